What follows belongs to an exercise in optimizing a design on an open flow for small area, a short achievable clock period and few clock cycles per item; a production flow would make more cautious choices.
Function was checked by simulation only, so behaviour that the tests miss may differ from the original.
The runs stand in the order in which they began. Some may have run side by side, so a run need not build on the results above it, and the first need not be the original design.
Not every run is shown, and edits may drop behaviour that the tests do not exercise.

`flow/design.v`:
```
module fp64_round_pack (
    input  wire               sign,
    input  wire signed [13:0] e,
    input  wire [105:0]       n,
    output reg  [63:0]        r
);
    reg [6:0]   sh;
    reg [105:0] m;
    reg         lost;
    reg [52:0]  sig;
    reg         g, st, rup;
    reg [62:0]  base;
    always @* begin
        sh   = 7'd0;
        m    = n;
        lost = 1'b0;
        if (e < 14'sd1) begin
            sh   = ((14'sd1 - e) > 14'sd127) ? 7'd127 : (14'sd1 - e);
            m    = n >> sh;
            lost = |(n & ~({106{1'b1}} << sh));
        end
        sig = m[105:53];
        g   = m[52];
        st  = (|m[51:0]) | lost;
        rup = g & (st | sig[0]);
        if (e < 14'sd1)
            base = {11'd0, sig[51:0]};
        else
            base = {e[10:0], sig[51:0]};
        if (e >= 14'sd2047)
            r = {sign, 11'h7ff, 52'd0};
        else
            r = {sign, base + {62'd0, rup}};
    end
endmodule
module fp64_mul (
    input  wire [63:0] a,
    input  wire [63:0] b,
    output reg  [63:0] r
);
    wire        sa = a[63], sb = b[63];
    wire [10:0] ea_f = a[62:52], eb_f = b[62:52];
    wire [51:0] fa = a[51:0], fb = b[51:0];
    wire a_nan  = (ea_f == 11'h7ff) && (fa != 52'd0);
    wire b_nan  = (eb_f == 11'h7ff) && (fb != 52'd0);
    wire a_inf  = (ea_f == 11'h7ff) && (fa == 52'd0);
    wire b_inf  = (eb_f == 11'h7ff) && (fb == 52'd0);
    wire a_zero = (ea_f == 11'd0) && (fa == 52'd0);
    wire b_zero = (eb_f == 11'd0) && (fb == 52'd0);
    wire s      = sa ^ sb;
    wire [52:0]  ma = {ea_f != 11'd0, fa};
    wire [52:0]  mb = {eb_f != 11'd0, fb};
    wire [10:0]  ea = (ea_f == 11'd0) ? 11'd1 : ea_f;
    wire [10:0]  eb = (eb_f == 11'd0) ? 11'd1 : eb_f;
    wire [105:0] p  = ma * mb;
    reg [6:0] lz;
    integer i;
    always @* begin
        lz = 7'd0;
        for (i = 0; i < 106; i = i + 1)
            if (p[i]) lz = 7'd105 - i[6:0];
    end
    wire [105:0]       n = p << lz;
    wire signed [13:0] e = $signed({3'b000, ea}) + $signed({3'b000, eb})
                           - $signed({7'd0, lz}) - 14'sd1022;
    wire [63:0] rounded;
    fp64_round_pack u_rp (.sign(s), .e(e), .n(n), .r(rounded));
    always @* begin
        if (a_nan || b_nan || (a_inf && b_zero) || (a_zero && b_inf))
            r = 64'h7ff8000000000000;
        else if (a_inf || b_inf)
            r = {s, 11'h7ff, 52'd0};
        else if (a_zero || b_zero)
            r = {s, 63'd0};
        else
            r = rounded;
    end
endmodule
module fp64_add (
    input  wire [63:0] a,
    input  wire [63:0] b,
    input  wire        sub,
    output reg  [63:0] r
);
    wire        sa = a[63];
    wire        sb = b[63] ^ sub;
    wire [10:0] ea_f = a[62:52], eb_f = b[62:52];
    wire [51:0] fa = a[51:0], fb = b[51:0];
    wire a_nan  = (ea_f == 11'h7ff) && (fa != 52'd0);
    wire b_nan  = (eb_f == 11'h7ff) && (fb != 52'd0);
    wire a_inf  = (ea_f == 11'h7ff) && (fa == 52'd0);
    wire b_inf  = (eb_f == 11'h7ff) && (fb == 52'd0);
    wire a_zero = (ea_f == 11'd0) && (fa == 52'd0);
    wire b_zero = (eb_f == 11'd0) && (fb == 52'd0);
    wire        swap = {eb_f, fb} > {ea_f, fa};
    wire        sx   = swap ? sb : sa;
    wire        sy   = swap ? sa : sb;
    wire [10:0] ex_f = swap ? eb_f : ea_f;
    wire [10:0] ey_f = swap ? ea_f : eb_f;
    wire [51:0] fx   = swap ? fb : fa;
    wire [51:0] fy   = swap ? fa : fb;
    wire [52:0] mx = {ex_f != 11'd0, fx};
    wire [52:0] my = {ey_f != 11'd0, fy};
    wire [10:0] ex = (ex_f == 11'd0) ? 11'd1 : ex_f;
    wire [10:0] ey = (ey_f == 11'd0) ? 11'd1 : ey_f;
    wire [10:0] d  = ex - ey;
    wire [5:0]  dsh = (d > 11'd63) ? 6'd63 : d[5:0];
    wire [56:0] X    = {1'b0, mx, 3'b000};
    wire [56:0] Y0   = {1'b0, my, 3'b000};
    wire [56:0] Ysh  = Y0 >> dsh;
    wire        lost = |(Y0 & ~({57{1'b1}} << dsh));
    wire [56:0] Y    = Ysh | {56'd0, lost};
    wire        eff_sub = sx ^ sy;
    wire [56:0] S    = eff_sub ? (X - Y) : (X + Y);
    reg [5:0] lz;
    integer i;
    always @* begin
        lz = 6'd0;
        for (i = 0; i < 57; i = i + 1)
            if (S[i]) lz = 6'd56 - i[5:0];
    end
    wire [56:0]        N = S << lz;
    wire signed [13:0] e = $signed({3'b000, ex}) + 14'sd1 - $signed({8'd0, lz});
    wire [63:0] rounded;
    fp64_round_pack u_rp (.sign(sx), .e(e), .n({N, 49'd0}), .r(rounded));
    always @* begin
        if (a_nan || b_nan || (a_inf && b_inf && (sa != sb)))
            r = 64'h7ff8000000000000;
        else if (a_inf)
            r = {sa, 11'h7ff, 52'd0};
        else if (b_inf)
            r = {sb, 11'h7ff, 52'd0};
        else if (a_zero && b_zero)
            r = {sa & sb, 63'd0};
        else if (S == 57'd0)
            r = 64'd0;
        else
            r = rounded;
    end
endmodule
module fp64_div (
    input  wire        clk,
    input  wire        rst,
    input  wire        start,
    input  wire [63:0] a,
    input  wire [63:0] b,
    output reg         busy,
    output reg         done,
    output reg  [63:0] r
);
    wire        sa = a[63], sb = b[63];
    wire [10:0] ea_f = a[62:52], eb_f = b[62:52];
    wire [51:0] fa = a[51:0], fb = b[51:0];
    wire a_nan  = (ea_f == 11'h7ff) && (fa != 52'd0);
    wire b_nan  = (eb_f == 11'h7ff) && (fb != 52'd0);
    wire a_inf  = (ea_f == 11'h7ff) && (fa == 52'd0);
    wire b_inf  = (eb_f == 11'h7ff) && (fb == 52'd0);
    wire a_zero = (ea_f == 11'd0) && (fa == 52'd0);
    wire b_zero = (eb_f == 11'd0) && (fb == 52'd0);
    wire [52:0] ma = {ea_f != 11'd0, fa};
    wire [52:0] mb = {eb_f != 11'd0, fb};
    wire [10:0] ea = (ea_f == 11'd0) ? 11'd1 : ea_f;
    wire [10:0] eb = (eb_f == 11'd0) ? 11'd1 : eb_f;
    reg [5:0] lza, lzb;
    integer i;
    always @* begin
        lza = 6'd0;
        lzb = 6'd0;
        for (i = 0; i < 53; i = i + 1) begin
            if (ma[i]) lza = 6'd52 - i[5:0];
            if (mb[i]) lzb = 6'd52 - i[5:0];
        end
    end
    reg [53:0]        rem;       
    reg [52:0]        dvs;       
    reg [55:0]        quo;       
    reg [5:0]         cnt;
    reg               sgn;
    reg signed [13:0] eq;        
    reg               special;
    reg [63:0]        spec_r;
    wire [54:0] diff = {1'b0, rem} - {2'b00, dvs};
    wire        qbit = !diff[54];
    wire               lzq  = !quo[55];
    wire [55:0]        qn   = lzq ? {quo[54:0], 1'b0} : quo;
    wire               stk  = (rem != 54'd0);
    wire signed [13:0] e    = eq - $signed({13'd0, lzq});
    wire [63:0]        rounded;
    fp64_round_pack u_rp (.sign(sgn), .e(e), .n({qn, 49'd0, stk}), .r(rounded));
    always @(posedge clk) begin
        if (rst) begin
            busy <= 1'b0;
            done <= 1'b0;
        end else begin
            done <= 1'b0;
            if (start && !busy) begin
                sgn     <= sa ^ sb;
                special <= 1'b1;
                if (a_nan || b_nan || (a_inf && b_inf) || (a_zero && b_zero))
                    spec_r <= 64'h7ff8000000000000;
                else if (a_inf || b_zero)
                    spec_r <= {sa ^ sb, 11'h7ff, 52'd0};
                else if (a_zero || b_inf)
                    spec_r <= {sa ^ sb, 63'd0};
                else
                    special <= 1'b0;
                rem  <= {1'b0, ma << lza};
                dvs  <= mb << lzb;
                quo  <= 56'd0;
                eq   <= $signed({3'b000, ea}) - $signed({8'd0, lza})
                        - $signed({3'b000, eb}) + $signed({8'd0, lzb}) + 14'sd1023;
                cnt  <= 6'd0;
                busy <= 1'b1;
            end else if (busy) begin
                if (cnt == 6'd56) begin
                    r    <= special ? spec_r : rounded;
                    busy <= 1'b0;
                    done <= 1'b1;
                end else begin
                    quo <= {quo[54:0], qbit};
                    rem <= qbit ? {diff[52:0], 1'b0} : {rem[52:0], 1'b0};
                    cnt <= cnt + 6'd1;
                end
            end
        end
    end
endmodule
module bessel0_fp64 (
    input  wire        clk,
    input  wire        rst,
    input  wire        in_valid,
    output wire        in_ready,
    input  wire [63:0] x,
    output reg         out_valid,
    input  wire        out_ready,
    output reg  [63:0] y
);
    localparam [63:0] ONE  = 64'h3ff0000000000000;
    localparam [63:0] HALF = 64'h3fe0000000000000;
    localparam [5:0]  LAST = 6'd63;           
    localparam [2:0] S_IDLE = 3'd0,
                     S_HX   = 3'd1,
                     S_MUL1 = 3'd2,
                     S_DIV  = 3'd3,
                     S_WAIT = 3'd4,
                     S_MUL2 = 3'd5,
                     S_ADD  = 3'd6,
                     S_DONE = 3'd7;
    reg [2:0]  state;
    reg [5:0]  idx;
    reg [63:0] xr, hx, t, s, m, sq;
    assign in_ready = (state == S_IDLE);
    reg [63:0] idx_f;
    reg [2:0]  msb;
    integer k;
    always @* begin
        msb = 3'd0;
        for (k = 0; k < 6; k = k + 1)
            if (idx[k]) msb = k[2:0];
        idx_f = {1'b0, 11'd1023 + {8'd0, msb}, 52'd0};
        idx_f[51:46] = idx << (3'd6 - msb);
    end
    reg [63:0] mul_a, mul_b;
    always @* begin
        case (state)
            S_HX:    begin mul_a = xr; mul_b = HALF; end
            S_MUL1:  begin mul_a = t;  mul_b = hx;   end
            default: begin mul_a = t;  mul_b = t;    end
        endcase
    end
    wire [63:0] mul_r, add_r, div_r;
    wire        div_busy, div_done;
    fp64_mul u_mul (.a(mul_a), .b(mul_b), .r(mul_r));
    fp64_add u_add (.a(s), .b(sq), .sub(1'b0), .r(add_r));
    fp64_div u_div (.clk(clk), .rst(rst), .start(state == S_DIV), .a(m), .b(idx_f),
                    .busy(div_busy), .done(div_done), .r(div_r));
    always @(posedge clk) begin
        if (rst) begin
            state     <= S_IDLE;
            out_valid <= 1'b0;
        end else begin
            case (state)
                S_IDLE: if (in_valid) begin
                    xr    <= x;
                    state <= S_HX;
                end
                S_HX: begin
                    hx    <= mul_r;
                    t     <= ONE;
                    s     <= ONE;
                    idx   <= 6'd1;
                    state <= S_MUL1;
                end
                S_MUL1: begin
                    m     <= mul_r;
                    state <= S_DIV;
                end
                S_DIV:  state <= S_WAIT;
                S_WAIT: if (div_done) begin
                    t     <= div_r;
                    state <= S_MUL2;
                end
                S_MUL2: begin
                    sq    <= mul_r;         
                    state <= S_ADD;
                end
                S_ADD: begin
                    s <= add_r;
                    if (idx == LAST) begin
                        y         <= add_r;
                        out_valid <= 1'b1;
                        state     <= S_DONE;
                    end else begin
                        idx   <= idx + 6'd1;
                        state <= S_MUL1;
                    end
                end
                default: if (out_ready) begin    
                    out_valid <= 1'b0;
                    state     <= S_IDLE;
                end
            endcase
        end
    end
endmodule
```
`flow/config.mk`:
```
export PLATFORM = sky130hd
export DESIGN_NAME = bessel0_fp64
export DESIGN_NICKNAME = bessel0_fp64
export VERILOG_FILES = /design/flow/design.v
export SDC_FILE = /design/flow/constraint.sdc
export NUM_CORES = 4
export LEC_CHECK = 0
export ABC_CLOCK_PERIOD_IN_PS = 20000
export CAP_MARGIN = 20
export CORE_MARGIN = 2
export CORE_UTILIZATION = 30
export PLACE_DENSITY = 0.5
export SLEW_MARGIN = 20
```
`flow/constraint.sdc`:
```
create_clock -name core_clock -period 30.0 [get_ports {clk}]
set_input_delay 6.0000 -clock core_clock [delete_from_list [all_inputs] [get_ports {clk}]]
set_output_delay 6.0000 -clock core_clock [all_outputs]
set_load 0.01 [all_outputs]
```
`flow/run.sh`:
```
#!/bin/bash
# synth_recipe.tcl (not shown) runs the flow's synth.tcl, then flattens the netlist and writes it again
# the make line also repeats each setting of config.mk as NAME=value (left out here)
make -C /OpenROAD-flow-scripts/flow DESIGN_CONFIG=/design/flow/config.mk WORK_HOME=/design/flow/orfs CLKGATE_MAP_FILE= SYNTH_SCRIPT=/design/flow/synth_recipe.tcl finish
```
==> results of run 1 <==
[flip-flops by register name, indices dropped and copies added (netlist names), 14 cells and up]
signal,cells
u_div.rem,54
s,64
m,64
sq,64
u_div.quo,56
u_div.eq,14
xr,64
t,64
hx,64
u_div.r,64
y,64
[routing by layer]
metal / global-route usage / part of all wire / wire length, um
met5: 0 / 0.00040 / 418
met4: 0.130 / 0.050 / 51200
met3: 0.0790 / 0.11 / 109000
met2: 0.468 / 0.41 / 422000
met1: 0.468 / 0.44 / 452000
[through the flow]
step	setup WS, ps	utilization	hold slack [ps]	cells
after detailed placement	3910	0.326	448	30659
after global placement	2270	0.325	480	30646
after global routing	2460	0.330	488	30802
final	2930	0.330	492	30825
after floorplan	9090	-	418	23028
after CTS	3760	0.330	482	30786
[final cells by class]
type | count | area, um2 | area share
diodes | 38 | 95.1 | 0.000475
clock buffers | 75 | 1770 | 0.00884
clock inverters | 52 | 571 | 0.00285
inverters | 2817 | 10600 | 0.0528
multi-input cells | 18036 | 149000 | 0.742
flip-flops and latches | 666 | 19900 | 0.0996
well taps | 8064 | 10100 | 0.0504
repair buffers | 1077 | 8670 | 0.0433
[worst paths after layout]
kind	from	endpoint	slack, ps
max	state[1]	hx[56]	2930
min	m[63]	u_div.sgn	490
max reg2reg	state[1]	hx[56]	2930
min reg2reg	m[63]	u_div.sgn	490
[cells in the mapped netlist, types with 156 or more instances]
cell	instances	area, um2
a211oi_1	281	2110
a21o_1	200	1500
a21oi_1	1120	5610
a22oi_1	211	1580
a31oi_1	197	1230
and2_1	171	1070
and3_1	189	1180
clkbuf_1	1221	4580
edfxtp_1	660	19800
fa_1	2612	52300
ha_1	774	9680
inv_1	2804	10500
mux2i_1	778	7790
nand2_1	1402	5260
nand2b_1	193	1210
nand3_1	524	2620
nand4_1	245	1530
nor2_1	4170	15700
nor3_1	572	2860
nor4_1	190	1190
o211ai_1	315	2360
o21ai_0	916	4580
o22ai_1	243	1520
or2_2	156	976
xnor2_1	253	2220
xor2_1	164	1440
[cells by family (layout without fill, tap and decap cells)]
family          after synthesis  in the layout
simple gates               8260           8260
compound gates             5032           5032
xor+xnor                    417            417
flops                       666            666
fa+ha+maj                  3388           3388
buf+inv                    4326           4021
mux                         935            935
other cells                   2             42
==> reports/results.txt, run 1 <==
The ratio of routed vias to standard cells was 6.09. The run finished with no timing, DRC or antenna violations. Leaving out fill and tap cells, the most frequent cell in the layout is nor2_1.

The buffer cell driving the clock tree root was clkbuf_16. The setup path with the least slack is of type reg2reg. The floorplan step defined a die boundary enclosing 617000 um2. The via count of the first global-routing pass is 183k. The total overflow left after global routing is 0. The die is 785 um wide. The arrival time at the worst endpoint was 27420 ps; the area growth from synthesis to final layout was 9.39%. Broken down by cell family, the worst path's largest delay share belongs to compound AO/OA/AOI/OAI gates. In the layout the commonest cells are 4126 x nor2_1, 2802 x inv_1, 2611 x fa_1. The worst stage delay on the critical path is 1040 ps. The fraction of layout cells with a size suffix above 1 was 0.0821. The adder-cell share of the synthesized area is 0.339. The startpoint class of the critical path was a flop.

The slowest stage of the critical path is the o31ai_1 cell. After detailed placement, the total cell area comes to 198000 um2. Number of antenna violations at the first check in global routing: 88. For the final HPWL from detailed placement, the log shows 832000 um.

Derived from the worst setup path, the maximum achievable clock frequency is 36.9 MHz. The minimum clock period after layout was 27070 ps. Across the run, the number of max-cap violations was 0.

The logs give 0.109 for the register area share after synthesis and 286 for the number of cell rows. Clock-pin slew was measured on the worst setup and hold paths at 70 ps. The run gives 26.1k as the count of nets after finishing.

The fraction of the mapped netlist area in compound gates was 0.185. Counting flops with a built-in enable in the synthesized netlist gives 660. In this run the worst hold path is classified as reg2reg.

The number of buffers on the longest clock path is 3, and the final routed wire length divided by cell count is 33.6 um. The total global routing track utilization was 0.326; the simple-gate share of the synthesized area was 0.202. The primary flip-flop cell chosen by synthesis mapping was edfxtp_1. After synthesis the cells add up to 183000 um2. After clock tree synthesis, the setup repair step added 0 buffers. Total CTS buffers: 70. The number of slew-limit violations in the final report is 0.

The number of setup violations in the final report was 0. The critical path runs through a total of 75 cells. For the number of resized instances in the post-cts repair step, the log shows 0. The number of buffers and inverters on the critical path is 18. For the worst setup path, the data required time is 30350 ps. For the pin with the worst max-slew slack, the measured transition is 1340 ps. Between clock sinks in the finished design, the worst skew comes to 54.4 ps.

The most frequent cell on the critical path was inv_1. Setup repair after global routing left no endpoint under its margin. The pre-antenna-repair detailed-routing pass consisted of 9 iterations. The final-report hold violation count is 0. The largest family of logic cells by synthesized area was adder cells.

134 I/O pins were placed. Counting flops and latches in the post-synthesis netlist gives 666. For the final routed database, the setup TNS stands at 0 ps.

In this run, the number of DRC markers left after iteration 0 of detailed routing was 25.2k. The CTS H-tree depth came out at 3. During synthesis, Yosys emitted a total of 5 warnings. The final period utilization is 0.902, and the number of vias in the routed layout is 188k.

Global-route wire length before repair: 1450000 um. After detailed routing, the total wire length is 1030000 um. The async set or reset register ratio after synthesis is 0. The xor/xnor cell area share of the yosys netlist is 0.0199. The placeable core area is 607000 um2, and the post-synthesis cell count is 23.0k.

Each instance of the synthesized netlist takes up on average 7.95 um2. The multiplexer area fraction after synthesis is 0.0537. The hold-fix buffer count after cts was 0. The worst hold path passes through 0 cells. After detailed routing, the number of remaining DRC violations is 0. From bottom edge to top edge, the die measures 785 um. With fillers left out, the area of the finished cells amounts to 200000 um2. The count of buffers inserted at the top-level ports was 133; the clock sink total was 666. The clock latency reported for the late side of the worst-skew pair was 700 ps.

The detail route stage leaves a number of antenna-violating nets equal to 0. The final-layout fill cell count was 64.8k; the number of library cell types mapped by synthesis was 148. For the pin count of the biggest net entering global routing, the log shows 127. STA classifies the critical path endpoint as a flop. The run gives 0.0989 as the relative max-transition margin.

The number of cells on the worst reg-to-reg path is 75. For the starting utilization of the core area, the log shows 0.302. In this run the worst path has a maximum fanout of 59. TritonCTS built the clock tree. For the routability congestion estimate, the log shows 1.03.
Testbench counts, summed over its fixed seeds: cycles 500,352, items 128.
Power of run 1 is left out: the tool's default activity adds up to more than one toggle a clock period on the data nets, which glitch-free logic cannot reach.
==> run 2: too many edits to list; what changed since run 1 <==
flow/design.v: 325 -> 7033 lines; modules unchanged: 0
  fa_cell: new, 4 lines
  ha_cell: new, 4 lines
  bessel0_fp64: edited, 98 -> 7025 lines, shown in part
  removed: fp64_round_pack, fp64_mul, fp64_add, fp64_div
==> module fa_cell as of run 2 <==
module fa_cell (input wire a, input wire b, input wire c, output wire s, output wire co);
    assign s  = a ^ b ^ c;
    assign co = (a & b) | (a & c) | (b & c);
endmodule
==> module ha_cell as of run 2 <==
module ha_cell (input wire a, input wire b, output wire s, output wire co);
    assign s  = a ^ b;
    assign co = a & b;
endmodule
==> module bessel0_fp64, changes in run 2, first 51 of 7096 lines <==
@@ -10,87 +10,7014 @@
 );
-    localparam [63:0] ONE  = 64'h3ff0000000000000;
-    localparam [63:0] HALF = 64'h3fe0000000000000;
-    localparam [5:0]  LAST = 6'd63;           
-    localparam [2:0] S_IDLE = 3'd0,
-                     S_HX   = 3'd1,
-                     S_MUL1 = 3'd2,
-                     S_DIV  = 3'd3,
-                     S_WAIT = 3'd4,
-                     S_MUL2 = 3'd5,
-                     S_ADD  = 3'd6,
-                     S_DONE = 3'd7;
-    reg [2:0]  state;
-    reg [5:0]  idx;
-    reg [63:0] xr, hx, t, s, m, sq;
-    assign in_ready = (state == S_IDLE);
-    reg [63:0] idx_f;
-    reg [2:0]  msb;
-    integer k;
-    always @* begin
-        msb = 3'd0;
-        for (k = 0; k < 6; k = k + 1)
-            if (idx[k]) msb = k[2:0];
-        idx_f = {1'b0, 11'd1023 + {8'd0, msb}, 52'd0};
-        idx_f[51:46] = idx << (3'd6 - msb);
-    end
-    reg [63:0] mul_a, mul_b;
-    always @* begin
-        case (state)
-            S_HX:    begin mul_a = xr; mul_b = HALF; end
-            S_MUL1:  begin mul_a = t;  mul_b = hx;   end
-            default: begin mul_a = t;  mul_b = t;    end
-        endcase
-    end
-    wire [63:0] mul_r, add_r, div_r;
-    wire        div_busy, div_done;
-    fp64_mul u_mul (.a(mul_a), .b(mul_b), .r(mul_r));
-    fp64_add u_add (.a(s), .b(sq), .sub(1'b0), .r(add_r));
-    fp64_div u_div (.clk(clk), .rst(rst), .start(state == S_DIV), .a(m), .b(idx_f),
-                    .busy(div_busy), .done(div_done), .r(div_r));
+    function [54:0] rnd56;
+        input [55:0] P;
+        input        stlo;
+        input [5:0]  K0;
+        reg [56:0] E, low, Pr, gm, lm, sm;
+        reg [5:0]  Ls;
+        reg        g, st, lsb, rup;
+        integer    j;
+        begin
+            E  = {1'b0, P};
--- a/flow/config.mk
+++ b/flow/config.mk
@@ -7,7 +7,10 @@
 export LEC_CHECK = 0
-export ABC_CLOCK_PERIOD_IN_PS = 20000
+export ABC_AREA = 1
+export ABC_CLOCK_PERIOD_IN_PS = 5000
 export CAP_MARGIN = 20
 export CORE_MARGIN = 2
-export CORE_UTILIZATION = 30
-export PLACE_DENSITY = 0.5
+export CORE_UTILIZATION = 45
+export PLACE_DENSITY = 0.6
 export SLEW_MARGIN = 20
+export SYNTH_HIERARCHICAL = 1
+export SYNTH_MINIMUM_KEEP_SIZE = 0
==> reports/results.txt, run 2 <==
The number of library cell types mapped by synthesis came out at 87 (was 148). The maximum clock rate came out at 79.0 MHz (was 36.9 MHz). The run gives 0 (unchanged) as the total congestion overflow after global routing. The run gives 157k (was 183k) as the via count of the first global-routing pass. Ratio of routed vias to standard cells: 6.07 (was 6.09). The final HPWL from detailed placement is 535000 um (was 832000 um). The largest area contributor in the synthesized netlist is fa_1 (unchanged). The fraction of layout cells with a size suffix above 1 works out to 0.0555 (was 0.0821). The chip width came out at 637 um (was 785 um). The remaining design rule violation count was 0 (unchanged); the post-layout worst setup margin was 17350 ps (was 2930 ps).

The startpoint class of the critical path was a flop (unchanged). The run gives 7 (was 5) as the number of warnings printed during yosys synthesis. The highest net fanout along the worst path was 14 (was 59). The tools report the number of resized instances in the post-cts repair step as 0 (unchanged). For the number of setup buffers added after CTS, the log shows 0 (unchanged). Most used cells in the layout excluding fill and tap cells: 3913 x nand2_1, 2363 x xor2_1, 2298 x fa_1 (was 4126 x nor2_1, 2802 x inv_1, 2611 x fa_1).

The number of buffers on the longest clock path was 4 (was 3); the area fraction of the dominant cell type after synthesis was 0.255 (was 0.286). The run gives 38.8k (was 64.8k) as the final-layout fill cell count. The starting utilization of the core area was 0.452 (was 0.302).

The master of the slowest instance on the critical path was a21oi_1 (was o31ai_1). For the count of nets after finishing, the log shows 23.9k (was 26.1k). Total global routing track utilization: 0.355 (was 0.326).

For the number of DRC violations after detailed-routing iteration 0, the log shows 19.1k (was 25.2k). Most frequent cell on the critical path: nand2_1 (was inv_1). The run gives 125 (was 127) as the pin count of the biggest net entering global routing. Ranked by flip-flop count, first place goes to y.

The number of storage elements in the synthesis netlist was 1972 (was 666). The flip-flop count of the largest register, all copies and words added is 63, and the async set or reset register ratio after synthesis is 0 (unchanged). The height of the die was 637 um (was 785 um); the number of nets with antenna violations after detailed routing was 0 (unchanged). The cell area after synthesis was 181000 um2 (was 183000 um2); the final period utilization was 0.422 (was 0.902). For the arrival time at the worst endpoint, the log shows 13430 ps (was 27420 ps). The logs give 0 (unchanged) for the number of violations of the max-capacitance limit and 0 (unchanged) for the number of setup violations in the final report. The tools report the total negative slack for setup checks as 0 ps (unchanged). TritonCTS built the clock tree. The slew at the pin closest to its max-slew limit came out at 1340 ps (about the same). The global routing's busiest layer is met2 (unchanged). The global routing met2 resource utilization was 0.514 (was 0.468); the CTS H-tree depth was 4 (was 3).

The count of buffers inserted at the top-level ports was 131 (was 133); the count of flip-flops with a built-in enable after synthesis was 63 (was 660). For the clock latency reported for the late side of the worst-skew pair, the log shows 910 ps (was 700 ps). The most common cell after layout, fill and taps aside is nand2_1 (was nor2_1). The tools report the routability congestion estimate as 1.03 (about the same). The number of vias in the routed layout came out at 161k (was 188k). The worst stage delay on the critical path was 790 ps (was 1040 ps); the number of primary I/O pins was 134 (unchanged). The logs give 0.0962 (was 0.0989) for the relative max-transition margin and 0.455 (was 0.468) for the met1 track demand over resource in global routing.

The minimum clock period after layout came out at 12650 ps (was 27070 ps). For the global-route wire length before repair, the log shows 1070000 um (was 1450000 um). The total CTS buffers is 194 (was 70), and the data required time at the worst endpoint is 30770 ps (was 30350 ps).

The largest registers in the layout are y: 63 flops, pp1: 56 flops, qq1: 56 flops. Top cells by area, synth: fa_1 25%, dfxtp_1 21%, xor2_1 12% (was fa_1 29%, edfxtp_1 11%, nor2_1 8.5%). The kind of critical path is reg2reg (unchanged). Most common cell in the synthesized netlist: nand2_1 (was nor2_1). The placeable core area is 399000 um2 (was 607000 um2). The final wirelength was 737000 um (was 1030000 um); the number of cell rows was 232 (was 286). Buffer cell driving the clock tree root: clkbuf_16 (unchanged). Hold-fix buffer count after cts: 0 (unchanged).

Area growth from synthesis to final layout: 7.40% (was 9.39%). The run finished with no timing, DRC or antenna violations. The average size of a mapped cell is 8.38 um2 (was 7.95 um2). The primary flip-flop cell chosen by synthesis mapping was dfxtp_1 (was edfxtp_1). The tools report the final hold slack as 245 ps (was 492 ps). The global routing usage on met3 came out at 0.111 (was 0.0790). The run gives 0.485 (was 0.330) as the utilization after layout. Most frequent cells after synthesis: 3915 x nand2_1, 2373 x xor2_1, 2298 x fa_1, 2114 x o22ai_1, 2087 x inv_1 (was 4170 x nor2_1, 2804 x inv_1, 2612 x fa_1, 1402 x nand2_1, 1221 x clkbuf_1).

The post-synthesis cell count was 21.5k (was 23.0k); the number of slew-limit violations in the final report was 0 (unchanged). The clock edge transition at the registers on the reported setup and hold paths was 70 ps (about the same). The tools report the clock sink total as 1972 (was 666). The path category of the worst min-delay check was reg2reg (unchanged). For the number of antenna violations at the first check in global routing, the log shows 42 (was 88).

Number of search-and-repair iterations in the first detailed-routing pass: 12 (was 9). The category of the worst setup path capture point was a flop (unchanged). The setup skew after layout is 116 ps (was 54.4 ps), and the die area is 406000 um2 (was 617000 um2). Final routed wire length divided by cell count: 27.8 um (was 33.6 um). The tools report the final-report hold violation count as 0 (unchanged). Setup repair after global routing left no endpoint under its margin. The logs give 17570 ps (was 3910 ps) for the post-placement worst setup slack and 0.222 (was 0.109) for the register area share after synthesis.
==> run 2: path summary, 6_finish.rpt <==
check / startpoint / to / slack (ps) / cells past startpoint
setup / recovery: it7[2] / te8[10] / 17350 / 58
hold / removal: sn1[2] / sn2[2] / 240 / 0
setup reg to reg: it7[2] / te8[10] / 17350 / 58
hold reg to reg: sn1[2] / sn2[2] / 240 / 0
==> run 2: modules after synthesis (local to each module, per instance) <==
| module | flops+latches | cells | cell area [um2] |
|---|---|---|---|
| bessel0_fp64 | 1972 | 19439 | 139000 |
| fa_cell | 0 | 1 | 20.0 |
| ha_cell | 0 | 1 | 12.5 |
==> run 2: metal layers <==
metal  share of wire  routed length (um)
met5         0.00078                 576
met4           0.082               60600
met3            0.12               86300
met2            0.41              302000
met1            0.39              288000
==> run 2: logic make-up after synthesis <==
kind of cell	count (synthesis)	synth area share
AND/OR/NAND/NOR	6600	0.154
AO/OA/AOI/OAI	4079	0.135
buffers and inverters	3539	0.0747
adder cells (fa/ha/maj)	2817	0.291
XOR/XNOR	2513	0.122
flip-flops	1972	0.222
multiplexers	21	0.00116
other	2	0.0000416
==> run 2: final cells by class <==
type / instances / area (um2) / area share
multi-input combinational: 16135 / 128000 / 0.658
clock inverter: 100 / 1230 / 0.00633
tap: 5265 / 6590 / 0.0340
inverter: 2248 / 8470 / 0.0437
timing repair buffer: 492 / 4210 / 0.0217
antenna: 30 / 75.1 / 0.000387
sequential: 1972 / 40200 / 0.207
clock buffer: 247 / 5450 / 0.0281
==> run 2: worst max-delay path, delay by kind of cell, from the launching register on <==
| kind | cells | cell delay [ps] |
|---|---|---|
| flops | 1 | 400 |
| compound gates | 9 | 2560 |
| buf+inv | 12 | 2100 |
| fa+ha+maj | 7 | 2080 |
| xor+xnor | 2 | 590 |
| simple gates | 28 | 4850 |
==> run 2: per-stage QoR <==
stage          instances  area, um2
6_report           26489     194000
5_1_grt            26463     194000
4_1_cts            26452     194000
3_5_place_dp       26105     187000
3_3_place_gp       26105     187000
2_1_floorplan      21646     181000
Testbench counts for the RTL of run 2, summed over its fixed seeds: cycles 8,104, items 128.
Power of run 2 is left out for the same reason.
==> run 3, diff against run 2 <==
--- a/flow/design.v
+++ b/flow/design.v
@@ -1 +1,117 @@
+module round56 (
+    input  wire [55:0] p,
+    input  wire        stlo,
+    input  wire [5:0]  k0,
+    output wire [54:0] r
+);
+    reg [56:0] e, low, gm, lm, sm, pr;
+    reg [5:0]  ls;
+    reg        g, st, lsb, rup, all56, all55, zero;
+    reg [1:0]  lead;
+    integer    j;
+    always @* begin
+        e  = {1'b0, p};
+        ls = (k0 == 6'd0) ? (p[55] ? 6'd3 : 6'd2) : (k0 + 6'd2);
+        for (j = 0; j < 57; j = j + 1) low[j] = (j < ls);
+        gm  = low & ~(low >> 1);
+        sm  = low >> 1;
+        lm  = (low << 1) & ~low;
+        g   = |(e & gm);
+        st  = stlo | (|(e & sm));
+        lsb = |(e & lm);
+        rup = g & (st | lsb);
+        pr  = ((e | low) + {56'd0, rup}) & ~low;
+        all56 = &(e[55:0] | low[55:0]);
+        all55 = &(e[54:0] | low[54:0]);
+        zero  = ~rup & ~(|(e[55:0] & ~low[55:0]));
+        if (rup & all56)                 lead = 2'd2;
+        else if (e[55] | (rup & all55))  lead = 2'd1;
+        else                             lead = 2'd0;
+    end
+    assign r = {zero, lead, lead[1] ? 52'd0 : (lead[0] ? pr[54:3] : pr[53:2])};
+endmodule
+module round56n (
+    input  wire [55:0] p,
+    input  wire        stlo,
+    output wire [54:0] r
+);
+    reg [56:0] e, low, gm, lm, sm, pr;
+    reg [5:0]  ls;
+    reg        g, st, lsb, rup, all56, all55, zero;
+    reg [1:0]  lead;
+    integer    j;
+    always @* begin
+        e  = {1'b0, p};
+        ls = p[55] ? 6'd3 : 6'd2;
+        for (j = 0; j < 57; j = j + 1) low[j] = (j < ls);
+        gm  = low & ~(low >> 1);
+        sm  = low >> 1;
+        lm  = (low << 1) & ~low;
+        g   = |(e & gm);
+        st  = stlo | (|(e & sm));
+        lsb = |(e & lm);
+        rup = g & (st | lsb);
+        pr  = ((e | low) + {56'd0, rup}) & ~low;
+        all56 = &(e[55:0] | low[55:0]);
+        all55 = &(e[54:0] | low[54:0]);
+        zero  = ~rup & ~(|(e[55:0] & ~low[55:0]));
+        if (rup & all56)                 lead = 2'd2;
+        else if (e[55] | (rup & all55))  lead = 2'd1;
+        else                             lead = 2'd0;
+    end
+    assign r = {zero, lead, lead[1] ? 52'd0 : (lead[0] ? pr[54:3] : pr[53:2])};
+endmodule
+module cpa44 (
+    input  wire [43:0] x,
+    input  wire [43:0] y,
+    output wire        co
+);
+    wire [44:0] s = {1'b0, x} + {1'b0, y};
+    assign co = s[44];
+endmodule
+module cpa62c (
+    input  wire [61:0] x,
+    input  wire [61:0] y,
+    input  wire        ci,
+    output wire [61:0] s
+);
+    wire [62:0] t = {x, 1'b1} + {y, ci};
+    assign s = t[62:1];
+endmodule
+module sum_align (
+    input  wire [51:0] mb,
+    input  wire [51:0] ms,
+    input  wire [5:0]  sh,
+    output wire [56:0] sum
+);
+    wire [55:0] a = {1'b1, ms, 3'b000};
+    reg  [55:0] lm;
+    integer     j;
+    always @* for (j = 0; j < 56; j = j + 1) lm[j] = (j < sh);
+    wire [55:0] as = (a >> sh) | {55'd0, |(a & lm)};
+    assign sum = {2'b01, mb, 3'b000} + {1'b0, as};
+endmodule
+module sum_round (
+    input  wire [56:0]        sum,
+    input  wire signed [12:0] eb,
+    output wire [51:0]        f,
+    output wire [9:0]         e,
+    output wire               ovf
+);
+    wire [52:0] sg  = sum[56] ? sum[56:4] : sum[55:3];
+    wire        g   = sum[56] ? sum[3] : sum[2];
+    wire        st  = sum[56] ? (|sum[2:0]) : (|sum[1:0]);
+    wire        rup = g & (st | sg[0]);
+    wire [53:0] rs  = {1'b0, sg} + {53'd0, rup};
+    wire        all = &sg;
+    wire [1:0]  inc = {1'b0, sum[56]} + {1'b0, rup & all};
+    wire signed [12:0] e1 = eb + 13'sd1;
+    wire signed [12:0] e2 = eb + 13'sd2;
+    wire o0 = eb > 13'sd1023;
+    wire o1 = eb > 13'sd1022;
+    wire o2 = eb > 13'sd1021;
+    assign f   = rs[53] ? 52'd0 : rs[51:0];
+    assign e   = inc[1] ? e2[9:0] : inc[0] ? e1[9:0] : eb[9:0];
+    assign ovf = inc[1] ? o2 : inc[0] ? o1 : o0;
+endmodule
 module fa_cell (input wire a, input wire b, input wire c, output wire s, output wire co);
@@ -18,27 +134,2 @@
 );
-    function [54:0] rnd56;
-        input [55:0] P;
-        input        stlo;
-        input [5:0]  K0;
-        reg [56:0] E, low, Pr, gm, lm, sm;
-        reg [5:0]  Ls;
-        reg        g, st, lsb, rup;
-        integer    j;
-        begin
-            E  = {1'b0, P};
-            Ls = (K0 == 6'd0) ? (P[55] ? 6'd3 : 6'd2) : (K0 + 6'd2);
-            for (j = 0; j < 57; j = j + 1) low[j] = (j < Ls);
-            gm  = low & ~(low >> 1);
-            sm  = low >> 1;
-            lm  = (low << 1) & ~low;
-            g   = |(E & gm);
-            st  = stlo | (|(E & sm));
-            lsb = |(E & lm);
-            rup = g & (st | lsb);
-            Pr  = ((E | low) + {56'd0, rup}) & ~low;
-            rnd56[54]    = (Pr == 57'd0);
-            rnd56[53:52] = Pr[56] ? 2'd2 : (Pr[55] ? 2'd1 : 2'd0);
-            rnd56[51:0]  = Pr[56] ? 52'd0 : (Pr[55] ? Pr[54:3] : Pr[53:2]);
-        end
-    endfunction
     function [5:0] kshift;
@@ -111,14 +202,35 @@
     endfunction
+    function [80:0] booth;
+        input [51:0] f;
+        reg [54:0] b;
+        integer    j;
+        begin
+            b = {2'b01, f, 1'b0};
+            for (j = 0; j < 27; j = j + 1) begin
+                booth[j]      = b[2*j+1] ^ b[2*j];
+                booth[27 + j] = (b[2*j+2] & ~b[2*j+1] & ~b[2*j]) | (~b[2*j+2] & b[2*j+1] & b[2*j]);
+                booth[54 + j] = b[2*j+2];
+            end
+        end
+    endfunction
     localparam [6:0] PASS_FIRST = 7'd2;
     localparam [6:0] PASS_HOLD  = 7'd65;
-    reg v1; reg [6:0] it1; reg [2:0] sn1; reg fn1; reg fo1; reg fz1; reg [51:0] hf1; reg [10:0] hx1; reg [5:0] dd1; reg [7:0] d31;
-    reg v2; reg [6:0] it2; reg [2:0] sn2; reg fn2; reg fo2; reg fz2; reg [51:0] hf2; reg [10:0] hx2; reg [5:0] dd2; reg [7:0] d32;
-    reg v3; reg [6:0] it3; reg [2:0] sn3; reg fn3; reg fo3; reg fz3; reg [51:0] hf3; reg [10:0] hx3; reg [5:0] dd3; reg [7:0] d33;
-    reg v4; reg [6:0] it4; reg [2:0] sn4; reg fn4; reg fo4; reg fz4; reg [51:0] hf4; reg [10:0] hx4; reg [5:0] dd4; reg [7:0] d34;
-    reg v5; reg [6:0] it5; reg [2:0] sn5; reg fn5; reg fo5; reg fz5; reg [51:0] hf5; reg [10:0] hx5; reg [5:0] dd5; reg [7:0] d35;
-    reg v6; reg [6:0] it6; reg [2:0] sn6; reg fn6; reg fo6; reg fz6; reg [51:0] hf6; reg [10:0] hx6; reg [5:0] dd6; reg [7:0] d36;
-    reg v7; reg [6:0] it7; reg [2:0] sn7; reg fn7; reg fo7; reg fz7; reg [51:0] hf7; reg [10:0] hx7; reg [5:0] dd7; reg [7:0] d37;
-    reg v8; reg [6:0] it8; reg [2:0] sn8; reg fn8; reg fo8; reg fz8; reg [51:0] hf8; reg [10:0] hx8; reg [5:0] dd8; reg [7:0] d38;
-    reg [55:0] pp1, qq1;
-    reg        pst1, qst1;
+    reg v1; reg [6:0] it1; reg [3:0] sn1; reg fn1; reg fo1; reg fz1; reg [51:0] hf1; reg [10:0] hx1; reg [5:0] dd1; reg [7:0] d31;
+    reg v2; reg [6:0] it2; reg [3:0] sn2; reg fn2; reg fo2; reg fz2; reg [51:0] hf2; reg [10:0] hx2; reg [5:0] dd2; reg [7:0] d32;
+    reg v3; reg [6:0] it3; reg [3:0] sn3; reg fn3; reg fo3; reg fz3; reg [51:0] hf3; reg [10:0] hx3; reg [5:0] dd3; reg [7:0] d33;
+    reg v4; reg [6:0] it4; reg [3:0] sn4; reg fn4; reg fo4; reg fz4; reg [51:0] hf4; reg [10:0] hx4; reg [5:0] dd4; reg [7:0] d34;
+    reg v5; reg [6:0] it5; reg [3:0] sn5; reg fn5; reg fo5; reg fz5; reg [51:0] hf5; reg [10:0] hx5; reg [5:0] dd5; reg [7:0] d35;
+    reg v6; reg [6:0] it6; reg [3:0] sn6; reg fn6; reg fo6; reg fz6; reg [51:0] hf6; reg [10:0] hx6; reg [5:0] dd6; reg [7:0] d36;
+    reg v7; reg [6:0] it7; reg [3:0] sn7; reg fn7; reg fo7; reg fz7; reg [51:0] hf7; reg [10:0] hx7; reg [5:0] dd7; reg [7:0] d37;
+    reg v8; reg [6:0] it8; reg [3:0] sn8; reg fn8; reg fo8; reg fz8; reg [51:0] hf8; reg [10:0] hx8; reg [5:0] dd8; reg [7:0] d38;
+    reg v9; reg [6:0] it9; reg [3:0] sn9; reg fn9; reg fo9; reg fz9; reg [51:0] hf9; reg [10:0] hx9; reg [5:0] dd9; reg [7:0] d39;
+    reg v10; reg [6:0] it10; reg [3:0] sn10; reg fn10; reg fo10; reg fz10; reg [51:0] hf10; reg [10:0] hx10; reg [5:0] dd10; reg [7:0] d310;
+    reg v11; reg [6:0] it11; reg [3:0] sn11; reg fn11; reg fo11; reg fz11; reg [51:0] hf11; reg [10:0] hx11; reg [5:0] dd11; reg [7:0] d311;
+    reg v12; reg [6:0] it12; reg [3:0] sn12; reg fn12; reg fo12; reg fz12; reg [51:0] hf12; reg [10:0] hx12; reg [5:0] dd12; reg [7:0] d312;
+    reg v13; reg [6:0] it13; reg [3:0] sn13; reg fn13; reg fo13; reg fz13; reg [51:0] hf13; reg [10:0] hx13; reg [5:0] dd13; reg [7:0] d313;
+    reg v14; reg [6:0] it14; reg [3:0] sn14; reg fn14; reg fo14; reg fz14; reg [51:0] hf14; reg [10:0] hx14; reg [5:0] dd14; reg [7:0] d314;
+    reg v15; reg [6:0] it15; reg [3:0] sn15; reg fn15; reg fo15; reg fz15; reg [51:0] hf15; reg [10:0] hx15; reg [5:0] dd15; reg [7:0] d315;
+    reg v16; reg [6:0] it16; reg [3:0] sn16; reg fn16; reg fo16; reg fz16; reg [51:0] hf16; reg [10:0] hx16; reg [5:0] dd16; reg [7:0] d316;
+    reg [61:0] pxh1, pyh1, qxh1, qyh1;
+    reg        pci1, pst1, qci1, qst1;
     reg signed [12:0] ep1, eq1;
@@ -126,3 +238,2 @@
     reg [51:0] sf1; reg [9:0] se1;
-    reg [51:0] sf3; reg [9:0] se3;
     reg [51:0] sf4; reg [9:0] se4;
@@ -132,2 +243,10 @@
     reg [51:0] sf8; reg [9:0] se8;
+    reg [51:0] sf9; reg [9:0] se9;
+    reg [51:0] sf10; reg [9:0] se10;
+    reg [51:0] sf11; reg [9:0] se11;
+    reg [51:0] sf12; reg [9:0] se12;
+    reg [51:0] sf13; reg [9:0] se13;
+    reg [51:0] sf14; reg [9:0] se14;
+    reg [51:0] sf15; reg [9:0] se15;
+    reg [51:0] sf16; reg [9:0] se16;
     reg [5:0] dr2; reg [55:0] dq2; reg signed [12:0] er2;
@@ -138,92 +257,103 @@
     reg [5:0] dr7; reg [55:0] dq7; reg signed [12:0] er7;
+    reg [5:0] dr8; reg [55:0] dq8; reg signed [12:0] er8;
+    reg [5:0] dr9; reg [55:0] dq9; reg signed [12:0] er9;
+    reg [5:0] dr10; reg [55:0] dq10; reg signed [12:0] er10;
+    reg [5:0] dr11; reg [55:0] dq11; reg signed [12:0] er11;
+    reg [5:0] dr12; reg [55:0] dq12; reg signed [12:0] er12;
+    reg [5:0] dr13; reg [55:0] dq13; reg signed [12:0] er13;
+    reg [5:0] dr14; reg [55:0] dq14; reg signed [12:0] er14;
+    reg [5:0] dr15; reg [55:0] dq15; reg signed [12:0] er15;
     reg [51:0] mb2, ms2; reg signed [12:0] eb2; reg [5:0] sh2;
-    reg [51:0] tf8;  reg signed [11:0] te8;
-    reg [2:0]  in_seq, out_seq;
-    assign in_ready = ~v7;
-    wire ins = in_valid & ~v7 & ~rst;
-    wire [52:0]  s1_t = {1'b1, tf8};
-    wire [52:0]  s1_h = {1'b1, hf8};
+    reg [56:0] su3; reg signed [12:0] eb3;
+    reg [51:0] tf16;  reg signed [11:0] te16;
+    reg [26:0] bo16, bt16, bn16;    
+    reg signed [13:0] ez15; reg [5:0] kz15;
+    reg [3:0]  in_seq, out_seq;
+    assign in_ready = ~v15;
+    wire ins = in_valid & ~v15 & ~rst;
+    wire [52:0]  s1_t = {1'b1, tf16};
+    wire [52:0]  s1_h = {1'b1, hf16};
     wire [105:0] s1_mx, s1_my, s1_qx, s1_qy;
     wire [54:0] bm_bb = {1'd0, s1_t, 1'b0};
-    wire bm_o0 = bm_bb[1] ^ bm_bb[0];
-    wire bm_t0 = (bm_bb[2] & ~bm_bb[1] & ~bm_bb[0]) | (~bm_bb[2] & bm_bb[1] & bm_bb[0]);
-    wire bm_n0 = bm_bb[2];
-    wire bm_o1 = bm_bb[3] ^ bm_bb[2];
-    wire bm_t1 = (bm_bb[4] & ~bm_bb[3] & ~bm_bb[2]) | (~bm_bb[4] & bm_bb[3] & bm_bb[2]);
-    wire bm_n1 = bm_bb[4];
-    wire bm_o2 = bm_bb[5] ^ bm_bb[4];
-    wire bm_t2 = (bm_bb[6] & ~bm_bb[5] & ~bm_bb[4]) | (~bm_bb[6] & bm_bb[5] & bm_bb[4]);
-    wire bm_n2 = bm_bb[6];
-    wire bm_o3 = bm_bb[7] ^ bm_bb[6];
-    wire bm_t3 = (bm_bb[8] & ~bm_bb[7] & ~bm_bb[6]) | (~bm_bb[8] & bm_bb[7] & bm_bb[6]);
-    wire bm_n3 = bm_bb[8];
-    wire bm_o4 = bm_bb[9] ^ bm_bb[8];
-    wire bm_t4 = (bm_bb[10] & ~bm_bb[9] & ~bm_bb[8]) | (~bm_bb[10] & bm_bb[9] & bm_bb[8]);
-    wire bm_n4 = bm_bb[10];
-    wire bm_o5 = bm_bb[11] ^ bm_bb[10];
-    wire bm_t5 = (bm_bb[12] & ~bm_bb[11] & ~bm_bb[10]) | (~bm_bb[12] & bm_bb[11] & bm_bb[10]);
-    wire bm_n5 = bm_bb[12];
-    wire bm_o6 = bm_bb[13] ^ bm_bb[12];
-    wire bm_t6 = (bm_bb[14] & ~bm_bb[13] & ~bm_bb[12]) | (~bm_bb[14] & bm_bb[13] & bm_bb[12]);
-    wire bm_n6 = bm_bb[14];
-    wire bm_o7 = bm_bb[15] ^ bm_bb[14];
-    wire bm_t7 = (bm_bb[16] & ~bm_bb[15] & ~bm_bb[14]) | (~bm_bb[16] & bm_bb[15] & bm_bb[14]);
-    wire bm_n7 = bm_bb[16];
-    wire bm_o8 = bm_bb[17] ^ bm_bb[16];
-    wire bm_t8 = (bm_bb[18] & ~bm_bb[17] & ~bm_bb[16]) | (~bm_bb[18] & bm_bb[17] & bm_bb[16]);
-    wire bm_n8 = bm_bb[18];
-    wire bm_o9 = bm_bb[19] ^ bm_bb[18];
-    wire bm_t9 = (bm_bb[20] & ~bm_bb[19] & ~bm_bb[18]) | (~bm_bb[20] & bm_bb[19] & bm_bb[18]);
-    wire bm_n9 = bm_bb[20];
-    wire bm_o10 = bm_bb[21] ^ bm_bb[20];
-    wire bm_t10 = (bm_bb[22] & ~bm_bb[21] & ~bm_bb[20]) | (~bm_bb[22] & bm_bb[21] & bm_bb[20]);
-    wire bm_n10 = bm_bb[22];
-    wire bm_o11 = bm_bb[23] ^ bm_bb[22];
-    wire bm_t11 = (bm_bb[24] & ~bm_bb[23] & ~bm_bb[22]) | (~bm_bb[24] & bm_bb[23] & bm_bb[22]);
-    wire bm_n11 = bm_bb[24];
-    wire bm_o12 = bm_bb[25] ^ bm_bb[24];
-    wire bm_t12 = (bm_bb[26] & ~bm_bb[25] & ~bm_bb[24]) | (~bm_bb[26] & bm_bb[25] & bm_bb[24]);
-    wire bm_n12 = bm_bb[26];
-    wire bm_o13 = bm_bb[27] ^ bm_bb[26];
-    wire bm_t13 = (bm_bb[28] & ~bm_bb[27] & ~bm_bb[26]) | (~bm_bb[28] & bm_bb[27] & bm_bb[26]);
-    wire bm_n13 = bm_bb[28];
-    wire bm_o14 = bm_bb[29] ^ bm_bb[28];
-    wire bm_t14 = (bm_bb[30] & ~bm_bb[29] & ~bm_bb[28]) | (~bm_bb[30] & bm_bb[29] & bm_bb[28]);
-    wire bm_n14 = bm_bb[30];
-    wire bm_o15 = bm_bb[31] ^ bm_bb[30];
-    wire bm_t15 = (bm_bb[32] & ~bm_bb[31] & ~bm_bb[30]) | (~bm_bb[32] & bm_bb[31] & bm_bb[30]);
-    wire bm_n15 = bm_bb[32];
-    wire bm_o16 = bm_bb[33] ^ bm_bb[32];
-    wire bm_t16 = (bm_bb[34] & ~bm_bb[33] & ~bm_bb[32]) | (~bm_bb[34] & bm_bb[33] & bm_bb[32]);
-    wire bm_n16 = bm_bb[34];
-    wire bm_o17 = bm_bb[35] ^ bm_bb[34];
-    wire bm_t17 = (bm_bb[36] & ~bm_bb[35] & ~bm_bb[34]) | (~bm_bb[36] & bm_bb[35] & bm_bb[34]);
-    wire bm_n17 = bm_bb[36];
-    wire bm_o18 = bm_bb[37] ^ bm_bb[36];
-    wire bm_t18 = (bm_bb[38] & ~bm_bb[37] & ~bm_bb[36]) | (~bm_bb[38] & bm_bb[37] & bm_bb[36]);
-    wire bm_n18 = bm_bb[38];
-    wire bm_o19 = bm_bb[39] ^ bm_bb[38];
-    wire bm_t19 = (bm_bb[40] & ~bm_bb[39] & ~bm_bb[38]) | (~bm_bb[40] & bm_bb[39] & bm_bb[38]);
-    wire bm_n19 = bm_bb[40];
-    wire bm_o20 = bm_bb[41] ^ bm_bb[40];
-    wire bm_t20 = (bm_bb[42] & ~bm_bb[41] & ~bm_bb[40]) | (~bm_bb[42] & bm_bb[41] & bm_bb[40]);
-    wire bm_n20 = bm_bb[42];
-    wire bm_o21 = bm_bb[43] ^ bm_bb[42];
-    wire bm_t21 = (bm_bb[44] & ~bm_bb[43] & ~bm_bb[42]) | (~bm_bb[44] & bm_bb[43] & bm_bb[42]);
-    wire bm_n21 = bm_bb[44];
-    wire bm_o22 = bm_bb[45] ^ bm_bb[44];
-    wire bm_t22 = (bm_bb[46] & ~bm_bb[45] & ~bm_bb[44]) | (~bm_bb[46] & bm_bb[45] & bm_bb[44]);
-    wire bm_n22 = bm_bb[46];
-    wire bm_o23 = bm_bb[47] ^ bm_bb[46];
-    wire bm_t23 = (bm_bb[48] & ~bm_bb[47] & ~bm_bb[46]) | (~bm_bb[48] & bm_bb[47] & bm_bb[46]);
-    wire bm_n23 = bm_bb[48];
-    wire bm_o24 = bm_bb[49] ^ bm_bb[48];
-    wire bm_t24 = (bm_bb[50] & ~bm_bb[49] & ~bm_bb[48]) | (~bm_bb[50] & bm_bb[49] & bm_bb[48]);
-    wire bm_n24 = bm_bb[50];
-    wire bm_o25 = bm_bb[51] ^ bm_bb[50];
-    wire bm_t25 = (bm_bb[52] & ~bm_bb[51] & ~bm_bb[50]) | (~bm_bb[52] & bm_bb[51] & bm_bb[50]);
-    wire bm_n25 = bm_bb[52];
-    wire bm_o26 = bm_bb[53] ^ bm_bb[52];
-    wire bm_t26 = (bm_bb[54] & ~bm_bb[53] & ~bm_bb[52]) | (~bm_bb[54] & bm_bb[53] & bm_bb[52]);
-    wire bm_n26 = bm_bb[54];
+    wire bm_o0 = bo16[0];
+    wire bm_t0 = bt16[0];
+    wire bm_n0 = bn16[0];
+    wire bm_o1 = bo16[1];
+    wire bm_t1 = bt16[1];
+    wire bm_n1 = bn16[1];
+    wire bm_o2 = bo16[2];
+    wire bm_t2 = bt16[2];
+    wire bm_n2 = bn16[2];
+    wire bm_o3 = bo16[3];
+    wire bm_t3 = bt16[3];
+    wire bm_n3 = bn16[3];
+    wire bm_o4 = bo16[4];
+    wire bm_t4 = bt16[4];
+    wire bm_n4 = bn16[4];
+    wire bm_o5 = bo16[5];
+    wire bm_t5 = bt16[5];
+    wire bm_n5 = bn16[5];
+    wire bm_o6 = bo16[6];
+    wire bm_t6 = bt16[6];
+    wire bm_n6 = bn16[6];
+    wire bm_o7 = bo16[7];
+    wire bm_t7 = bt16[7];
+    wire bm_n7 = bn16[7];
+    wire bm_o8 = bo16[8];
+    wire bm_t8 = bt16[8];
+    wire bm_n8 = bn16[8];
+    wire bm_o9 = bo16[9];
+    wire bm_t9 = bt16[9];
+    wire bm_n9 = bn16[9];
+    wire bm_o10 = bo16[10];
+    wire bm_t10 = bt16[10];
+    wire bm_n10 = bn16[10];
+    wire bm_o11 = bo16[11];
+    wire bm_t11 = bt16[11];
+    wire bm_n11 = bn16[11];
+    wire bm_o12 = bo16[12];
+    wire bm_t12 = bt16[12];
+    wire bm_n12 = bn16[12];
+    wire bm_o13 = bo16[13];
+    wire bm_t13 = bt16[13];
+    wire bm_n13 = bn16[13];
+    wire bm_o14 = bo16[14];
+    wire bm_t14 = bt16[14];
+    wire bm_n14 = bn16[14];
+    wire bm_o15 = bo16[15];
+    wire bm_t15 = bt16[15];
+    wire bm_n15 = bn16[15];
+    wire bm_o16 = bo16[16];
+    wire bm_t16 = bt16[16];
+    wire bm_n16 = bn16[16];
+    wire bm_o17 = bo16[17];
+    wire bm_t17 = bt16[17];
+    wire bm_n17 = bn16[17];
+    wire bm_o18 = bo16[18];
+    wire bm_t18 = bt16[18];
+    wire bm_n18 = bn16[18];
+    wire bm_o19 = bo16[19];
+    wire bm_t19 = bt16[19];
+    wire bm_n19 = bn16[19];
+    wire bm_o20 = bo16[20];
+    wire bm_t20 = bt16[20];
+    wire bm_n20 = bn16[20];
+    wire bm_o21 = bo16[21];
+    wire bm_t21 = bt16[21];
+    wire bm_n21 = bn16[21];
+    wire bm_o22 = bo16[22];
+    wire bm_t22 = bt16[22];
+    wire bm_n22 = bn16[22];
+    wire bm_o23 = bo16[23];
+    wire bm_t23 = bt16[23];
+    wire bm_n23 = bn16[23];
+    wire bm_o24 = bo16[24];
+    wire bm_t24 = bt16[24];
+    wire bm_n24 = bn16[24];
+    wire bm_o25 = bo16[25];
+    wire bm_t25 = bt16[25];
+    wire bm_n25 = bn16[25];
+    wire bm_o26 = bo16[26];
+    wire bm_t26 = bt16[26];
+    wire bm_n26 = bn16[26];
     wire bm_1 = (((bm_o0 & s1_h[0])) ^ bm_n0);
@@ -4545,83 +4675,83 @@
     wire [54:0] bq_bb = {1'd0, s1_t, 1'b0};
-    wire bq_o0 = bq_bb[1] ^ bq_bb[0];
-    wire bq_t0 = (bq_bb[2] & ~bq_bb[1] & ~bq_bb[0]) | (~bq_bb[2] & bq_bb[1] & bq_bb[0]);
-    wire bq_n0 = bq_bb[2];
-    wire bq_o1 = bq_bb[3] ^ bq_bb[2];
-    wire bq_t1 = (bq_bb[4] & ~bq_bb[3] & ~bq_bb[2]) | (~bq_bb[4] & bq_bb[3] & bq_bb[2]);
-    wire bq_n1 = bq_bb[4];
-    wire bq_o2 = bq_bb[5] ^ bq_bb[4];
-    wire bq_t2 = (bq_bb[6] & ~bq_bb[5] & ~bq_bb[4]) | (~bq_bb[6] & bq_bb[5] & bq_bb[4]);
-    wire bq_n2 = bq_bb[6];
-    wire bq_o3 = bq_bb[7] ^ bq_bb[6];
-    wire bq_t3 = (bq_bb[8] & ~bq_bb[7] & ~bq_bb[6]) | (~bq_bb[8] & bq_bb[7] & bq_bb[6]);
-    wire bq_n3 = bq_bb[8];
-    wire bq_o4 = bq_bb[9] ^ bq_bb[8];
-    wire bq_t4 = (bq_bb[10] & ~bq_bb[9] & ~bq_bb[8]) | (~bq_bb[10] & bq_bb[9] & bq_bb[8]);
-    wire bq_n4 = bq_bb[10];
-    wire bq_o5 = bq_bb[11] ^ bq_bb[10];
-    wire bq_t5 = (bq_bb[12] & ~bq_bb[11] & ~bq_bb[10]) | (~bq_bb[12] & bq_bb[11] & bq_bb[10]);
-    wire bq_n5 = bq_bb[12];
-    wire bq_o6 = bq_bb[13] ^ bq_bb[12];
-    wire bq_t6 = (bq_bb[14] & ~bq_bb[13] & ~bq_bb[12]) | (~bq_bb[14] & bq_bb[13] & bq_bb[12]);
-    wire bq_n6 = bq_bb[14];
-    wire bq_o7 = bq_bb[15] ^ bq_bb[14];
-    wire bq_t7 = (bq_bb[16] & ~bq_bb[15] & ~bq_bb[14]) | (~bq_bb[16] & bq_bb[15] & bq_bb[14]);
-    wire bq_n7 = bq_bb[16];
-    wire bq_o8 = bq_bb[17] ^ bq_bb[16];
-    wire bq_t8 = (bq_bb[18] & ~bq_bb[17] & ~bq_bb[16]) | (~bq_bb[18] & bq_bb[17] & bq_bb[16]);
-    wire bq_n8 = bq_bb[18];
-    wire bq_o9 = bq_bb[19] ^ bq_bb[18];
-    wire bq_t9 = (bq_bb[20] & ~bq_bb[19] & ~bq_bb[18]) | (~bq_bb[20] & bq_bb[19] & bq_bb[18]);
-    wire bq_n9 = bq_bb[20];
-    wire bq_o10 = bq_bb[21] ^ bq_bb[20];
-    wire bq_t10 = (bq_bb[22] & ~bq_bb[21] & ~bq_bb[20]) | (~bq_bb[22] & bq_bb[21] & bq_bb[20]);
-    wire bq_n10 = bq_bb[22];
-    wire bq_o11 = bq_bb[23] ^ bq_bb[22];
-    wire bq_t11 = (bq_bb[24] & ~bq_bb[23] & ~bq_bb[22]) | (~bq_bb[24] & bq_bb[23] & bq_bb[22]);
-    wire bq_n11 = bq_bb[24];
-    wire bq_o12 = bq_bb[25] ^ bq_bb[24];
-    wire bq_t12 = (bq_bb[26] & ~bq_bb[25] & ~bq_bb[24]) | (~bq_bb[26] & bq_bb[25] & bq_bb[24]);
-    wire bq_n12 = bq_bb[26];
-    wire bq_o13 = bq_bb[27] ^ bq_bb[26];
-    wire bq_t13 = (bq_bb[28] & ~bq_bb[27] & ~bq_bb[26]) | (~bq_bb[28] & bq_bb[27] & bq_bb[26]);
-    wire bq_n13 = bq_bb[28];
-    wire bq_o14 = bq_bb[29] ^ bq_bb[28];
-    wire bq_t14 = (bq_bb[30] & ~bq_bb[29] & ~bq_bb[28]) | (~bq_bb[30] & bq_bb[29] & bq_bb[28]);
-    wire bq_n14 = bq_bb[30];
-    wire bq_o15 = bq_bb[31] ^ bq_bb[30];
-    wire bq_t15 = (bq_bb[32] & ~bq_bb[31] & ~bq_bb[30]) | (~bq_bb[32] & bq_bb[31] & bq_bb[30]);
-    wire bq_n15 = bq_bb[32];
-    wire bq_o16 = bq_bb[33] ^ bq_bb[32];
-    wire bq_t16 = (bq_bb[34] & ~bq_bb[33] & ~bq_bb[32]) | (~bq_bb[34] & bq_bb[33] & bq_bb[32]);
-    wire bq_n16 = bq_bb[34];
-    wire bq_o17 = bq_bb[35] ^ bq_bb[34];
-    wire bq_t17 = (bq_bb[36] & ~bq_bb[35] & ~bq_bb[34]) | (~bq_bb[36] & bq_bb[35] & bq_bb[34]);
-    wire bq_n17 = bq_bb[36];
-    wire bq_o18 = bq_bb[37] ^ bq_bb[36];
-    wire bq_t18 = (bq_bb[38] & ~bq_bb[37] & ~bq_bb[36]) | (~bq_bb[38] & bq_bb[37] & bq_bb[36]);
-    wire bq_n18 = bq_bb[38];
-    wire bq_o19 = bq_bb[39] ^ bq_bb[38];
-    wire bq_t19 = (bq_bb[40] & ~bq_bb[39] & ~bq_bb[38]) | (~bq_bb[40] & bq_bb[39] & bq_bb[38]);
-    wire bq_n19 = bq_bb[40];
-    wire bq_o20 = bq_bb[41] ^ bq_bb[40];
-    wire bq_t20 = (bq_bb[42] & ~bq_bb[41] & ~bq_bb[40]) | (~bq_bb[42] & bq_bb[41] & bq_bb[40]);
-    wire bq_n20 = bq_bb[42];
-    wire bq_o21 = bq_bb[43] ^ bq_bb[42];
-    wire bq_t21 = (bq_bb[44] & ~bq_bb[43] & ~bq_bb[42]) | (~bq_bb[44] & bq_bb[43] & bq_bb[42]);
-    wire bq_n21 = bq_bb[44];
-    wire bq_o22 = bq_bb[45] ^ bq_bb[44];
-    wire bq_t22 = (bq_bb[46] & ~bq_bb[45] & ~bq_bb[44]) | (~bq_bb[46] & bq_bb[45] & bq_bb[44]);
-    wire bq_n22 = bq_bb[46];
-    wire bq_o23 = bq_bb[47] ^ bq_bb[46];
-    wire bq_t23 = (bq_bb[48] & ~bq_bb[47] & ~bq_bb[46]) | (~bq_bb[48] & bq_bb[47] & bq_bb[46]);
-    wire bq_n23 = bq_bb[48];
-    wire bq_o24 = bq_bb[49] ^ bq_bb[48];
-    wire bq_t24 = (bq_bb[50] & ~bq_bb[49] & ~bq_bb[48]) | (~bq_bb[50] & bq_bb[49] & bq_bb[48]);
-    wire bq_n24 = bq_bb[50];
-    wire bq_o25 = bq_bb[51] ^ bq_bb[50];
-    wire bq_t25 = (bq_bb[52] & ~bq_bb[51] & ~bq_bb[50]) | (~bq_bb[52] & bq_bb[51] & bq_bb[50]);
-    wire bq_n25 = bq_bb[52];
-    wire bq_o26 = bq_bb[53] ^ bq_bb[52];
-    wire bq_t26 = (bq_bb[54] & ~bq_bb[53] & ~bq_bb[52]) | (~bq_bb[54] & bq_bb[53] & bq_bb[52]);
-    wire bq_n26 = bq_bb[54];
+    wire bq_o0 = bo16[0];
+    wire bq_t0 = bt16[0];
+    wire bq_n0 = bn16[0];
+    wire bq_o1 = bo16[1];
+    wire bq_t1 = bt16[1];
+    wire bq_n1 = bn16[1];
+    wire bq_o2 = bo16[2];
+    wire bq_t2 = bt16[2];
+    wire bq_n2 = bn16[2];
+    wire bq_o3 = bo16[3];
+    wire bq_t3 = bt16[3];
+    wire bq_n3 = bn16[3];
+    wire bq_o4 = bo16[4];
+    wire bq_t4 = bt16[4];
+    wire bq_n4 = bn16[4];
+    wire bq_o5 = bo16[5];
+    wire bq_t5 = bt16[5];
+    wire bq_n5 = bn16[5];
+    wire bq_o6 = bo16[6];
+    wire bq_t6 = bt16[6];
+    wire bq_n6 = bn16[6];
+    wire bq_o7 = bo16[7];
+    wire bq_t7 = bt16[7];
+    wire bq_n7 = bn16[7];
+    wire bq_o8 = bo16[8];
+    wire bq_t8 = bt16[8];
+    wire bq_n8 = bn16[8];
+    wire bq_o9 = bo16[9];
+    wire bq_t9 = bt16[9];
+    wire bq_n9 = bn16[9];
+    wire bq_o10 = bo16[10];
+    wire bq_t10 = bt16[10];
+    wire bq_n10 = bn16[10];
+    wire bq_o11 = bo16[11];
+    wire bq_t11 = bt16[11];
+    wire bq_n11 = bn16[11];
+    wire bq_o12 = bo16[12];
+    wire bq_t12 = bt16[12];
+    wire bq_n12 = bn16[12];
+    wire bq_o13 = bo16[13];
+    wire bq_t13 = bt16[13];
+    wire bq_n13 = bn16[13];
+    wire bq_o14 = bo16[14];
+    wire bq_t14 = bt16[14];
+    wire bq_n14 = bn16[14];
+    wire bq_o15 = bo16[15];
+    wire bq_t15 = bt16[15];
+    wire bq_n15 = bn16[15];
+    wire bq_o16 = bo16[16];
+    wire bq_t16 = bt16[16];
+    wire bq_n16 = bn16[16];
+    wire bq_o17 = bo16[17];
+    wire bq_t17 = bt16[17];
+    wire bq_n17 = bn16[17];
+    wire bq_o18 = bo16[18];
+    wire bq_t18 = bt16[18];
+    wire bq_n18 = bn16[18];
+    wire bq_o19 = bo16[19];
+    wire bq_t19 = bt16[19];
+    wire bq_n19 = bn16[19];
+    wire bq_o20 = bo16[20];
+    wire bq_t20 = bt16[20];
+    wire bq_n20 = bn16[20];
+    wire bq_o21 = bo16[21];
+    wire bq_t21 = bt16[21];
+    wire bq_n21 = bn16[21];
+    wire bq_o22 = bo16[22];
+    wire bq_t22 = bt16[22];
+    wire bq_n22 = bn16[22];
+    wire bq_o23 = bo16[23];
+    wire bq_t23 = bt16[23];
+    wire bq_n23 = bn16[23];
+    wire bq_o24 = bo16[24];
+    wire bq_t24 = bt16[24];
+    wire bq_n24 = bn16[24];
+    wire bq_o25 = bo16[25];
+    wire bq_t25 = bt16[25];
+    wire bq_n25 = bn16[25];
+    wire bq_o26 = bo16[26];
+    wire bq_t26 = bt16[26];
+    wire bq_n26 = bn16[26];
     wire bq_1 = bq_o0;
@@ -6839,23 +6969,45 @@
     assign s1_qy = {bq_806, bq_2210, bq_2208, bq_2206, bq_2204, bq_2202, bq_2200, bq_2198, bq_2196, bq_2194, bq_2192, bq_2190, bq_2188, bq_2186, bq_2184, bq_2182, bq_2180, bq_2178, bq_2176, bq_2174, bq_2172, bq_2170, bq_2168, bq_2166, bq_2164, bq_2162, bq_2160, bq_2158, bq_2156, bq_2154, bq_2152, bq_2150, bq_2148, bq_2146, bq_2144, bq_2142, bq_2140, bq_2138, bq_2136, bq_2134, bq_2132, bq_2130, bq_2128, bq_2126, bq_2124, bq_2122, bq_2120, bq_2118, bq_2116, bq_2114, bq_2112, bq_2110, bq_2108, bq_2106, bq_2104, bq_2102, bq_2100, bq_2098, bq_2096, bq_2094, bq_2092, bq_2090, bq_2088, bq_2086, bq_2084, bq_2082, bq_2080, bq_2078, bq_2076, bq_2074, bq_2072, bq_2070, bq_2068, bq_2066, bq_2064, bq_2062, bq_2060, bq_2058, bq_2056, bq_2054, bq_2052, bq_2050, bq_2048, bq_2046, bq_2044, bq_2042, bq_2040, bq_2038, bq_2036, bq_2034, bq_2032, bq_2030, bq_2028, bq_2026, bq_2024, bq_2022, bq_2020, bq_2018, bq_2016, bq_2014, bq_1820, bq_6, bq_8, 1'b0, 1'b0, 1'b0};
-    wire [105:0] s1_ms = s1_mx + s1_my;
-    wire [105:0] s1_qs = s1_qx + s1_qy;
+    function [5:0] tz53;
+        input [52:0] v;
+        integer j;
+        begin
+            tz53 = 6'd0;
+            for (j = 52; j >= 0; j = j - 1)
+                if (v[j]) tz53 = j[5:0];
+        end
+    endfunction
+    wire [5:0] s1_tzt = tz53(s1_t);
+    wire [5:0] s1_tzh = tz53(s1_h);
+    wire s1_ps = ({1'b0, s1_tzt} + {1'b0, s1_tzh}) < 7'd50;
+    wire s1_qs = s1_tzt < 6'd25;
+    wire s1_pc, s1_qc;
+    cpa44 u_lo_p (.x(s1_mx[43:0]), .y(s1_my[43:0]), .co(s1_pc));
+    cpa44 u_lo_q (.x(s1_qx[43:0]), .y(s1_qy[43:0]), .co(s1_qc));
     always @(posedge clk) begin
-        pp1  <= s1_ms[105:50];
-        qq1  <= s1_qs[105:50];
-        pst1 <= |s1_ms[49:0];
-        qst1 <= |s1_qs[49:0];
-        ep1  <= {te8[11], te8} + $signed({2'b00, hx8}) - 13'sd1023;
-        eq1  <= {te8[11], te8} + {te8[11], te8};
-        d01  <= $signed({4'd0, se8}) - ({te8[11], te8[11], te8} + {te8[11], te8[11], te8});
-        sf1  <= sf8; se1 <= se8;
+        pxh1 <= s1_mx[105:44]; pyh1 <= s1_my[105:44]; pci1 <= s1_pc; pst1 <= s1_ps;
+        qxh1 <= s1_qx[105:44]; qyh1 <= s1_qy[105:44]; qci1 <= s1_qc; qst1 <= s1_qs;
+        ep1  <= {te16[11], te16} + $signed({2'b00, hx16}) - 13'sd1023;
+        eq1  <= {te16[11], te16} + {te16[11], te16};
+        d01  <= $signed({4'd0, se16}) - ({te16[11], te16[11], te16} + {te16[11], te16[11], te16});
+        sf1  <= sf16; se1 <= se16;
     end
     always @(posedge clk) begin
-        it1 <= it8; sn1 <= sn8; fn1 <= fn8; fo1 <= fo8; fz1 <= fz8; hf1 <= hf8; hx1 <= hx8; dd1 <= dd8; d31 <= d38;
-        if (rst) v1 <= 1'b0; else v1 <= v8;
+        it1 <= it16; sn1 <= sn16; fn1 <= fn16; fo1 <= fo16; fz1 <= fz16; hf1 <= hf16; hx1 <= hx16; dd1 <= dd16; d31 <= d316;
+        if (rst) v1 <= 1'b0; else v1 <= v16;
     end
+    wire [61:0] s2_pw, s2_qw;
+    cpa62c u_hi_p (.x(pxh1), .y(pyh1), .ci(pci1), .s(s2_pw));
+    cpa62c u_hi_q (.x(qxh1), .y(qyh1), .ci(qci1), .s(s2_qw));
+    wire [55:0] s2_pp = s2_pw[61:6];
+    wire [55:0] s2_qq = s2_qw[61:6];
     wire [5:0]  s2_k  = kshift({ep1[12], ep1});
-    wire [54:0] s2_pr = rnd56(pp1, pst1, s2_k);
-    wire [54:0] s2_qr = rnd56(qq1, qst1, 6'd0);
-    wire signed [12:0] s2_pe = ep1 + $signed({11'd0, s2_pr[53:52]});
-    wire signed [12:0] s2_qe = eq1 + $signed({11'd0, s2_qr[53:52]});
+    wire [54:0] s2_pr, s2_qr;
+    round56  u_rnd_p (.p(s2_pp), .stlo(pst1), .k0(s2_k), .r(s2_pr));
+    round56n u_rnd_q (.p(s2_qq), .stlo(qst1), .r(s2_qr));
+    wire signed [12:0] s2_p1 = ep1 + 13'sd1, s2_p2 = ep1 + 13'sd2;
+    wire signed [12:0] s2_q1 = eq1 + 13'sd1, s2_q2 = eq1 + 13'sd2;
+    wire signed [12:0] s2_pe = s2_pr[53] ? s2_p2 : s2_pr[52] ? s2_p1 : ep1;
+    wire signed [12:0] s2_qe = s2_qr[53] ? s2_q2 : s2_qr[52] ? s2_q1 : eq1;
+    wire s2_po0 = ep1 > 13'sd1023, s2_po1 = ep1 > 13'sd1022, s2_po2 = ep1 > 13'sd1021;
+    wire s2_qo0 = eq1 > 13'sd1023, s2_qo1 = eq1 > 13'sd1022, s2_qo2 = eq1 > 13'sd1021;
     wire s2_pz   = (s2_k == 6'd55) | s2_pr[54];
@@ -6863,6 +7015,8 @@
     wire s2_sv   = ~fz1 & ~fo1 & (it1 <= 7'd64);
-    wire s2_povf = s2_pe > 13'sd1023;
-    wire s2_qovf = s2_qe > 13'sd1023;
-    wire signed [13:0] s2_dp = d01 - $signed({12'd0, s2_qr[53:52]});
-    wire signed [13:0] s2_dn = $signed({12'd0, s2_qr[53:52]}) - d01;
+    wire s2_povf = s2_pr[53] ? s2_po2 : s2_pr[52] ? s2_po1 : s2_po0;
+    wire s2_qovf = s2_qr[53] ? s2_qo2 : s2_qr[52] ? s2_qo1 : s2_qo0;
+    wire signed [13:0] s2_dp0 = d01, s2_dp1 = d01 - 14'sd1, s2_dp2 = d01 - 14'sd2;
+    wire signed [13:0] s2_dn0 = -d01, s2_dn1 = 14'sd1 - d01, s2_dn2 = 14'sd2 - d01;
+    wire signed [13:0] s2_dp = s2_qr[53] ? s2_dp2 : s2_qr[52] ? s2_dp1 : s2_dp0;
+    wire signed [13:0] s2_dn = s2_qr[53] ? s2_dn2 : s2_qr[52] ? s2_dn1 : s2_dn0;
     wire               s2_sw = s2_sv & s2_dp[13];
@@ -6870,9 +7024,4 @@
     wire [5:0]         s2_sh = (~s2_sv | (s2_ad > 14'd63)) ? 6'd63 : s2_ad[5:0];
-    wire [7:0] s2_d1 = {2'b00, dd1};
-    wire [7:0] s2_d2 = {1'b0, dd1, 1'b0};
-    wire [61:0] s2_w0 = {2'b01, s2_pr[51:0], 8'd0};
-    wire [61:0] s2_w1 = dstep(s2_w0, s2_d1, s2_d2, d31);
-    wire [61:0] s2_w2 = dstep(s2_w1, s2_d1, s2_d2, d31);
     always @(posedge clk) begin
-        dr2 <= s2_w2[61:56]; dq2 <= s2_w2[55:0]; er2 <= s2_pe;
+        dr2 <= {2'b01, s2_pr[51:48]}; dq2 <= {s2_pr[47:0], 8'd0}; er2 <= s2_pe;
         mb2 <= s2_sw ? s2_qr[51:0] : sf1;
@@ -6888,15 +7037,4 @@
     end
-    wire [55:0]        s3_a   = {1'b1, ms2, 3'b000};
-    reg  [55:0]        s3_lm;
-    integer            s3_j;
-    always @* for (s3_j = 0; s3_j < 56; s3_j = s3_j + 1) s3_lm[s3_j] = (s3_j < sh2);
-    wire [55:0]        s3_as  = (s3_a >> sh2) | {55'd0, |(s3_a & s3_lm)};
-    wire [56:0]        s3_sum = {2'b01, mb2, 3'b000} + {1'b0, s3_as};
-    wire [52:0]        s3_sg  = s3_sum[56] ? s3_sum[56:4] : s3_sum[55:3];
-    wire               s3_g   = s3_sum[56] ? s3_sum[3] : s3_sum[2];
-    wire               s3_st  = s3_sum[56] ? (|s3_sum[2:0]) : (|s3_sum[1:0]);
-    wire               s3_rup = s3_g & (s3_st | s3_sg[0]);
-    wire [53:0]        s3_rs  = {1'b0, s3_sg} + {53'd0, s3_rup};
-    wire signed [12:0] s3_e   = eb2 + $signed({11'd0, s3_sum[56] + s3_rs[53]});
-    wire               s3_ovf = s3_e > 13'sd1023;
+    wire [56:0] s3_su;
+    sum_align u_add1 (.mb(mb2), .ms(ms2), .sh(sh2), .sum(s3_su));
     wire [7:0] s3_d1 = {2'b00, dd2};
@@ -6906,15 +7044,27 @@
     wire [61:0] s3_w2 = dstep(s3_w1, s3_d1, s3_d2, d32);
-    wire [61:0] s3_w3 = dstep(s3_w2, s3_d1, s3_d2, d32);
-    wire [61:0] s3_w4 = dstep(s3_w3, s3_d1, s3_d2, d32);
-    wire [61:0] s3_w5 = dstep(s3_w4, s3_d1, s3_d2, d32);
     always @(posedge clk) begin
-        dr3 <= s3_w5[61:56]; dq3 <= s3_w5[55:0]; er3 <= er2;
-        it3 <= it2; sn3 <= sn2; fn3 <= fn2; fz3 <= fz2; hf3 <= hf2; hx3 <= hx2; dd3 <= dd2; d33 <= d32;
-        sf3 <= s3_rs[53] ? 52'd0 : s3_rs[51:0];
-        se3 <= s3_e[9:0];
-        fo3 <= fo2 | s3_ovf;
+        dr3 <= s3_w2[61:56]; dq3 <= s3_w2[55:0]; er3 <= er2;
+        su3 <= s3_su; eb3 <= eb2;
+        it3 <= it2; sn3 <= sn2; fn3 <= fn2; fo3 <= fo2; fz3 <= fz2; hf3 <= hf2; hx3 <= hx2; dd3 <= dd2; d33 <= d32;
         if (rst) v3 <= 1'b0; else v3 <= v2;
     end
-    wire s4_fin = v3 & it3[6] & (sn3 == out_seq);
-    wire s4_ho  = s4_fin & (~out_valid | out_ready);
+    wire [51:0] s4_f;
+    wire [9:0]  s4_e;
+    wire        s4_ovf;
+    sum_round u_add2 (.sum(su3), .eb(eb3), .f(s4_f), .e(s4_e), .ovf(s4_ovf));
+    wire [7:0] s4_d1 = {2'b00, dd3};
+    wire [7:0] s4_d2 = {1'b0, dd3, 1'b0};
+    wire [61:0] s4_w0 = {dr3, dq3};
+    wire [61:0] s4_w1 = dstep(s4_w0, s4_d1, s4_d2, d33);
+    wire [61:0] s4_w2 = dstep(s4_w1, s4_d1, s4_d2, d33);
+    wire [61:0] s4_w3 = dstep(s4_w2, s4_d1, s4_d2, d33);
+    always @(posedge clk) begin
+        dr4 <= s4_w3[61:56]; dq4 <= s4_w3[55:0]; er4 <= er3;
+        sf4 <= s4_f; se4 <= s4_e;
+        it4 <= it3; sn4 <= sn3; fn4 <= fn3; fz4 <= fz3; hf4 <= hf3; hx4 <= hx3; dd4 <= dd3; d34 <= d33;
+        fo4 <= fo3 | s4_ovf;
+        if (rst) v4 <= 1'b0; else v4 <= v3;
+    end
+    wire ho_fin = v4 & it4[6] & (sn4 == out_seq);
+    wire ho     = ho_fin & (~out_valid | out_ready);
     always @(posedge clk) begin
@@ -6922,7 +7072,7 @@
             out_valid <= 1'b0;
-            out_seq   <= 3'd0;
+            out_seq   <= 4'd0;
         end else begin
-            if (s4_ho) begin
+            if (ho) begin
                 out_valid <= 1'b1;
-                out_seq   <= out_seq + 3'd1;
+                out_seq   <= out_seq + 4'd1;
             end else if (out_ready)
@@ -6930,20 +7080,6 @@
         end
-        if (s4_ho)
-            y <= fn3 ? 64'h7ff8000000000000 :
-                 fo3 ? 64'h7ff0000000000000 :
-                       {1'b0, {1'b0, se3} + 11'd1023, sf3};
-    end
-    wire [7:0] s4_d1 = {2'b00, dd3};
-    wire [7:0] s4_d2 = {1'b0, dd3, 1'b0};
-    wire [61:0] s4_w0 = {dr3, dq3};
-    wire [61:0] s4_w1 = dstep(s4_w0, s4_d1, s4_d2, d33);
-    wire [61:0] s4_w2 = dstep(s4_w1, s4_d1, s4_d2, d33);
-    wire [61:0] s4_w3 = dstep(s4_w2, s4_d1, s4_d2, d33);
-    wire [61:0] s4_w4 = dstep(s4_w3, s4_d1, s4_d2, d33);
-    wire [61:0] s4_w5 = dstep(s4_w4, s4_d1, s4_d2, d33);
-    always @(posedge clk) begin
-        dr4 <= s4_w5[61:56]; dq4 <= s4_w5[55:0]; er4 <= er3;
-        sf4 <= sf3; se4 <= se3;
-        it4 <= it3; sn4 <= sn3; fn4 <= fn3; fo4 <= fo3; fz4 <= fz3; hf4 <= hf3; hx4 <= hx3; dd4 <= dd3; d34 <= d33;
-        if (rst) v4 <= 1'b0; else v4 <= v3 & ~s4_ho;
+        if (ho)
+            y <= fn4 ? 64'h7ff8000000000000 :
+                 fo4 ? 64'h7ff0000000000000 :
+                       {1'b0, {1'b0, se4} + 11'd1023, sf4};
     end
@@ -6955,9 +7091,7 @@
     wire [61:0] s5_w3 = dstep(s5_w2, s5_d1, s5_d2, d34);
-    wire [61:0] s5_w4 = dstep(s5_w3, s5_d1, s5_d2, d34);
-    wire [61:0] s5_w5 = dstep(s5_w4, s5_d1, s5_d2, d34);
     always @(posedge clk) begin
-        dr5 <= s5_w5[61:56]; dq5 <= s5_w5[55:0]; er5 <= er4;
+        dr5 <= s5_w3[61:56]; dq5 <= s5_w3[55:0]; er5 <= er4;
         sf5 <= sf4; se5 <= se4;
         it5 <= it4; sn5 <= sn4; fn5 <= fn4; fo5 <= fo4; fz5 <= fz4; hf5 <= hf4; hx5 <= hx4; dd5 <= dd4; d35 <= d34;
-        if (rst) v5 <= 1'b0; else v5 <= v4;
+        if (rst) v5 <= 1'b0; else v5 <= v4 & ~ho;
     end
@@ -6968,7 +7102,4 @@
     wire [61:0] s6_w2 = dstep(s6_w1, s6_d1, s6_d2, d35);
-    wire [61:0] s6_w3 = dstep(s6_w2, s6_d1, s6_d2, d35);
-    wire [61:0] s6_w4 = dstep(s6_w3, s6_d1, s6_d2, d35);
-    wire [61:0] s6_w5 = dstep(s6_w4, s6_d1, s6_d2, d35);
     always @(posedge clk) begin
-        dr6 <= s6_w5[61:56]; dq6 <= s6_w5[55:0]; er6 <= er5;
+        dr6 <= s6_w2[61:56]; dq6 <= s6_w2[55:0]; er6 <= er5;
         sf6 <= sf5; se6 <= se5;
@@ -6982,7 +7113,4 @@
     wire [61:0] s7_w2 = dstep(s7_w1, s7_d1, s7_d2, d36);
-    wire [61:0] s7_w3 = dstep(s7_w2, s7_d1, s7_d2, d36);
-    wire [61:0] s7_w4 = dstep(s7_w3, s7_d1, s7_d2, d36);
-    wire [61:0] s7_w5 = dstep(s7_w4, s7_d1, s7_d2, d36);
     always @(posedge clk) begin
-        dr7 <= s7_w5[61:56]; dq7 <= s7_w5[55:0]; er7 <= er6;
+        dr7 <= s7_w2[61:56]; dq7 <= s7_w2[55:0]; er7 <= er6;
         sf7 <= sf6; se7 <= se6;
@@ -6995,37 +7123,131 @@
     wire [61:0] s8_w1 = dstep(s8_w0, s8_d1, s8_d2, d37);
-    wire [8:0]  s8_nd = normdiv(it7[5:0]);
-    wire signed [13:0] s8_e0 = {er7[12], er7} - $signed({11'd0, s8_nd[8:6]}) - 14'sd1;
-    wire [5:0]  s8_k  = kshift(s8_e0);
-    wire [54:0] s8_tr = rnd56(s8_w1[55:0], |s8_w1[61:56], s8_k);
-    wire signed [13:0] s8_te = s8_e0 + $signed({12'd0, s8_tr[53:52]});
-    wire s8_tz = (s8_k == 6'd55) | s8_tr[54];
-    wire s8_dv = ~fz7 & (it7 <= 7'd63);
-    wire [6:0]  s8_it = (it7 >= PASS_HOLD) ? PASS_HOLD : it7 + 7'd1;
-    wire [8:0]  s8_nn = normdiv(s8_it[5:0]);
-    wire [7:0]  s8_n3 = {2'b00, s8_nn[5:0]} + {1'b0, s8_nn[5:0], 1'b0};
+    wire [61:0] s8_w2 = dstep(s8_w1, s8_d1, s8_d2, d37);
+    always @(posedge clk) begin
+        dr8 <= s8_w2[61:56]; dq8 <= s8_w2[55:0]; er8 <= er7;
+        sf8 <= sf7; se8 <= se7;
+        it8 <= it7; sn8 <= sn7; fn8 <= fn7; fo8 <= fo7; fz8 <= fz7; hf8 <= hf7; hx8 <= hx7; dd8 <= dd7; d38 <= d37;
+        if (rst) v8 <= 1'b0; else v8 <= v7;
+    end
+    wire [7:0] s9_d1 = {2'b00, dd8};
+    wire [7:0] s9_d2 = {1'b0, dd8, 1'b0};
+    wire [61:0] s9_w0 = {dr8, dq8};
+    wire [61:0] s9_w1 = dstep(s9_w0, s9_d1, s9_d2, d38);
+    wire [61:0] s9_w2 = dstep(s9_w1, s9_d1, s9_d2, d38);
+    always @(posedge clk) begin
+        dr9 <= s9_w2[61:56]; dq9 <= s9_w2[55:0]; er9 <= er8;
+        sf9 <= sf8; se9 <= se8;
+        it9 <= it8; sn9 <= sn8; fn9 <= fn8; fo9 <= fo8; fz9 <= fz8; hf9 <= hf8; hx9 <= hx8; dd9 <= dd8; d39 <= d38;
+        if (rst) v9 <= 1'b0; else v9 <= v8;
+    end
+    wire [7:0] s10_d1 = {2'b00, dd9};
+    wire [7:0] s10_d2 = {1'b0, dd9, 1'b0};
+    wire [61:0] s10_w0 = {dr9, dq9};
+    wire [61:0] s10_w1 = dstep(s10_w0, s10_d1, s10_d2, d39);
+    wire [61:0] s10_w2 = dstep(s10_w1, s10_d1, s10_d2, d39);
+    always @(posedge clk) begin
+        dr10 <= s10_w2[61:56]; dq10 <= s10_w2[55:0]; er10 <= er9;
+        sf10 <= sf9; se10 <= se9;
+        it10 <= it9; sn10 <= sn9; fn10 <= fn9; fo10 <= fo9; fz10 <= fz9; hf10 <= hf9; hx10 <= hx9; dd10 <= dd9; d310 <= d39;
+        if (rst) v10 <= 1'b0; else v10 <= v9;
+    end
+    wire [7:0] s11_d1 = {2'b00, dd10};
+    wire [7:0] s11_d2 = {1'b0, dd10, 1'b0};
+    wire [61:0] s11_w0 = {dr10, dq10};
+    wire [61:0] s11_w1 = dstep(s11_w0, s11_d1, s11_d2, d310);
+    wire [61:0] s11_w2 = dstep(s11_w1, s11_d1, s11_d2, d310);
+    always @(posedge clk) begin
+        dr11 <= s11_w2[61:56]; dq11 <= s11_w2[55:0]; er11 <= er10;
+        sf11 <= sf10; se11 <= se10;
+        it11 <= it10; sn11 <= sn10; fn11 <= fn10; fo11 <= fo10; fz11 <= fz10; hf11 <= hf10; hx11 <= hx10; dd11 <= dd10; d311 <= d310;
+        if (rst) v11 <= 1'b0; else v11 <= v10;
+    end
+    wire [7:0] s12_d1 = {2'b00, dd11};
+    wire [7:0] s12_d2 = {1'b0, dd11, 1'b0};
+    wire [61:0] s12_w0 = {dr11, dq11};
+    wire [61:0] s12_w1 = dstep(s12_w0, s12_d1, s12_d2, d311);
+    wire [61:0] s12_w2 = dstep(s12_w1, s12_d1, s12_d2, d311);
+    always @(posedge clk) begin
+        dr12 <= s12_w2[61:56]; dq12 <= s12_w2[55:0]; er12 <= er11;
+        sf12 <= sf11; se12 <= se11;
+        it12 <= it11; sn12 <= sn11; fn12 <= fn11; fo12 <= fo11; fz12 <= fz11; hf12 <= hf11; hx12 <= hx11; dd12 <= dd11; d312 <= d311;
+        if (rst) v12 <= 1'b0; else v12 <= v11;
+    end
+    wire [7:0] s13_d1 = {2'b00, dd12};
+    wire [7:0] s13_d2 = {1'b0, dd12, 1'b0};
+    wire [61:0] s13_w0 = {dr12, dq12};
+    wire [61:0] s13_w1 = dstep(s13_w0, s13_d1, s13_d2, d312);
+    wire [61:0] s13_w2 = dstep(s13_w1, s13_d1, s13_d2, d312);
+    always @(posedge clk) begin
+        dr13 <= s13_w2[61:56]; dq13 <= s13_w2[55:0]; er13 <= er12;
+        sf13 <= sf12; se13 <= se12;
+        it13 <= it12; sn13 <= sn12; fn13 <= fn12; fo13 <= fo12; fz13 <= fz12; hf13 <= hf12; hx13 <= hx12; dd13 <= dd12; d313 <= d312;
+        if (rst) v13 <= 1'b0; else v13 <= v12;
+    end
+    wire [7:0] s14_d1 = {2'b00, dd13};
+    wire [7:0] s14_d2 = {1'b0, dd13, 1'b0};
+    wire [61:0] s14_w0 = {dr13, dq13};
+    wire [61:0] s14_w1 = dstep(s14_w0, s14_d1, s14_d2, d313);
+    wire [61:0] s14_w2 = dstep(s14_w1, s14_d1, s14_d2, d313);
+    always @(posedge clk) begin
+        dr14 <= s14_w2[61:56]; dq14 <= s14_w2[55:0]; er14 <= er13;
+        sf14 <= sf13; se14 <= se13;
+        it14 <= it13; sn14 <= sn13; fn14 <= fn13; fo14 <= fo13; fz14 <= fz13; hf14 <= hf13; hx14 <= hx13; dd14 <= dd13; d314 <= d313;
+        if (rst) v14 <= 1'b0; else v14 <= v13;
+    end
+    wire [8:0]  sq_nd = normdiv(it14[5:0]);
+    wire signed [13:0] sq_e0 = {er14[12], er14} - $signed({11'd0, sq_nd[8:6]}) - 14'sd1;
+    wire [7:0] s15_d1 = {2'b00, dd14};
+    wire [7:0] s15_d2 = {1'b0, dd14, 1'b0};
+    wire [61:0] s15_w0 = {dr14, dq14};
+    wire [61:0] s15_w1 = dstep(s15_w0, s15_d1, s15_d2, d314);
+    wire [61:0] s15_w2 = dstep(s15_w1, s15_d1, s15_d2, d314);
+    always @(posedge clk) begin
+        dr15 <= s15_w2[61:56]; dq15 <= s15_w2[55:0]; er15 <= er14;
+        sf15 <= sf14; se15 <= se14;
+        it15 <= it14; sn15 <= sn14; fn15 <= fn14; fo15 <= fo14; fz15 <= fz14; hf15 <= hf14; hx15 <= hx14; dd15 <= dd14; d315 <= d314;
+        ez15 <= sq_e0; kz15 <= kshift(sq_e0);
+        if (rst) v15 <= 1'b0; else v15 <= v14;
+    end
+    wire [7:0] s16_d1 = {2'b00, dd15};
+    wire [7:0] s16_d2 = {1'b0, dd15, 1'b0};
+    wire [61:0] s16_w0 = {dr15, dq15};
+    wire [54:0] sz_tr;
+    round56 u_rnd_t (.p(s16_w0[55:0]), .stlo(|s16_w0[61:56]), .k0(kz15), .r(sz_tr));
+    wire signed [13:0] sz_e1 = ez15 + 14'sd1;
+    wire signed [13:0] sz_e2 = ez15 + 14'sd2;
+    wire signed [13:0] sz_te = sz_tr[53] ? sz_e2 : sz_tr[52] ? sz_e1 : ez15;
+    wire sz_tz = (kz15 == 6'd55) | sz_tr[54];
+    wire sz_dv = ~fz15 & (it15 <= 7'd63);
+    wire [6:0]  sz_it = (it15 >= PASS_HOLD) ? PASS_HOLD : it15 + 7'd1;
+    wire [8:0]  sz_nn = normdiv(sz_it[5:0]);
+    wire [7:0]  sz_n3 = {2'b00, sz_nn[5:0]} + {1'b0, sz_nn[5:0], 1'b0};
     wire [10:0] nx_e = x[62:52];
     wire [51:0] nx_f = x[51:0];
+    wire [80:0] nx_b = booth(nx_f);
+    wire [80:0] sz_b = booth(sz_tr[51:0]);
     always @(posedge clk) begin
         if (ins) begin
-            it8 <= PASS_FIRST; sn8 <= in_seq;
-            dd8 <= 6'd32; d38 <= 8'd96;
-            fn8 <= (nx_e == 11'h7ff) & (nx_f != 52'd0);
-            fo8 <= (nx_e == 11'h7ff) & (nx_f == 52'd0);
-            fz8 <= (nx_e < 11'd996);
-            hf8 <= nx_f; hx8 <= nx_e - 11'd1;
-            sf8 <= 52'd0; se8 <= 10'd0;
-            tf8 <= nx_f; te8 <= $signed({1'b0, nx_e}) - 12'sd1024;
+            it16 <= PASS_FIRST; sn16 <= in_seq;
+            dd16 <= 6'd32; d316 <= 8'd96;
+            fn16 <= (nx_e == 11'h7ff) & (nx_f != 52'd0);
+            fo16 <= (nx_e == 11'h7ff) & (nx_f == 52'd0);
+            fz16 <= (nx_e < 11'd996);
+            hf16 <= nx_f; hx16 <= nx_e - 11'd1;
+            sf16 <= 52'd0; se16 <= 10'd0;
+            tf16 <= nx_f; te16 <= $signed({1'b0, nx_e}) - 12'sd1024;
+            {bn16, bt16, bo16} <= nx_b;
         end else begin
-            it8 <= s8_it; sn8 <= sn7;
-            dd8 <= s8_nn[5:0]; d38 <= s8_n3;
-            fn8 <= fn7; fo8 <= fo7;
-            fz8 <= fz7 | (s8_dv & s8_tz);
-            hf8 <= hf7; hx8 <= hx7; sf8 <= sf7; se8 <= se7;
-            tf8 <= s8_tr[51:0]; te8 <= s8_te[11:0];
+            it16 <= sz_it; sn16 <= sn15;
+            dd16 <= sz_nn[5:0]; d316 <= sz_n3;
+            fn16 <= fn15; fo16 <= fo15;
+            fz16 <= fz15 | (sz_dv & sz_tz);
+            hf16 <= hf15; hx16 <= hx15; sf16 <= sf15; se16 <= se15;
+            tf16 <= sz_tr[51:0]; te16 <= sz_te[11:0];
+            {bn16, bt16, bo16} <= sz_b;
         end
         if (rst) begin
-            v8 <= 1'b0; in_seq <= 3'd0;
+            v16 <= 1'b0; in_seq <= 4'd0;
         end else begin
-            v8 <= v7 | ins;
-            if (ins) in_seq <= in_seq + 3'd1;
+            v16 <= v15 | ins;
+            if (ins) in_seq <= in_seq + 4'd1;
         end
--- a/flow/config.mk
+++ b/flow/config.mk
@@ -13,3 +13,3 @@
 export PLACE_DENSITY = 0.6
-export SLEW_MARGIN = 20
+export SLEW_MARGIN = 50
 export SYNTH_HIERARCHICAL = 1
==> reports/results.txt, run 3 <==
The number of primary I/O pins is 134 (unchanged). The run gives 0.452 (about the same) as the starting utilization of the core area. The run gives 261 (was 232) as the number of cell rows. The number of buffers on the longest clock path was 4 (unchanged); the clock edge transition at the registers on the reported setup and hold paths was 60 ps (was 70 ps). The final routed wire length divided by cell count is 26.9 um (was 27.8 um), and the count of buffers inserted at the top-level ports is 131 (unchanged). The run gives 0 (unchanged) as the number of slew-limit violations in the final report. The data required time at the worst endpoint is 30990 ps (was 30770 ps). The tools report the final-report hold violation count as 0 (unchanged).

For the relative max-transition margin, the log shows 0.435 (was 0.0962). The tools report the number of vias in the routed layout as 187k (was 161k). The average size of a mapped cell was 8.98 um2 (was 8.38 um2); the fraction of layout cells with a size suffix above 1 was 0.0717 (was 0.0555).

The ratio of routed vias to standard cells is 5.81 (was 6.07). The tools report the category of the worst setup path capture point as a flop (unchanged). The run gives 25.4k (was 21.5k) as the post-synthesis cell count.

The run gives 865000 um (was 737000 um) as the final wirelength. The clock latency reported for the late side of the worst-skew pair came out at 1040 ps (was 910 ps). Most used cells in the layout excluding fill and tap cells: 4669 x nand2_1, 3825 x dfxtp_1, 2344 x inv_1 (was 3913 x nand2_1, 2363 x xor2_1, 2298 x fa_1).

The logs give 73 (was 42) for the number of antenna violations at the first check in global routing and 13 (was 12) for the number of search-and-repair iterations in the first detailed-routing pass. The final period utilization is 0.290 (was 0.422), and the area growth from synthesis to final layout is 9.61% (was 7.40%). For the maximum clock rate, the log shows 115 MHz (was 79.0 MHz).

The hold-critical path endpoint was sf12[6] (was sn2[2]). Post-layout worst setup margin: 21290 ps (was 17350 ps). The number of resized instances in the post-cts repair step was 0 (unchanged). The tools report the post-placement worst setup slack as 20340 ps (was 17570 ps). The pin count of the biggest net entering global routing was 117 (was 125); the number of warnings printed during yosys synthesis was 10 (was 7).

Path category of the worst min-delay check: reg2reg (unchanged). The endpoint of the most critical register-to-register path is fo2 (was te8[10]). Slew at the pin closest to its max-slew limit: 847 ps (was 1340 ps). The chip width was 716 um (was 637 um).

Hold path startpoint: sf11[6] (was sn1[2]). The run finished with no timing, DRC or antenna violations. The run gives 5 (was 4) as the CTS H-tree depth. For the placeable core area, the log shows 506000 um2 (was 399000 um2).

The kind of critical path was in2reg (was reg2reg). The setup slack of the worst register-to-register path was 21880 ps (was 17350 ps). The minimum clock period after layout works out to 8710 ps (was 12650 ps). Number of setup buffers added after CTS: 0 (unchanged). Worst hold path stage count: 0 (unchanged). The number of DRC violations after detailed-routing iteration 0 is 22.3k (was 19.1k).

The startpoint class of the critical path was a primary input (was a flop). Setup skew after layout: 90.0 ps (was 116 ps). The tools report the final HPWL from detailed placement as 630000 um (was 535000 um). Final hold slack: 283 ps (was 245 ps). The count of nets after finishing was 28.0k (was 23.9k); the flip-flop count of the largest register, all copies and words added was 63 (unchanged). For the total global routing track utilization, the log shows 0.330 (was 0.355). The die area was 513000 um2 (was 406000 um2); the number of setup violations in the final report was 0 (unchanged). The total negative slack for setup checks was 0 ps (unchanged). TritonCTS built the clock tree.

The most common cell after layout, fill and taps aside is nand2_1 (unchanged). The height of the die is 716 um (was 637 um), and the remaining design rule violation count is 0 (unchanged). The depth of the most critical reg-to-reg path is 40 (was 58). The tools report the buffer cell driving the clock tree root as clkbuf_16 (unchanged). The run gives 379 (was 194) as the total CTS buffers. Routability congestion estimate: 1.01 (was 1.03). The logs give 0 (unchanged) for the total congestion overflow after global routing and 183k (was 157k) for the via count of the first global-routing pass. The number of nets with antenna violations after detailed routing was 0 (unchanged). For the arrival time at the worst endpoint, the log shows 9700 ps (was 13430 ps). The largest register by flop count is y (unchanged).

The global-route wire length before repair is 1250000 um (was 1070000 um). Setup repair after global routing left no endpoint under its margin. The startpoint of the lowest-slack register-to-register path is ep1[2] (was it7[2]).

The tools report the cell area after synthesis as 228000 um2 (was 181000 um2). The first element of the critical path is in_valid (was it7[2]). The number of violations of the max-capacitance limit was 0 (unchanged); the clock sink total was 3936 (was 1972). The highest net fanout along the worst path was 116 (was 14). The hold-fix buffer count after cts is 0 (unchanged).
## run 3: area by class of cell
type / instances / area (um2)
Clock inverter: 171 / 2500
Fill cell: 47527 / 255000
Multi-Input combinational cell: 17644 / 134000
Antenna cell: 39 / 97.6
Inverter: 2629 / 10000
Clock buffer: 524 / 10900
Sequential cell: 3936 / 79600
Timing Repair Buffer: 498 / 4470
Tap cell: 6706 / 8390
## run 3: worst max path at each step
stage | cells past startpoint | end
after global placement | 8 | bt16[22]
final | 11 | bt16[22]
after detailed placement | 11 | bt16[22]
after floorplan | 7 | out_seq[2]
after CTS | 11 | bt16[22]
after global routing | 11 | bt16[22]
## run 3: metrics by stage
| step | utilization | std cells | cell area (um2) |
|---|---|---|---|
| 6_report | 0.495 | 32147 | 250000 |
| 5_1_grt | 0.495 | 32119 | 250000 |
| 4_1_cts | 0.494 | 32101 | 250000 |
| 3_5_place_dp | 0.468 | 31406 | 237000 |
| 3_3_place_gp | 0.467 | 31400 | 236000 |
| 2_1_floorplan | - | 25533 | 229000 |
## run 3: worst max-delay path, cell delays in order
cell and delay, ps:
clkdlybuf4s50_1 450, inv_1 40, nor2_1 230, inv_1 160, nor2_4 100, buf_4 410, buf_4 540, clkbuf_8 660
nand2_1 300, a221oi_1 450, a31o_2 170
## run 3: layer usage
metal / wire length (um) / track usage / vias to the layer above
met2: 353000 / 0.475 / 11462
li1: - / - / 82007
met3: 105000 / 0.117 / 3124
met1: 351000 / 0.436 / 90150
met4: 53800 / 0.168 / 66
met5: 1340 / 0.0128 / -
Testbench counts for the RTL of run 3, summed over its fixed seeds: cycles 8,112, items 128.
Power of run 3 is left out for the same reason.
==> run 4, diff against run 3 <==
--- a/flow/design.v
+++ b/flow/design.v
@@ -271,4 +271,12 @@
     reg [3:0]  in_seq, out_seq;
-    assign in_ready = ~v15;
-    wire ins = in_valid & ~v15 & ~rst;
+    reg        ir_v;
+    reg [63:0] ir_x;
+    wire ins = ir_v & ~v15;
+    assign in_ready = ~ir_v | ~v15;
+    wire accept = in_valid & in_ready & ~rst;
+    always @(posedge clk) begin
+        if (in_ready) ir_x <= x;
+        if (rst) ir_v <= 1'b0;
+        else     ir_v <= accept | (ir_v & ~ins);
+    end
     wire [52:0]  s1_t = {1'b1, tf16};
@@ -7223,4 +7231,4 @@
     wire [7:0]  sz_n3 = {2'b00, sz_nn[5:0]} + {1'b0, sz_nn[5:0], 1'b0};
-    wire [10:0] nx_e = x[62:52];
-    wire [51:0] nx_f = x[51:0];
+    wire [10:0] nx_e = ir_x[62:52];
+    wire [51:0] nx_f = ir_x[51:0];
     wire [80:0] nx_b = booth(nx_f);
--- a/flow/config.mk
+++ b/flow/config.mk
@@ -11,4 +11,4 @@
 export CORE_MARGIN = 2
-export CORE_UTILIZATION = 45
-export PLACE_DENSITY = 0.6
+export CORE_UTILIZATION = 40
+export PLACE_DENSITY = 0.55
 export SLEW_MARGIN = 50
==> reports/results.txt, run 4 <==
The post-synthesis cell count is 25.5k (was 25.4k), and the final wirelength is 891000 um (was 865000 um). Average size of a mapped cell: 9.01 um2 (was 8.98 um2). The hold path startpoint is eb2[7] (was sf11[6]). The global-route wire length before repair is 1280000 um (was 1250000 um), and the worst stage delay on the critical path is 630 ps (was 660 ps).

For the global routing usage on met3, the log shows 0.115 (was 0.117). The number of primary I/O pins is 134 (unchanged). The global routing met2 resource utilization was 0.422 (was 0.475). The global routing's busiest layer is met2 (unchanged). Final HPWL from detailed placement: 649000 um (was 630000 um). The number of cell rows was 278 (was 261). The highest net fanout along the worst path was 2 (was 116); the number of antenna violations at the first check in global routing was 74 (was 73).

The final routed wire length divided by cell count was 26.8 um (was 26.9 um); the data required time at the worst endpoint was 24000 ps (was 30990 ps). The chip width works out to 762 um (was 716 um). The logs give 55.4k (was 47.5k) for the final-layout fill cell count and 398 (was 379) for the total CTS buffers.

The height of the die works out to 762 um (was 716 um). The tools report the startpoint of the lowest-slack register-to-register path as ep1[1] (was ep1[2]). The number of warnings printed during yosys synthesis came out at 10 (unchanged).

The routability congestion estimate is 1.00 (was 1.01), and the remaining design rule violation count is 0 (unchanged). Die area: 581000 um2 (was 513000 um2). The met1 track demand over resource in global routing was 0.389 (was 0.436). The master of the slowest instance on the critical path is clkdlybuf4s50_1 (was clkbuf_8). The fraction of layout cells with a size suffix above 1 is 0.0717 (about the same). The minimum clock period after layout is 8260 ps (was 8710 ps).

The category of the worst setup path capture point was an output port (was a flop). For the cell area after synthesis, the log shows 230000 um2 (was 228000 um2). The kind of critical path was reg2out (was in2reg). In the final layout, the registers with the most flip-flops are ir_x: 63 flops, y: 63 flops.

The kind of cell adding the most delay to the critical path was buffers and inverters (unchanged). The number of resized instances in the post-cts repair step is 0 (unchanged), and the number of setup violations in the final report is 0 (unchanged). Setup repair after global routing left no endpoint under its margin. Critical path cell sequence: clkdlybuf4s50_1 (was clkdlybuf4s50_1 > inv_1 > nor2_1 > inv_1 > nor2_4 > buf_4 > buf_4 > clkbuf_8 > nand2_1 > a221oi_1 > a31o_2).

The number of DRC violations after detailed-routing iteration 0 came out at 21.7k (was 22.3k). Most used cells in the layout excluding fill and tap cells: 4699 x nand2_1, 3789 x dfxtp_1, 2335 x inv_1 (was 4669 x nand2_1, 3825 x dfxtp_1, 2344 x inv_1). The startpoint class of the critical path is a flop (was a primary input). The run finished with no timing, DRC or antenna violations.

The logs give 5 (unchanged) for the CTS H-tree depth and 10 (was 13) for the number of search-and-repair iterations in the first detailed-routing pass. The logs give 0 ps (unchanged) for the total negative slack for setup checks and 0 (unchanged) for the hold-fix buffer count after cts. Number of violations of the max-capacitance limit: 0 (unchanged).

TritonCTS built the clock tree. The tools report the relative max-transition margin as 0.420 (was 0.435). First element of the critical path: out_valid (was in_valid). The tools report the final-report hold violation count as 0 (unchanged). The pin count of the biggest net entering global routing came out at 109 (was 117).

The ratio of routed vias to standard cells is 5.63 (was 5.81). Most common cell after layout, fill and taps aside: nand2_1 (unchanged). The setup skew after layout is 119 ps (was 90.0 ps), and the final period utilization is 0.275 (was 0.290).

The via count of the first global-routing pass is 185k (was 183k). The clock edge transition at the registers on the reported setup and hold paths works out to 60 ps (about the same). For the placeable core area, the log shows 573000 um2 (was 506000 um2). The slew at the pin closest to its max-slew limit came out at 870 ps (was 847 ps). The total global routing track utilization was 0.300 (was 0.330). The total congestion overflow after global routing came out at 0 (unchanged). The path category of the worst min-delay check was reg2reg (unchanged). The arrival time at the worst endpoint was 2260 ps (was 9700 ps); the clock sink total was 4000 (was 3936). The run gives 0 (unchanged) as the number of nets with antenna violations after detailed routing. The number of vias in the routed layout was 187k (about the same); the number of buffers on the longest clock path was 4 (unchanged). The tools report the buffer cell driving the clock tree root as clkbuf_16 (unchanged). The count of buffers inserted at the top-level ports is 131 (unchanged). The tools report the number of setup buffers added after CTS as 0 (unchanged).

For the number of slew-limit violations in the final report, the log shows 0 (unchanged). The buffers plus inverters on the worst setup path is 1 (was 6), and the count of nets after finishing is 28.0k (about the same). The area growth from synthesis to final layout works out to 10.5% (was 9.61%).

For the maximum clock rate, the log shows 121 MHz (was 115 MHz). The starting utilization of the core area was 0.401 (was 0.452); the clock latency reported for the late side of the worst-skew pair was 1080 ps (was 1040 ps).
[run 4: per-stage QoR]
step	cells	hold WS, ps	util	setup slack (ps)	instance area, um2
final	33183	259	0.443	21740	254000
after global routing	33150	248	0.443	21440	254000
after floorplan	25609	310	-	21980	230000
after global placement	32273	309	0.415	21140	238000
after CTS	33024	230	0.442	21660	253000
after detailed placement	32291	312	0.418	21330	239000
[run 4: path summary, 6_finish.rpt]
check | slack [ps] | cells after the start | end
setup / recovery | 21740 | 1 | out_valid
hold / removal | 260 | 0 | eb3[7]
setup reg to reg | 22060 | 37 | fo2
hold reg to reg | 260 | 0 | eb3[7]
[run 4: layout make-up]
| cell class | count | area (um2) | share of cell area |
|---|---|---|---|
| clock buffers | 545 | 11300 | 0.0445 |
| flip-flops and latches | 4000 | 81500 | 0.321 |
| clock inverters | 188 | 2520 | 0.00991 |
| repair buffers | 458 | 4700 | 0.0185 |
| multi-input cells | 17677 | 134000 | 0.528 |
| inverters | 2611 | 9950 | 0.0392 |
| well taps | 7560 | 9460 | 0.0373 |
| diodes | 144 | 360 | 0.00142 |
[run 4: metal layers]
layer,wire length [um],part of all wire
met3,113000,0.13
met5,1230,0.0014
met1,357000,0.40
met4,62800,0.071
met2,357000,0.40
Testbench counts for the RTL of run 4, summed over its fixed seeds: cycles 8,120, items 128.
Power of run 4 is left out for the same reason.
==> run 5, diff against run 4 <==
--- a/flow/design.v
+++ b/flow/design.v
@@ -237,2 +237,3 @@
     reg signed [13:0] d01;
+    reg [5:0] k1;
     reg [51:0] sf1; reg [9:0] se1;
@@ -6991,2 +6992,3 @@
     wire s1_pc, s1_qc;
+    wire signed [12:0] s1_ep = {te16[11], te16} + $signed({2'b00, hx16}) - 13'sd1023;
     cpa44 u_lo_p (.x(s1_mx[43:0]), .y(s1_my[43:0]), .co(s1_pc));
@@ -6996,3 +6998,4 @@
         qxh1 <= s1_qx[105:44]; qyh1 <= s1_qy[105:44]; qci1 <= s1_qc; qst1 <= s1_qs;
-        ep1  <= {te16[11], te16} + $signed({2'b00, hx16}) - 13'sd1023;
+        ep1  <= s1_ep;
+        k1   <= kshift({s1_ep[12], s1_ep});
         eq1  <= {te16[11], te16} + {te16[11], te16};
@@ -7010,3 +7013,3 @@
     wire [55:0] s2_qq = s2_qw[61:6];
-    wire [5:0]  s2_k  = kshift({ep1[12], ep1});
+    wire [5:0]  s2_k  = k1;
     wire [54:0] s2_pr, s2_qr;
==> reports/results.txt, run 5 <==
For the number of setup buffers added after CTS, the log shows 0 (unchanged). Path category of the worst min-delay check: reg2reg (unchanged). The tools report the buffer cell driving the clock tree root as clkbuf_16 (unchanged).

Pin count of the biggest net entering global routing: 105 (was 109). The average size of a mapped cell was 9.02 um2 (was 9.01 um2). The area growth from synthesis to final layout was 10.2% (was 10.5%). Number of buffers on the longest clock path: 4 (unchanged). The run gives 0.401 (about the same) as the starting utilization of the core area.

The kind of critical path is reg2out (unchanged). The ratio of routed vias to standard cells came out at 5.58 (was 5.63). Global routing's busiest layer: met2 (unchanged).

The minimum clock period after layout came out at 8420 ps (was 8260 ps). The number of warnings printed during yosys synthesis was 10 (unchanged); the total negative slack for setup checks was 0 ps (unchanged). Critical path cell sequence: nand2_4 > clkdlybuf4s50_1 (was clkdlybuf4s50_1). Placeable core area: 573000 um2 (unchanged). The final-report hold violation count was 0 (unchanged). The master of the slowest instance on the critical path was clkdlybuf4s50_1 (unchanged). The slew at the pin closest to its max-slew limit was 883 ps (was 870 ps).

For the number of DRC violations after detailed-routing iteration 0, the log shows 20.5k (was 21.7k). The number of primary I/O pins is 134 (unchanged), and the total congestion overflow after global routing is 0 (unchanged). Die area: 581000 um2 (about the same). The depth of the most critical reg-to-reg path is 16 (was 37). The final wirelength was 858000 um (was 891000 um); the final-layout fill cell count was 55.6k (was 55.4k). The fraction of layout cells with a size suffix above 1 is 0.0704 (was 0.0717), and the data required time at the worst endpoint is 24000 ps (about the same). The height of the die was 762 um (about the same); the arrival time at the worst endpoint was 2420 ps (was 2260 ps).

The count of nets after finishing was 28.0k (about the same); the logic depth of the worst path, buffers included was 2 (was 1). The global routing usage on met3 was 0.0844 (was 0.115). The number of nets with antenna violations after detailed routing is 0 (unchanged), and the number of slew-limit violations in the final report is 0 (unchanged). The routability congestion estimate was 0.995 (was 1.00); the worst stage delay on the critical path was 630 ps (about the same).

The number of cell rows was 278 (unchanged); the area of all placed cells without fillers was 253000 um2 (was 254000 um2). Clock edge transition at the registers on the reported setup and hold paths: 60 ps (about the same). The most common cell after layout, fill and taps aside was nand2_1 (unchanged). The hold-fix buffer count after cts is 0 (unchanged). The count of buffers inserted at the top-level ports was 131 (unchanged); the final routed wire length divided by cell count was 25.9 um (was 26.8 um). For the number of violations of the max-capacitance limit, the log shows 0 (unchanged). The buffers plus inverters on the worst setup path is 1 (unchanged). Maximum clock rate: 119 MHz (was 121 MHz).

The global-route wire length before repair came out at 1250000 um (was 1280000 um). TritonCTS built the clock tree. The final period utilization works out to 0.281 (was 0.275).

The final HPWL from detailed placement was 628000 um (was 649000 um); the highest net fanout along the worst path was 15 (was 2). Category of the worst setup path capture point: an output port (unchanged). Met1 track demand over resource in global routing: 0.384 (was 0.389). The run gives 0.288 (was 0.300) as the total global routing track utilization. Total CTS buffers: 392 (was 398). The startpoint class of the critical path was a flop (unchanged). The logs give 185k (was 187k) for the number of vias in the routed layout and 25.5k (about the same) for the post-synthesis cell count. The logs give 239000 um2 (about the same) for the placed instance area and 0 (unchanged) for the remaining design rule violation count. The setup skew after layout is 132 ps (was 119 ps), and the cell area after synthesis is 230000 um2 (about the same). Setup repair after global routing left no endpoint under its margin.

The final non-filler cell total is 33.1k (was 33.2k). Most used cells in the layout excluding fill and tap cells: 4648 x nand2_1, 3833 x dfxtp_1, 2338 x inv_1 (was 4699 x nand2_1, 3789 x dfxtp_1, 2335 x inv_1). The worst hold path stage count is 0 (unchanged), and the number of setup violations in the final report is 0 (unchanged). The run gives 0.424 (was 0.422) as the global routing met2 resource utilization. The run gives 257 ps (was 259 ps) as the final hold slack.

The number of antenna violations at the first check in global routing was 48 (was 74); the clock sink total was 4006 (was 4000). The run gives 9 (was 10) as the number of search-and-repair iterations in the first detailed-routing pass. Chip width: 762 um (about the same). The number of resized instances in the post-cts repair step came out at 0 (unchanged). The placed instance count came out at 32.3k (about the same). The via count of the first global-routing pass came out at 183k (was 185k).

Top Registers: ir_x: 63 flops, y: 63 flops (unchanged). Relative max-transition margin: 0.411 (was 0.420). The flow ran to the end and the layout has no timing, DRC or antenna violations. The tools report the CTS H-tree depth as 5 (unchanged).

The clock latency reported for the late side of the worst-skew pair was 1080 ps (about the same). The kind of cell adding the most delay to the critical path was buffers and inverters (unchanged).
run 5: per-layer routing:
layer	vias up	part of all wire
met5	-	0.00041
met4	26	0.065
li1	82270	-
met3	2776	0.11
met1	89579	0.41
met2	10186	0.41
run 5: through the flow:
stage / setup slack, ps / util
2_1_floorplan: 21770 / -
3_3_place_gp: 21500 / 0.416
3_5_place_dp: 21480 / 0.418
4_1_cts: 21410 / 0.441
5_1_grt: 21420 / 0.442
6_report: 21580 / 0.442
run 5: worst register-to-register path: cells and delay by family (launching register included):
kind / cells / cell delay (ps)
XOR/XNOR: 1 / 190
AND/OR/NAND/NOR: 2 / 810
adder cells (fa/ha/maj): 7 / 3250
buffers and inverters: 3 / 1950
flip-flops: 1 / 460
AO/OA/AOI/OAI: 3 / 750
run 5: path summary, 6_finish.rpt:
kind | slack, ps | startpoint | to
worst max register to register | 22190 | bn16[18] | pci1
worst min register to register | 260 | hx4[9] | hx5[9]
worst max-delay path | 21580 | v15 | in_ready
worst min-delay path | 260 | hx4[9] | hx5[9]
run 5: area by class of cell:
type / instances / area (um2) / area share
Timing Repair Buffer: 496 / 4640 / 0.0183
Sequential cell: 4006 / 81600 / 0.322
Multi-Input combinational cell: 17681 / 134000 / 0.529
Tap cell: 7560 / 9460 / 0.0373
Clock buffer: 538 / 11200 / 0.0442
Antenna cell: 36 / 90.1 / 0.000356
Clock inverter: 180 / 2300 / 0.00908
Inverter: 2604 / 9900 / 0.0391
Testbench counts for the RTL of run 5, summed over its fixed seeds: cycles 8,120, items 128.
Power of run 5 is left out for the same reason.

[static timing again, ports no longer ideal]
The results above use ideal ports. As a check the final layouts listed here were re-extracted and re-timed, cells and wires unchanged. Step 1 assumes that a clkbuf_16 drives the clock port and a buf_2 every other input. Step 2 moves the port delays by t, midway between the first and last clock arrival at a register: inputs arrive t later, outputs are due t later. That takes back most of the time a late clock gives input paths. Three values: ideal, step 1, step 2; two values: the first two.
run | shift t [ns] | setup slack, ns | latest minus earliest clock arrival (ns) | worst register clock-pin slew, ns | cell pins on the clock port's net
run 1 | 0.750 | 2.933 / 2.933 / 2.933 | 0.061 / 0.061 | 0.09 / 0.09 | 1
run 2 | 0.971 | 17.345 / 17.345 / 17.345 | 0.116 / 0.116 | 0.08 / 0.08 | 1
run 3 | 1.114 | 21.287 / 21.375 / 20.261 | 0.098 / 0.098 | 0.08 / 0.08 | 1
run 4 | 1.143 | 21.744 / 21.608 / 21.375 | 0.144 / 0.144 | 0.07 / 0.07 | 1
run 5 | 1.127 | 21.584 / 21.465 / 21.698 | 0.151 / 0.151 | 0.10 / 0.10 | 1
After both steps setup and hold are still met in every run listed. The setup slack of run 3, which loses most, moves by +0.088 ns with the drivers and by -1.026 ns with both steps.
